Source: an optimization exercise on an open RTL-to-GDS flow (aim: small area). Production flows keep margins and buffers that such runs may drop.
The RTL was checked by simulation tests, not by an equivalence proof against the original design.
The runs stand in the order in which they began. Some may have run side by side, so a run need not build on the results above it, and the first need not be the original design.
Not every run is shown, and edits may drop behaviour that the tests do not exercise.
No activity file was given, so power comes from the tool's default toggle rates.

[design.v]
module rclc_crc8_step #(
    parameter [7:0] POLY = 8'hD5
) (
    input  wire [7:0] crc_in,
    input  wire [7:0] data_in,
    output wire [7:0] crc_out
);
    wire [7:0] r0 = crc_in ^ data_in;
    wire [7:0] r1 = r0[7] ? ({r0[6:0], 1'b0} ^ POLY) : {r0[6:0], 1'b0};
    wire [7:0] r2 = r1[7] ? ({r1[6:0], 1'b0} ^ POLY) : {r1[6:0], 1'b0};
    wire [7:0] r3 = r2[7] ? ({r2[6:0], 1'b0} ^ POLY) : {r2[6:0], 1'b0};
    wire [7:0] r4 = r3[7] ? ({r3[6:0], 1'b0} ^ POLY) : {r3[6:0], 1'b0};
    wire [7:0] r5 = r4[7] ? ({r4[6:0], 1'b0} ^ POLY) : {r4[6:0], 1'b0};
    wire [7:0] r6 = r5[7] ? ({r5[6:0], 1'b0} ^ POLY) : {r5[6:0], 1'b0};
    wire [7:0] r7 = r6[7] ? ({r6[6:0], 1'b0} ^ POLY) : {r6[6:0], 1'b0};
    wire [7:0] r8 = r7[7] ? ({r7[6:0], 1'b0} ^ POLY) : {r7[6:0], 1'b0};
    assign crc_out = r8;
endmodule
module rclc_deframer (
    input  wire       clk,
    input  wire       rst,         
    input  wire       in_valid,    
    input  wire [7:0] in_byte,
    input  wire       dec_reset,   
    output reg        ev_valid,    
    output reg  [1:0] dec_event,   
    output reg  [2:0] rx_state,    
    output reg        frame_valid,
    output wire [7:0] frame_dc,
    output wire [7:0] frame_len,
    input  wire [5:0] rd_addr,
    output wire [7:0] rd_data      
);
    localparam [7:0] V2_POLY   = 8'hD5;
    localparam [7:0] HDR_V2    = 8'hCC;
    localparam [7:0] HDR_CRC   = 8'hA5;    
    localparam [2:0] S_HEADER = 3'd0,
                     S_DC     = 3'd1,
                     S_LEN    = 3'd2,
                     S_PAY    = 3'd3,
                     S_CRC    = 3'd4;
    localparam [1:0] EV_NONE     = 2'd0,
                     EV_FRAME    = 2'd1,
                     EV_FRAMING  = 2'd2,
                     EV_CHECKSUM = 2'd3;
    reg  [3:0]   rx_dc;
    reg  [5:0]   rx_len;
    reg  [5:0]   rx_rem;       
    reg  [7:0]   rx_crc;
    reg  [3:0]   fr_dc;
    reg  [5:0]   fr_len;
    reg  [495:0] rx_q;
    reg  [495:0] frame_q;
    assign frame_dc  = {4'h0, fr_dc};
    assign frame_len = {2'b00, fr_len};
    wire [7:0] crc_next;
    rclc_crc8_step #(.POLY(V2_POLY)) u_crc (
        .crc_in (rx_crc),
        .data_in(in_byte),
        .crc_out(crc_next)
    );
    wire st_hdr = (rx_state == S_HEADER);
    wire st_dc  = (rx_state == S_DC);
    wire st_len = (rx_state == S_LEN);
    wire st_pay = (rx_state == S_PAY);
    wire st_crc = (rx_state == S_CRC);
    wire crc_ok = (in_byte == rx_crc);
    wire commit = in_valid & ~dec_reset & st_crc & crc_ok;
    always @(posedge clk) begin
        if (in_valid)
            rx_q <= {rx_q[487:0], in_byte};
        if (commit)
            frame_q <= rx_q;
    end
    always @(posedge clk) begin
        if (in_valid) begin
            rx_crc <= st_hdr ? HDR_CRC : crc_next;
            rx_rem <= st_len ? in_byte[5:0] : rx_rem - 6'd1;
            if (st_dc)
                rx_dc <= in_byte[3:0];
            if (st_len)
                rx_len <= in_byte[5:0];
        end
        if (commit) begin
            fr_dc  <= rx_dc;
            fr_len <= rx_len;
        end
    end
    always @(posedge clk) begin
        if (rst) begin
            ev_valid    <= 1'b0;
            dec_event   <= EV_NONE;
            rx_state    <= S_HEADER;
            frame_valid <= 1'b0;
        end else if (dec_reset) begin
            ev_valid <= 1'b0;
            rx_state <= S_HEADER;
        end else if (in_valid) begin
            ev_valid <= 1'b1;
            case (rx_state)
                S_HEADER: begin
                    rx_state  <= (in_byte == HDR_V2) ? S_DC : S_HEADER;
                    dec_event <= (in_byte == HDR_V2) ? EV_NONE : EV_FRAMING;
                end
                S_DC: begin
                    rx_state  <= (in_byte[7:4] != 4'h0) ? S_HEADER : S_LEN;
                    dec_event <= (in_byte[7:4] != 4'h0) ? EV_FRAMING : EV_NONE;
                end
                S_LEN: begin
                    rx_state  <= (in_byte > 8'd62) ? S_HEADER :
                                 (in_byte == 8'd0) ? S_CRC : S_PAY;
                    dec_event <= (in_byte > 8'd62) ? EV_FRAMING : EV_NONE;
                end
                S_PAY: begin
                    rx_state  <= (rx_rem == 6'd1) ? S_CRC : S_PAY;
                    dec_event <= EV_NONE;
                end
                S_CRC: begin
                    if (crc_ok)
                        frame_valid <= 1'b1;
                    rx_state  <= S_HEADER;
                    dec_event <= crc_ok ? EV_FRAME : EV_CHECKSUM;
                end
                default: begin
                    rx_state  <= S_HEADER;
                    dec_event <= EV_FRAMING;
                end
            endcase
        end else begin
            ev_valid <= 1'b0;
        end
    end
    wire [5:0] rd_pos = fr_len + ~rd_addr;
    assign rd_data = frame_q[8*rd_pos +: 8];
endmodule
[run.sh]
#!/bin/bash
# synth_recipe.tcl (not shown) runs the flow's synth.tcl, then flattens the netlist and writes it again
# the make line also repeats each setting of config.mk as NAME=value (left out here)
make -C /OpenROAD-flow-scripts/flow DESIGN_CONFIG=/design/flow/config.mk WORK_HOME=/design/flow/orfs CLKGATE_MAP_FILE= SYNTH_SCRIPT=/design/flow/synth_recipe.tcl finish
[config.mk]
export PLATFORM = sky130hd
export DESIGN_NAME = rclc_deframer
export DESIGN_NICKNAME = rclc_deframer
export VERILOG_FILES = /design/flow/design.v
export SDC_FILE = /design/flow/constraint.sdc
export NUM_CORES = 4
export LEC_CHECK = 0
export CAP_MARGIN = 20
export CORE_MARGIN = 2
export CORE_UTILIZATION = 40
export SLEW_MARGIN = 20
[constraint.sdc]
create_clock -name core_clock -period 10.0 [get_ports {clk}]
set_input_delay 2.0000 -clock core_clock [delete_from_list [all_inputs] [get_ports {clk}]]
set_output_delay 2.0000 -clock core_clock [all_outputs]
set_load 0.01 [all_outputs]
==> results.sh, run 1 <==
export IMPL_status="timing/DRC/antenna clean"
export IMPL_setup_tns_ns=0
export IMPL_dp_hpwl_mm=29.18
export IMPL_fin_util_pct=45.65
export IMPL_clkTransAtPathRegs_ns=0.06
export IMPL_gp_congestion=0.7283
export IMPL_synthCells=1444
export IMPL_overflow=0
export IMPL_die_area_um2=92450
export IMPL_drt_iter0_markers=1413
export IMPL_io_pin_count=49
export IMPL_max_freq_mhz=121.1
export IMPL_postPlaceCellArea_um2=37960
export IMPL_ctsResizeCount=0
export IMPL_maxSlewViolCount=0
export IMPL_wl_per_cell_um=19.68
export IMPL_finClkSkew_ns=0.01604
export IMPL_hold_viol=0
export IMPL_r2r_end="frame_q[55]"
export IMPL_grt_pass1_vias=14910
export IMPL_synth_cell_types=46
export IMPL_drc=0
export IMPL_setup_viol=0
export IMPL_cts_tree="built"
export IMPL_grt_pass1_wl_mm=86.42
export IMPL_viasPerCell=4.981
export IMPL_p_total_mw=8.714
export IMPL_nets=1590
export IMPL_ir_drop_v=0.0001244
export IMPL_final_common_cell="edfxtp_1"
export IMPL_syn_to_final_growth_pct=13.56
export IMPL_die_w_um=304.1
export IMPL_finalCriticalPeriod_ns=8.258
export IMPL_postRouteAntennaNets=0
export IMPL_clockRootBuffer="clkbuf_16"
export IMPL_ff2ff_path_depth=6
export IMPL_min_period_over_period_pct=82.58
export IMPL_cts_htree_levels=3
export IMPL_cts_sinks=1033
export IMPL_wl_mm=55.38
export IMPL_rsz0062_at_grt="no"
export IMPL_first_pass_iters=5
export IMPL_final_cell_mix="1026 x edfxtp_1, 140 x mux4_2, 99 x clkbuf_16"
export IMPL_p_per_area_nw_per_um2=213.1
export IMPL_cts_setup_buffers=0
export IMPL_max_cap_violations=0
export IMPL_r2r_start="rx_crc[7]"
export IMPL_grt_max_degree=181
export IMPL_design_area_um2=40900
export IMPL_synth_ff_type="edfxtp_1"
export IMPL_ys_warn_count=1
export IMPL_hold_buffers=0
export IMPL_holdCritStartpoint="rx_q[489]"
export IMPL_min_to="frame_q[489]"
export IMPL_critPathLaunchType="input pin"
export IMPL_num_vias=14020
export IMPL_ff2ff_setup_slack_ns=6.30
export IMPL_num_rows=110
export IMPL_clock_latency_ns=0.65
export IMPL_clockBufferDepth=3
export IMPL_whs_path_depth=0
export IMPL_leakagePower_nw=13.01
export IMPL_synth_edf_count=1026
export IMPL_crit_fanout=38
export IMPL_initial_core_util_pct=40.19
export IMPL_pre_cts_slack_ns=1.676
export IMPL_critPathArrivalTime_ns=6.26
export IMPL_slew_headroom_pct=26.94
export IMPL_layout_drive_gt1_share_pct=18.86
export IMPL_end_kind="output pin"
export IMPL_antenna_found_initial=0
export IMPL_grt_usage_pct=11.91
export IMPL_path_class="in -> out"
export IMPL_diodes=0
export IMPL_timing_final_ws_setup_ns=1.742
export IMPL_async_flop_share_pct=0
export IMPL_hold_path_class="reg -> reg"
export IMPL_ys_seq_area_share_pct=85.94
export IMPL_synth_area_um2=36010
export IMPL_portBuffers=42
export IMPL_worstPathRequired_ns=8.00
export IMPL_cts_buffers_inserted=95
export IMPL_avgSynthCellArea_um2=24.94
export IMPL_die_h_um=304.1
export IMPL_worst_pin_slew_ns=1.081
export IMPL_synth_seq_cells=1033
export IMPL_core_um2=89600
==> kinds of logic (layout without fill, tap and decap cells) <==
family          Yosys count  after routing  share of synthesized area [%]
compound gates           45             45                         0.8547
xor+xnor                 33             33                         0.9068
fa+ha+maj                 9              9                         0.3335
buf+inv                  59            248                         0.8894
flops                  1033           1033                          85.94
mux                     183            183                          9.961
other cells               1              6                        0.01041
simple gates             81             81                          1.105
==> synthesized netlist by cell type, types with 10 or more instances <==
| cell | instances | area (um2) |
|---|---|---|
| nand2_1 | 20 | 75.07 |
| mux2i_1 | 40 | 400.4 |
| edfxtp_1 | 1026 | 30810 |
| buf_2 | 10 | 50.05 |
| buf_4 | 14 | 105.1 |
| a21oi_1 | 13 | 65.06 |
| xor2_1 | 13 | 113.9 |
| nor2_1 | 22 | 82.58 |
| mux4_2 | 140 | 3153 |
| a211oi_1 | 10 | 75.07 |
| xnor2_1 | 18 | 157.7 |
| clkbuf_1 | 19 | 71.32 |
==> sequential cells by signal, summed over array words and instances (netlist names) <==
register	count
fr_dc	4
frame_q	496
rx_q	496
rx_len	6
rx_dc	4
rx_crc	8
fr_len	6
dec_event	2
ev_valid	1
rx_state	3
rx_rem	6
frame_valid	1
==> stage by stage <==
step	instances	hold slack [ns]
floorplan	1449	0.4003
global placement	2642	0.4003
detailed placement	2642	0.4068
CTS	2814	0.4232
global route	2814	0.4320
finish	2814	0.4209
==> worst max-delay path by stage <==
stage | startpoint | end | slack, ns | cells past startpoint
global placement | rd_addr[0] | rd_data[0] | 1.68 | 12
finish | rd_addr[0] | rd_data[0] | 1.74 | 12
CTS | rd_addr[0] | rd_data[6] | 1.67 | 11
detailed placement | rd_addr[0] | rd_data[4] | 1.68 | 10
floorplan | in_byte[7] | fr_dc[0] | 0.33 | 5
global route | rd_addr[0] | rd_data[0] | 1.55 | 12
==> cell type report <==
class / instances / area, um2
Clock buffer: 121 / 2560
Clock inverter: 51 / 376.6
Fill cell: 7198 / 48700
Inverter: 9 / 33.78
Multi-Input combinational cell: 357 / 4818
Sequential cell: 1033 / 30950
Tap cell: 1176 / 1471
Timing Repair Buffer: 67 / 688.2
==> critical path: stages <==
cell and delay [ns]:
clkdlybuf4s50_1 0.47, inv_1 0.07, ha_4 0.16, fa_4 1.23, buf_4 0.50, mux4_2 0.37, nor2b_1 0.14, a211oi_1 0.25
a211oi_1 0.08, a21oi_1 0.31, a21oi_1 0.13, clkdlybuf4s50_1 0.51
==> power by group <==
part / switching (mW) / leakage (nW) / internal [mW]
Clock: 1.49 / 1.44 / 1.93
Combinational: 0.190 / 1.90 / 0.142
Sequential: 0.0606 / 9.67 / 4.90
Total: 1.74 / 13.0 / 6.98
==> routing by layer <==
metal / track usage (%) / vias up / wire length [um]
li1: - / 6242 / -
met1: 16.76 / 7374 / 25440
met2: 18.76 / 320 / 26340
met3: 2.054 / 80 / 2414
met4: 4.431 / 0 / 1188
met5: 0 / - / 0
==> run 2, diff against run 1 <==
--- a/design.v
+++ b/design.v
@@ -65,11 +65,31 @@
     wire st_pay = (rx_state == S_PAY);
     wire st_crc = (rx_state == S_CRC);
-    wire crc_ok = (in_byte == rx_crc);
+    wire crc_ok = (crc_next == 8'h00);
     wire commit = in_valid & ~dec_reset & st_crc & crc_ok;
+    reg          ph;           
+    wire         rx_ld   = in_valid;
+    wire         rx_ld_n = ~in_valid;
+    wire         fr_ld   = commit;
+    wire         fr_ld_n = ~commit;
+    wire [495:0] rx_d;
+    wire [495:0] frame_d;
+    wire [503:0] rx_src = {rx_q, in_byte ^ {8{ph}}};
+    genvar gh;
+    generate
+        for (gh = 0; gh < 62; gh = gh + 1) begin : g_hold
+            rclc_hold8 u_rx (
+                .s(rx_ld), .s_n(rx_ld_n),
+                .a(rx_src[8*gh +: 8]), .q(rx_q[8*gh +: 8]), .y(rx_d[8*gh +: 8])
+            );
+            rclc_hold8 u_fr (
+                .s(fr_ld), .s_n(fr_ld_n),
+                .a(rx_q[8*gh +: 8]), .q(frame_q[8*gh +: 8]), .y(frame_d[8*gh +: 8])
+            );
+        end
+    endgenerate
     always @(posedge clk) begin
-        if (in_valid)
-            rx_q <= {rx_q[487:0], in_byte};
-        if (commit)
-            frame_q <= rx_q;
+        ph      <= ~(ph | rst);
+        rx_q    <= rx_d;
+        frame_q <= frame_d;
     end
     always @(posedge clk) begin
@@ -131,5 +151,81 @@
         end
     end
-    wire [5:0] rd_pos = fr_len + ~rd_addr;
-    assign rd_data = frame_q[8*rd_pos +: 8];
-endmodule
+    wire [5:0]  rd_pos = fr_len + ~rd_addr;
+    wire [7:0]  rd_hi_n;
+    wire [7:0]  rd_lo_n;
+    wire [63:0] rd_sel;
+    rclc_dec3n u_dec_hi (.a(rd_pos[5:3]), .y_n(rd_hi_n));
+    rclc_dec3n u_dec_lo (.a(rd_pos[2:0]), .y_n(rd_lo_n));
+    genvar gi, gb;
+    generate
+        for (gi = 0; gi < 64; gi = gi + 1) begin : g_sel
+            rclc_nor2 u_sel (.a(rd_hi_n[gi / 8]), .b(rd_lo_n[gi % 8]), .y(rd_sel[gi]));
+        end
+        for (gb = 0; gb < 8; gb = gb + 1) begin : g_rd
+            wire [20:0] grp_n;
+            for (gi = 0; gi < 20; gi = gi + 1) begin : g_grp
+                rclc_rd_aoi3 u_aoi (
+                    .d({frame_q[8*(3*gi+2)+gb], frame_q[8*(3*gi+1)+gb], frame_q[8*(3*gi)+gb]}),
+                    .s(rd_sel[3*gi+2 : 3*gi]),
+                    .y(grp_n[gi])
+                );
+            end
+            rclc_rd_aoi2 u_aoi2 (
+                .d({frame_q[8*61+gb], frame_q[8*60+gb]}),
+                .s(rd_sel[61:60]),
+                .y(grp_n[20])
+            );
+            assign rd_data[gb] = ~&grp_n ^ ph;
+        end
+    endgenerate
+endmodule
+module rclc_rd_aoi3 (
+    input  wire [2:0] d,
+    input  wire [2:0] s,
+    output wire       y
+);
+    assign y = ~|(d & s);
+endmodule
+module rclc_rd_aoi2 (
+    input  wire [1:0] d,
+    input  wire [1:0] s,
+    output wire       y
+);
+    assign y = ~|(d & s);
+endmodule
+module rclc_hold8 (
+    input  wire       s,
+    input  wire       s_n,
+    input  wire [7:0] a,
+    input  wire [7:0] q,
+    output wire [7:0] y
+);
+    genvar k;
+    generate
+        for (k = 0; k < 8; k = k + 1) begin : g_bit
+            rclc_hold1 u_bit (.s(s), .s_n(s_n), .a(a[k]), .q(q[k]), .y(y[k]));
+        end
+    endgenerate
+endmodule
+module rclc_hold1 (
+    input  wire s,
+    input  wire s_n,
+    input  wire a,
+    input  wire q,
+    output wire y
+);
+    assign y = ~((s_n | a) & (s | q));
+endmodule
+module rclc_dec3n (
+    input  wire [2:0] a,
+    output wire [7:0] y_n
+);
+    assign y_n = ~(8'd1 << a);
+endmodule
+module rclc_nor2 (
+    input  wire a,
+    input  wire b,
+    output wire y
+);
+    assign y = ~(a | b);
+endmodule
==> flow/run.sh (new file) <==
#!/bin/bash
# The standard layout, with two layout options changed:
#  - port buffers use the smallest buffer (buf_1) instead of the resizer's pick;
#  - clock tree synthesis with the same clustering settings and no dummy loads.
set -euo pipefail
cat >> config.mk <<'CFG'
export BUFFER_PORTS_ARGS = -buffer_cell sky130_fd_sc_hd__buf_1
export CTS_ARGS = -sink_clustering_enable -repair_clock_nets -sink_clustering_size 16 -sink_clustering_max_diameter 50 -buf_list sky130_fd_sc_hd__clkbuf_8 -dont_use_dummy_load
CFG
bash standard.sh > standard.log 2>&1
==> standard.sh (new file) <==
#!/bin/bash
# synth_recipe.tcl (not shown) runs the flow's synth.tcl, then flattens the netlist and writes it again
# the make line also repeats each setting of config.mk as NAME=value (left out here)
make -C /OpenROAD-flow-scripts/flow DESIGN_CONFIG=/design/flow/config.mk WORK_HOME=/design/flow/orfs CLKGATE_MAP_FILE= SYNTH_SCRIPT=/design/flow/synth_recipe.tcl "${@:-finish}"
--- a/config.mk
+++ b/config.mk
@@ -8,4 +8,10 @@
 export CAP_MARGIN = 20
 export CORE_MARGIN = 2
-export CORE_UTILIZATION = 40
+export CORE_UTILIZATION = 70
+export CTS_BUF_LIST = sky130_fd_sc_hd__clkbuf_8
+export CTS_CLUSTER_DIAMETER = 50
+export CTS_CLUSTER_SIZE = 16
 export SLEW_MARGIN = 20
+export SYNTH_HIERARCHICAL = 1
+export BUFFER_PORTS_ARGS = -buffer_cell sky130_fd_sc_hd__buf_1
+export CTS_ARGS = -sink_clustering_enable -repair_clock_nets -sink_clustering_size 16 -sink_clustering_max_diameter 50 -buf_list sky130_fd_sc_hd__clkbuf_8 -dont_use_dummy_load
removed: run.sh
==> run 2 against run 1 <==
Compared with the run above: worst hold slack gained 0.0021 ns; die area shrank 50%; global-route usage grew 25 points; largest power group unchanged; still clean; clock skew grew 0.038 ns; clock power shrank 44%; synthesized cell count grew 72%; non-clock buffer count shrank 8; total power shrank 19%.
==> results.sh, run 2 <==
export IMPL_status="timing/DRC/antenna clean"
export IMPL_antenna_found_initial=0
export IMPL_grt_max_degree=244
export IMPL_ys_seq_area_share_pct=68.08
export IMPL_wl_met3_mm=8.474
export IMPL_num_rows=76
export IMPL_critPathArrivalTime_ns=6.77
export IMPL_ctsResizeCount=0
export IMPL_synth_ff_type="dfxtp_1"
export IMPL_wl_mm=86.57
export IMPL_hold_viol=0
export IMPL_wl_met1_mm=33.89
export IMPL_synth_edf_count=34
export IMPL_nets=2648
export IMPL_clkTransAtPathRegs_ns=0.08
export IMPL_die_h_um=214.1
export IMPL_rsz0062_at_grt="no"
export IMPL_grt_pass1_wl_mm=132.8
export IMPL_met2_length_mm=39.60
export IMPL_synth_area_um2=30900
export IMPL_cts_buffers_inserted=76
export IMPL_synth_top_cell_by_area="dfxtp_1"
export IMPL_end_kind="output pin"
export IMPL_grt_pass1_vias=22860
export IMPL_final_common_cell="dfxtp_1"
export IMPL_worstPathRequired_ns=8.00
export IMPL_setup_tns_ns=0
export IMPL_finClkSkew_ns=0.05396
export IMPL_drt_iter0_markers=4392
export IMPL_synth_seq_cells=1034
export IMPL_initial_core_util_pct=71.27
export IMPL_leakagePower_nw=11.87
export IMPL_ys_warn_count=7
export IMPL_diodes=0
export IMPL_postRouteAntennaNets=0
export IMPL_hold_buffers=0
export IMPL_top_layer_used="met4"
export IMPL_synth_top_area_share_pct=64.78
export IMPL_cts_tree="built"
export IMPL_grt_usage_pct=36.47
export IMPL_p_int_mw=5.333
export IMPL_p_per_area_nw_per_um2=212.7
export IMPL_fill_cells=2800
export IMPL_die_area_um2=45850
export IMPL_max_freq_mhz=114.0
export IMPL_dp_hpwl_mm=53.60
export IMPL_synth_cell_types=46
export IMPL_path_class="in -> out"
export IMPL_timing_final_ws_setup_ns=1.228
export IMPL_overflow=0
export IMPL_max_cap_violations=0
export IMPL_syn_to_final_growth_pct=7.235
export IMPL_async_flop_share_pct=0
export IMPL_cts_setup_buffers=0
export IMPL_pwr_share_comb_pct=5.6
export IMPL_clockBufferDepth=3
export IMPL_final_cell_mix="1000 x dfxtp_1, 993 x o22ai_1, 160 x a222oi_1"
export IMPL_io_pin_count=49
export IMPL_yosys_top_cells_area="dfxtp_1 65%, o22ai_1 20%, a222oi_1 5.2%"
export IMPL_clock_latency_ns=0.70
export IMPL_first_pass_iters=9
export IMPL_maxSlewViolCount=0
export IMPL_critPathLaunchType="input pin"
export IMPL_portBuffers=42
export IMPL_synthCells=2489
export IMPL_swShare_pct=24.34
export IMPL_slew_headroom_pct=17.17
export IMPL_crit_fanout=8
export IMPL_cts_htree_levels=3
export IMPL_ir_drop_v=0.0001901
export IMPL_p_seq_share_pct=67.4
export IMPL_worst_pin_slew_ns=1.242
export IMPL_avgSynthCellArea_um2=12.42
export IMPL_pre_cts_slack_ns=1.630
export IMPL_die_w_um=214.1
export IMPL_hold_slack_ns=0.4230
export IMPL_reg_top3="frame_q: 496 flops, rx_q: 496 flops, rx_crc: 8 flops"
export IMPL_p_sw_mw=1.716
export IMPL_ff2ff_setup_slack_ns=5.66
export IMPL_core_um2=43360
export IMPL_num_vias=24320
export IMPL_p_total_mw=7.049
export IMPL_drc=0
export IMPL_wl_per_cell_um=27.01
export IMPL_layout_drive_gt1_share_pct=4.695
export IMPL_clkPwrFrac_pct=26.9
export IMPL_hold_path_class="reg -> reg"
export IMPL_viasPerCell=7.588
export IMPL_finalCriticalPeriod_ns=8.772
export IMPL_synth_most_common_cell="dfxtp_1"
export IMPL_setup_viol=0
export IMPL_synth_common_cells="1000 x dfxtp_1, 993 x o22ai_1, 160 x a222oi_1"
export IMPL_min_period_over_period_pct=87.72
export IMPL_cts_sinks=1034
export IMPL_clockRootBuffer="clkbuf_8"
export IMPL_gp_congestion=1.002
==> run 2: cell count changes in the layout (fill, tap and decap cells not counted), moves of 57 or more <==
cell / before / now
a222oi_1: 0 / 160
clkbuf_16: 99 / 0
clkbuf_8: 0 / 76
dfxtp_1: 7 / 1000
edfxtp_1: 1026 / 34
mux4_2: 140 / 0
nor2_1: 22 / 79
o22ai_1: 1 / 993
==> run 2: path summary, 6_finish.rpt <==
path | startpoint | end | cells after the start
setup / recovery | rd_addr[0] | rd_data[1] | 16
hold / removal | rx_dc[2] | fr_dc[2] | 0
setup reg to reg | rx_crc[2] | frame_q[152] | 9
hold reg to reg | rx_dc[2] | fr_dc[2] | 0
==> run 2: Yosys stat by module (local to each module, per instance), a selection <==
module         flops+latches  cells  copies in the design
rclc_deframer           1034   1229                     1
rclc_hold1                 0      1                   992
rclc_rd_aoi2               0      1                     8
rclc_nor2                  0      1                    62
rclc_dec3n                 0      8                     2
rclc_rd_aoi3               0      1                   160
==> run 2: metal layers <==
metal | up-vias | track usage (%)
met5 | - | 0
met4 | 0 | 18.06
met3 | 245 | 7.830
met2 | 1484 | 56.06
met1 | 11860 | 49.37
li1 | 10730 | -
==> run 2: cells by family after synthesis <==
| family | share of synthesized area (%) |
|---|---|
| AO/OA/AOI/OAI | 26.00 |
| XOR/XNOR | 1.826 |
| adder cells (fa/ha/maj) | 0.3482 |
| buffers and inverters | 0.3320 |
| flip-flops | 68.08 |
| multiplexers | 0.03239 |
| other | 0.01213 |
| AND/OR/NAND/NOR | 3.364 |
==> run 2: through the flow <==
stage / instance area [um2] / cells / utilization [%]
after floorplan: 31050 / 2494 / -
after global placement: 32060 / 3128 / 73.93
after detailed placement: 32060 / 3128 / 73.94
after CTS: 33110 / 3204 / 76.35
after global routing: 33140 / 3205 / 76.43
final: 33140 / 3205 / 76.43
==> run 2: critical path, stage by stage <==
cell      delay, ns
buf_1          0.09
inv_1          0.05
ha_1           0.20
fa_1           0.40
a21oi_1        0.18
nor2_1         0.06
nor2_1         0.13
xnor2_1        0.49
or3b_1         0.38
nor2_1         0.24
a222oi_1       0.64
nand4_1        0.32
nor4_1         0.93
nand4_1        0.27
xor2_1         0.21
buf_1          0.17
==> run 2: area by class of cell <==
class / instances / area (um2) / area share [%]
tap: 585 / 732.0 / 2.209
timing repair buffer: 59 / 362.8 / 1.095
clock buffer: 76 / 1046 / 3.156
multi-input combinational: 1440 / 9907 / 29.89
sequential: 1034 / 21040 / 63.49
inverter: 11 / 52.55 / 0.1586
==> run 2: power by group through the flow <==
stage / logic, mW / registers, mW / clock network (mW)
detailed placement: 0.385 / 4.83 / 0
finish: 0.397 / 4.75 / 1.90
global placement: 0.363 / 4.82 / 0
global route: 0.428 / 4.79 / 2.06
CTS: 0.387 / 4.74 / 1.92
floorplan: 0.289 / 4.73 / 0
==> run 3, diff against run 2 <==
==> run.sh (new file) <==
#!/bin/bash
# synth_recipe.tcl (not shown) runs the flow's synth.tcl, then flattens the netlist and writes it again
# the make line also repeats each setting of config.mk as NAME=value (left out here)
make -C /OpenROAD-flow-scripts/flow DESIGN_CONFIG=/design/flow/config.mk WORK_HOME=/design/flow/orfs CLKGATE_MAP_FILE= SYNTH_SCRIPT=/design/flow/synth_recipe.tcl finish
--- a/config.mk
+++ b/config.mk
@@ -14,4 +14,2 @@
 export SLEW_MARGIN = 20
 export SYNTH_HIERARCHICAL = 1
-export BUFFER_PORTS_ARGS = -buffer_cell sky130_fd_sc_hd__buf_1
-export CTS_ARGS = -sink_clustering_enable -repair_clock_nets -sink_clustering_size 16 -sink_clustering_max_diameter 50 -buf_list sky130_fd_sc_hd__clkbuf_8 -dont_use_dummy_load
removed: flow/run.sh
removed: standard.sh
==> run 3 against run 2 <==
Compared with the run above: still clean on timing, DRC and antenna; combinational power grew 3%; global-route usage grew 0.39 points; setup slack lost 0.86 ns; sequential cell count is the same; non-clock buffer count grew 2; clock skew shrank 0.022 ns; worst hold slack lost 0.0024 ns; total power grew 1.3%; cell count grew 0.56%; critical path type unchanged; largest power group unchanged.
==> results.sh, run 3 <==
export IMPL_drc=0
export IMPL_wl_per_cell_um=26.91
export IMPL_clockBufferDepth=3
export IMPL_synth_top_area_share_pct=64.78
export IMPL_cts_sinks=1034
export IMPL_cts_buffers_inserted=76
export IMPL_status="timing/DRC/antenna clean"
export IMPL_min_period_over_period_pct=96.37
export IMPL_final_common_cell="dfxtp_1"
export IMPL_postRouteAntennaNets=0
export IMPL_dp_hpwl_mm=54.72
export IMPL_cpPeakStageDelay_ns=1.03
export IMPL_io_pin_count=49
export IMPL_cts_tree="built"
export IMPL_synth_top_cell_by_area="dfxtp_1"
export IMPL_num_rows=76
export IMPL_slew_headroom_pct=19.33
export IMPL_p_per_area_nw_per_um2=213.0
export IMPL_grt_pass1_wl_mm=134.2
export IMPL_num_vias=24350
export IMPL_final_cell_mix="1000 x dfxtp_1, 993 x o22ai_1, 160 x a222oi_1"
export IMPL_postPlaceCellArea_um2=32350
export IMPL_end_kind="output pin"
export IMPL_synth_common_cells="1000 x dfxtp_1, 993 x o22ai_1, 160 x a222oi_1"
export IMPL_cts_htree_levels=3
export IMPL_grt_usage_pct=36.86
export IMPL_register_area_um2=21040
export IMPL_die_w_um=214.1
export IMPL_synth_most_common_cell="dfxtp_1"
export IMPL_gp_congestion=0.9553
export IMPL_ff2ff_path_depth=9
export IMPL_cts_setup_buffers=0
export IMPL_hold_viol=0
export IMPL_reg_top3="frame_q: 496 flops, rx_q: 496 flops, rx_crc: 8 flops"
export IMPL_placed_cells=3130
export IMPL_ys_warn_count=7
export IMPL_ff2ff_setup_slack_ns=5.79
export IMPL_rsz0062_at_grt="no"
export IMPL_finClkSkew_ns=0.03178
export IMPL_fill_cells=2673
export IMPL_portBuffers=42
export IMPL_drt_iter0_markers=4574
export IMPL_synth_cell_types=46
export IMPL_viasPerCell=7.554
export IMPL_r2r_end="frame_q[423]"
export IMPL_hold_buffers=0
export IMPL_worst_pin_slew_ns=1.199
export IMPL_path_class="in -> out"
export IMPL_whs_path_depth=0
export IMPL_slowest_stage="nor4_1"
export IMPL_ctsResizeCount=0
export IMPL_setup_viol=0
export IMPL_finalCriticalPeriod_ns=9.637
export IMPL_fin_cells=3223
export IMPL_crit_end="rd_data[2]"
export IMPL_synth_edf_count=34
export IMPL_fin_util_pct=77.31
export IMPL_diodes=0
export IMPL_critPathArrivalTime_ns=7.64
export IMPL_hold_path_class="reg -> reg"
export IMPL_synth_ff_type="dfxtp_1"
export IMPL_grt_pass1_vias=23000
export IMPL_nets=2650
export IMPL_wl_mm=86.72
export IMPL_async_flop_share_pct=0
export IMPL_clockRootBuffer="clkbuf_8"
export IMPL_leakagePower_nw=12.07
export IMPL_ys_seq_area_share_pct=68.08
export IMPL_r2r_start="rx_crc[2]"
export IMPL_clock_latency_ns=0.69
export IMPL_antenna_found_initial=0
export IMPL_path_cells="clkdlybuf4s50_1 > inv_1 > ha_1 > a21o_1 > a21oi_1 > o21bai_1 > a21oi_1 > xnor2_1 > or3b_1 > nor2_1 > a222oi_1 > nand4_1 > nor4_1 > nand4_1 > xor2_1 > clkdlybuf4s50_1"
export IMPL_crit_fanout=8
export IMPL_initial_core_util_pct=71.27
export IMPL_design_area_um2=33520
export IMPL_yosys_top_cells_area="dfxtp_1 65%, o22ai_1 20%, a222oi_1 5.2%"
export IMPL_syn_to_final_growth_pct=8.466
export IMPL_overflow=0
export IMPL_die_h_um=214.1
export IMPL_synth_area_um2=30900
export IMPL_worstPathRequired_ns=8.00
export IMPL_critPathBufInv=3
export IMPL_synth_seq_cells=1034
export IMPL_max_cap_violations=0
export IMPL_grt_max_degree=215
export IMPL_setup_worst_path_start="rd_addr[1]"
export IMPL_die_area_um2=45850
export IMPL_synthCells=2489
export IMPL_max_freq_mhz=103.8
export IMPL_clkTransAtPathRegs_ns=0.10
export IMPL_maxSlewViolCount=0
export IMPL_multi_input_area_um2=9901
export IMPL_p_total_mw=7.140
export IMPL_ir_drop_v=0.0002311
export IMPL_hold_slack_ns=0.4206
export IMPL_cp_depth=16
export IMPL_layout_drive_gt1_share_pct=5.080
export IMPL_path_delay_family="simple AND/OR/NAND/NOR gates"
export IMPL_core_um2=43360
export IMPL_first_pass_iters=14
export IMPL_critPathLaunchType="input pin"
export IMPL_avgSynthCellArea_um2=12.42
run 3: cell types whose count changed in the layout (fill, tap and decap cells not counted), sizes merged:
cell	delta
clkdlybuf4s50	+41
buf	-38
inv	+9
clkinv	+3
clkbuf	+2
clkinvlp	+1
run 3: per-module statistics from Yosys, one instance, submodules excluded, a selection:
module | flip-flops and latches | cells | copies in the design
rclc_hold1 | 0 | 1 | 992
rclc_rd_aoi2 | 0 | 1 | 8
rclc_nor2 | 0 | 1 | 62
rclc_rd_aoi3 | 0 | 1 | 160
rclc_deframer | 1034 | 1229 | 1
rclc_dec3n | 0 | 8 | 2
run 3: cells by family (layout without fill, tap and decap cells):
kind of cell | Yosys count | after routing | share of synthesized area [%]
AOI/OAI and AO/OA | 1181 | 1181 | 26.00
DFF | 1034 | 1034 | 68.08
and+or+nand+nor | 197 | 197 | 3.364
xor gates and xnor gates | 47 | 47 | 1.826
buffers and inverters | 20 | 164 | 0.3320
adders and majority gates | 8 | 8 | 0.3482
other | 1 | 6 | 0.01213
muxes | 1 | 1 | 0.03239
run 3: routing by layer:
layer	part of all wire, %	routed length, um	GRT usage (%)
met1	39	34150	50.15
met2	46	40110	57.33
met3	8.6	7438	6.199
met4	5.8	5026	18.98
met5	0	0	0
run 3: worst min path at each step:
| stage | from | end |
|---|---|---|
| floorplan | rx_dc[0] | fr_dc[0] |
| global route | rx_dc[3] | fr_dc[3] |
| CTS | rx_len[1] | fr_len[1] |
| global placement | rx_dc[1] | fr_dc[1] |
| finish | rx_len[1] | fr_len[1] |
| detailed placement | rx_dc[1] | fr_dc[1] |
run 3: per-stage QoR:
step                 TNS, ns  setup WS [ns]
global route               0         0.3302
floorplan           -5987.46         -12.07
detailed placement         0         0.6942
CTS                        0         0.6718
finish                     0         0.3634
global placement           0         0.8894
run 3: report_power, final:
| part | internal, mW | switching (mW) | total (mW) |
|---|---|---|---|
| logic | 0.197 | 0.210 | 0.407 |
| clock network | 0.724 | 1.25 | 1.97 |
| registers | 4.46 | 0.304 | 4.76 |
run 3: layout make-up:
cell class | instances | share of cell area, %
clock buffer | 79 | 3.244
clock inverter | 13 | 0.2277
inverter | 11 | 0.1568
multi-input combinational | 1440 | 29.54
sequential | 1034 | 62.77
tap | 585 | 2.184
timing repair buffer | 61 | 1.885
==> run 4, diff against run 3 <==
--- a/design.v
+++ b/design.v
@@ -6,14 +6,49 @@
     output wire [7:0] crc_out
 );
-    wire [7:0] r0 = crc_in ^ data_in;
-    wire [7:0] r1 = r0[7] ? ({r0[6:0], 1'b0} ^ POLY) : {r0[6:0], 1'b0};
-    wire [7:0] r2 = r1[7] ? ({r1[6:0], 1'b0} ^ POLY) : {r1[6:0], 1'b0};
-    wire [7:0] r3 = r2[7] ? ({r2[6:0], 1'b0} ^ POLY) : {r2[6:0], 1'b0};
-    wire [7:0] r4 = r3[7] ? ({r3[6:0], 1'b0} ^ POLY) : {r3[6:0], 1'b0};
-    wire [7:0] r5 = r4[7] ? ({r4[6:0], 1'b0} ^ POLY) : {r4[6:0], 1'b0};
-    wire [7:0] r6 = r5[7] ? ({r5[6:0], 1'b0} ^ POLY) : {r5[6:0], 1'b0};
-    wire [7:0] r7 = r6[7] ? ({r6[6:0], 1'b0} ^ POLY) : {r6[6:0], 1'b0};
-    wire [7:0] r8 = r7[7] ? ({r7[6:0], 1'b0} ^ POLY) : {r7[6:0], 1'b0};
-    assign crc_out = r8;
+    generate
+        if (POLY == 8'hD5) begin : g_d5
+            wire [7:0] r;
+            wire t8, t9, t10, t11, t12, t13, t14, u4, u0;
+            genvar k;
+            for (k = 0; k < 8; k = k + 1) begin : g_r
+                rclc_xor2 u_r (.a(crc_in[k]), .b(data_in[k]), .y(r[k]));
+            end
+            rclc_xor2 u_t8  (.a(r[2]), .b(r[7]), .y(t8));
+            rclc_xor2 u_t9  (.a(r[1]), .b(t8),   .y(t9));
+            rclc_xor2 u_t10 (.a(r[0]), .b(r[6]), .y(t10));
+            rclc_xor2 u_t11 (.a(r[5]), .b(t10),  .y(t11));
+            rclc_xor2 u_t12 (.a(r[4]), .b(t9),   .y(t12));
+            rclc_xor2 u_t13 (.a(r[3]), .b(t9),   .y(t13));
+            rclc_xor2 u_t14 (.a(r[1]), .b(t10),  .y(t14));
+            rclc_xor2 u_o7  (.a(t8),   .b(t11),  .y(crc_out[7]));
+            rclc_xor2 u_o6  (.a(r[0]), .b(t12),  .y(crc_out[6]));
+            rclc_xor2 u_o5  (.a(r[5]), .b(t13),  .y(crc_out[5]));
+            rclc_xor2 u_u4  (.a(r[2]), .b(r[4]), .y(u4));
+            rclc_xor2 u_o4  (.a(u4),   .b(t14),  .y(crc_out[4]));
+            rclc_xor2 u_o3  (.a(r[6]), .b(t13),  .y(crc_out[3]));
+            rclc_xor2 u_o2  (.a(t9),   .b(t11),  .y(crc_out[2]));
+            assign crc_out[1] = t12;
+            rclc_xor2 u_u0  (.a(r[3]), .b(r[7]), .y(u0));
+            rclc_xor2 u_o0  (.a(u0),   .b(t14),  .y(crc_out[0]));
+        end else begin : g_any
+            wire [7:0] r0 = crc_in ^ data_in;
+            wire [7:0] r1 = r0[7] ? ({r0[6:0], 1'b0} ^ POLY) : {r0[6:0], 1'b0};
+            wire [7:0] r2 = r1[7] ? ({r1[6:0], 1'b0} ^ POLY) : {r1[6:0], 1'b0};
+            wire [7:0] r3 = r2[7] ? ({r2[6:0], 1'b0} ^ POLY) : {r2[6:0], 1'b0};
+            wire [7:0] r4 = r3[7] ? ({r3[6:0], 1'b0} ^ POLY) : {r3[6:0], 1'b0};
+            wire [7:0] r5 = r4[7] ? ({r4[6:0], 1'b0} ^ POLY) : {r4[6:0], 1'b0};
+            wire [7:0] r6 = r5[7] ? ({r5[6:0], 1'b0} ^ POLY) : {r5[6:0], 1'b0};
+            wire [7:0] r7 = r6[7] ? ({r6[6:0], 1'b0} ^ POLY) : {r6[6:0], 1'b0};
+            wire [7:0] r8 = r7[7] ? ({r7[6:0], 1'b0} ^ POLY) : {r7[6:0], 1'b0};
+            assign crc_out = r8;
+        end
+    endgenerate
+endmodule
+module rclc_xor2 (
+    input  wire a,
+    input  wire b,
+    output wire y
+);
+    assign y = a ^ b;
 endmodule
 module rclc_deframer (
@@ -171,7 +206,7 @@
                 );
             end
-            rclc_rd_aoi2 u_aoi2 (
-                .d({frame_q[8*61+gb], frame_q[8*60+gb]}),
-                .s(rd_sel[61:60]),
+            rclc_rd_aoi3 u_aoi_last (
+                .d({1'b0, frame_q[8*61+gb], frame_q[8*60+gb]}),
+                .s({1'b0, rd_sel[61:60]}),
                 .y(grp_n[20])
             );
@@ -183,11 +218,4 @@
     input  wire [2:0] d,
     input  wire [2:0] s,
-    output wire       y
-);
-    assign y = ~|(d & s);
-endmodule
-module rclc_rd_aoi2 (
-    input  wire [1:0] d,
-    input  wire [1:0] s,
     output wire       y
 );
@@ -221,5 +249,33 @@
     output wire [7:0] y_n
 );
-    assign y_n = ~(8'd1 << a);
+    wire [2:0] a_n;
+    genvar k;
+    generate
+        for (k = 0; k < 3; k = k + 1) begin : g_inv
+            rclc_inv u_inv (.a(a[k]), .y(a_n[k]));
+        end
+        for (k = 0; k < 8; k = k + 1) begin : g_dec
+            rclc_nand3 u_nand (
+                .a(k[0] ? a[0] : a_n[0]),
+                .b(k[1] ? a[1] : a_n[1]),
+                .c(k[2] ? a[2] : a_n[2]),
+                .y(y_n[k])
+            );
+        end
+    endgenerate
+endmodule
+module rclc_inv (
+    input  wire a,
+    output wire y
+);
+    assign y = ~a;
+endmodule
+module rclc_nand3 (
+    input  wire a,
+    input  wire b,
+    input  wire c,
+    output wire y
+);
+    assign y = ~(a & b & c);
 endmodule
 module rclc_nor2 (
==> flow/run.sh (new file) <==
#!/bin/bash
# The standard layout, with two layout options changed:
#  - port buffers use the smallest buffer (buf_1) instead of the resizer's pick;
#  - clock tree synthesis with the same clustering settings and no dummy loads.
set -euo pipefail
cat >> config.mk <<'CFG'
export BUFFER_PORTS_ARGS = -buffer_cell sky130_fd_sc_hd__buf_1
export CTS_ARGS = -sink_clustering_enable -repair_clock_nets -sink_clustering_size 18 -sink_clustering_max_diameter 55 -buf_list sky130_fd_sc_hd__clkbuf_8 -dont_use_dummy_load
CFG
bash standard.sh > standard.log 2>&1
==> standard.sh (new file) <==
#!/bin/bash
# synth_recipe.tcl (not shown) runs the flow's synth.tcl, then flattens the netlist and writes it again
# the make line also repeats each setting of config.mk as NAME=value (left out here)
make -C /OpenROAD-flow-scripts/flow DESIGN_CONFIG=/design/flow/config.mk WORK_HOME=/design/flow/orfs CLKGATE_MAP_FILE= SYNTH_SCRIPT=/design/flow/synth_recipe.tcl "${@:-finish}"
--- a/config.mk
+++ b/config.mk
@@ -8,8 +8,10 @@
 export CAP_MARGIN = 20
 export CORE_MARGIN = 2
-export CORE_UTILIZATION = 70
+export CORE_UTILIZATION = 60
 export CTS_BUF_LIST = sky130_fd_sc_hd__clkbuf_8
-export CTS_CLUSTER_DIAMETER = 50
-export CTS_CLUSTER_SIZE = 16
+export CTS_CLUSTER_DIAMETER = 55
+export CTS_CLUSTER_SIZE = 18
 export SLEW_MARGIN = 20
 export SYNTH_HIERARCHICAL = 1
+export BUFFER_PORTS_ARGS = -buffer_cell sky130_fd_sc_hd__buf_1
+export CTS_ARGS = -sink_clustering_enable -repair_clock_nets -sink_clustering_size 18 -sink_clustering_max_diameter 55 -buf_list sky130_fd_sc_hd__clkbuf_8 -dont_use_dummy_load
removed: run.sh
==> run 4 against run 3 <==
Compared with the run above: utilization shrank 12 points; clock skew grew 0.014 ns; synthesized cell count grew 0.36%; setup slack gained 0.84 ns; critical path depth grew 1; highest routed layer unchanged; sequential power is essentially flat; count of clock-buffer cells in the layout shrank 11; area after synthesis shrank 0.53%; register-to-register slack lost 0.53 ns.
==> results.sh, run 4 <==
export IMPL_synth_common_cells="1000 x dfxtp_1, 993 x o22ai_1, 168 x a222oi_1"
export IMPL_wl_mm=86.90
export IMPL_leakagePower_nw=11.75
export IMPL_drt_iter0_markers=3711
export IMPL_multi_input_area_um2=9731
export IMPL_nets=2665
export IMPL_path_cells="buf_1 > inv_1 > ha_1 > a21o_1 > a21oi_1 > o21bai_1 > a21oi_1 > xnor2_1 > inv_1 > nand3_1 > nor2_1 > a222oi_1 > nand4_1 > nor4_1 > nand4_1 > xor2_1 > buf_1"
export IMPL_setup_worst_path_start="rd_addr[1]"
export IMPL_holdCritStartpoint="rx_dc[3]"
export IMPL_drc=0
export IMPL_p_per_area_nw_per_um2=210.6
export IMPL_max_freq_mhz=113.7
export IMPL_hold_viol=0
export IMPL_die_w_um=230.3
export IMPL_portBuffers=42
export IMPL_maxSlewViolCount=0
export IMPL_timing_final_ws_setup_ns=1.202
export IMPL_num_vias=23700
export IMPL_viasPerCell=7.162
export IMPL_synth_cell_types=40
export IMPL_cpPeakStageDelay_ns=1.06
export IMPL_syn_to_final_growth_pct=7.298
export IMPL_initial_core_util_pct=61.02
export IMPL_synth_area_um2=30740
export IMPL_end_kind="output pin"
export IMPL_gp_congestion=0.9767
export IMPL_hold_path_class="reg -> reg"
export IMPL_register_area_um2=21040
export IMPL_crit_fanout=8
export IMPL_layout_drive_gt1_share_pct=3.982
export IMPL_critPathLaunchType="input pin"
export IMPL_max_cap_violations=0
export IMPL_slowest_stage="nor4_1"
export IMPL_reg_top3="frame_q: 496 flops, rx_q: 496 flops, rx_crc: 8 flops"
export IMPL_slew_headroom_pct=15.34
export IMPL_min_period_over_period_pct=87.98
export IMPL_cts_setup_buffers=0
export IMPL_avgSynthCellArea_um2=12.31
export IMPL_critPathArrivalTime_ns=6.80
export IMPL_num_rows=82
export IMPL_fill_cells=3948
export IMPL_postRouteAntennaNets=0
export IMPL_finClkSkew_ns=0.04612
export IMPL_fin_util_pct=65.47
export IMPL_worst_pin_slew_ns=1.270
export IMPL_ys_warn_count=7
export IMPL_worstPathRequired_ns=8.00
export IMPL_grt_pass1_wl_mm=134.3
export IMPL_ctsResizeCount=0
export IMPL_clkTransAtPathRegs_ns=0.08
export IMPL_final_common_cell="dfxtp_1"
export IMPL_clockRootBuffer="clkbuf_8"
export IMPL_synth_edf_count=34
export IMPL_core_um2=50380
export IMPL_io_pin_count=49
export IMPL_status="timing/DRC/antenna clean"
export IMPL_hold_buffers=0
export IMPL_ir_drop_v=0.0001383
export IMPL_async_flop_share_pct=0
export IMPL_synth_top_area_share_pct=65.13
export IMPL_dp_hpwl_mm=54.60
export IMPL_die_h_um=230.3
export IMPL_wl_per_cell_um=26.26
export IMPL_pre_cts_slack_ns=1.477
export IMPL_cts_sinks=1034
export IMPL_rsz0062_at_grt="no"
export IMPL_antenna_found_initial=0
export IMPL_cts_htree_levels=3
export IMPL_synth_top_cell_by_area="dfxtp_1"
export IMPL_grt_max_degree=237
export IMPL_r2r_start="rx_crc[2]"
export IMPL_final_cell_mix="1000 x dfxtp_1, 993 x o22ai_1, 168 x a222oi_1"
export IMPL_cts_buffers_inserted=68
export IMPL_yosys_top_cells_area="dfxtp_1 65%, o22ai_1 20%, a222oi_1 5.5%"
export IMPL_grt_usage_pct=32.12
export IMPL_path_class="in -> out"
export IMPL_synth_seq_cells=1034
export IMPL_synth_most_common_cell="dfxtp_1"
export IMPL_synth_ff_type="dfxtp_1"
export IMPL_clockBufferDepth=3
export IMPL_clock_latency_ns=0.68
export IMPL_die_area_um2=53060
export IMPL_finalCriticalPeriod_ns=8.798
export IMPL_first_pass_iters=11
export IMPL_cts_tree="built"
export IMPL_overflow=0
export IMPL_grt_pass1_vias=22650
export IMPL_hold_slack_ns=0.4272
export IMPL_setup_viol=0
export IMPL_setup_tns_ns=0
export IMPL_diodes=0
export IMPL_ys_seq_area_share_pct=68.45
export IMPL_synthCells=2498
[run 4: cell count changes in the layout (fill, tap and decap cells not counted), moves of 11 or more]
cell | before | now
nand3_1 | 15 | 29
clkbuf_8 | 79 | 68
buf_1 | 0 | 41
conb_1 | 6 | 22
xor2_1 | 18 | 38
clkdlybuf4s50_1 | 41 | 0
[run 4: power breakdown]
| group | internal [mW] | leakage [nW] | total (mW) | switching, mW |
|---|---|---|---|---|
| Clock | 0.616 | 0.489 | 1.81 | 1.19 |
| Combinational | 0.177 | 2.16 | 0.388 | 0.211 |
| Sequential | 4.46 | 9.11 | 4.75 | 0.289 |
| Total | 5.25 | 11.8 | 6.94 | 1.69 |
[run 4: layer usage]
metal / GRT usage (%) / share of wire [%] / vias up
met4: 15.71 / 5.1 / 0
met5: 0 / 0 / -
met3: 6.682 / 7.6 / 220
li1: - / - / 10760
met1: 43.55 / 42 / 11640
met2: 49.27 / 46 / 1072
[run 4: logic make-up (layout without fill, tap and decap cells)]
kind of cell               Yosys count  in the layout  synth area share, %
AOI/OAI and AO/OA                 1181           1181                26.08
xor gates and xnor gates            49             49                1.396
adders and majority gates            8              8               0.3500
buffers and inverters               27            145               0.4314
DFF                               1034           1034                68.45
muxes                                1              1              0.03256
other                                1             22              0.01220
and+or+nand+nor                    197            197                3.252
[run 4: final timing paths]
kind,endpoint,slack [ns],cells past startpoint
worst max-delay path,rd_data[2],1.20,17
worst min-delay path,fr_dc[3],0.43,0
worst max register to register,frame_q[259],5.26,12
worst min register to register,fr_dc[3],0.43,0
[run 4: cell type report]
class / instances / area share (%)
clock buffer: 68 / 2.838
inverter: 17 / 0.2276
multi-input combinational: 1458 / 29.50
sequential: 1034 / 63.79
tap: 672 / 2.549
timing repair buffer: 60 / 1.093
[run 4: modules after synthesis, one instance, submodules excluded, excerpt]
| module | cells | flops+latches | copies in the design |
|---|---|---|---|
| rclc_deframer | 1229 | 1034 | 1 |
| rclc_hold1 | 1 | 0 | 992 |
| rclc_inv | 1 | 0 | 6 |
| rclc_nand3 | 1 | 0 | 16 |
| rclc_nor2 | 1 | 0 | 62 |
| rclc_rd_aoi3 | 1 | 0 | 168 |
| rclc_xor2 | 1 | 0 | 24 |
[run 4: worst max-delay path: cells and delay by family]
family / cells / cell delay, ns
xor+xnor: 2 / 0.56
compound gates: 5 / 1.23
buf+inv: 4 / 0.56
simple gates: 5 / 2.19
fa+ha+maj: 1 / 0.28
[run 4: metrics by stage]
stage	cell area [um2]	total power, mW	cells
global route	32980	7.211	3309
global placement	32010	5.188	3240
floorplan	30880	5.013	2519
detailed placement	32010	5.208	3240
finish	32980	6.945	3309
CTS	32950	6.966	3308
==> run 5, diff against run 4 <==
--- a/config.mk
+++ b/config.mk
@@ -8,5 +8,5 @@
 export CAP_MARGIN = 20
 export CORE_MARGIN = 2
-export CORE_UTILIZATION = 60
+export CORE_UTILIZATION = 70
 export CTS_BUF_LIST = sky130_fd_sc_hd__clkbuf_8
 export CTS_CLUSTER_DIAMETER = 55
==> run 5 against run 4 <==
Compared with the run above: register-to-register slack gained 0.12 ns; die area shrank 14%; maximum frequency shrank 2.8%; highest routed layer is now met5; setup slack lost 0.26 ns; still clean; count of clock-buffer cells in the layout shrank 1; utilization grew 11 points; sequential share of layout area grew 0.34 points; cell area shrank 0.53%.
==> results.sh, run 5 <==
export IMPL_finClkSkew_ns=0.06453
export IMPL_postPlaceCellArea_um2=31890
export IMPL_synth_area_um2=30740
export IMPL_drt_iter0_markers=4455
export IMPL_ys_seq_area_share_pct=68.45
export IMPL_clockRootBuffer="clkbuf_8"
export IMPL_finalCriticalPeriod_ns=9.055
export IMPL_synth_seq_cells=1034
export IMPL_fin_cells=3221
export IMPL_synth_edf_count=34
export IMPL_die_area_um2=45610
export IMPL_num_vias=24050
export IMPL_nets=2664
export IMPL_pwr_share_comb_pct=5.6
export IMPL_p_int_mw=5.242
export IMPL_hold_buffers=0
export IMPL_dp_hpwl_mm=53.26
export IMPL_synth_common_cells="1000 x dfxtp_1, 993 x o22ai_1, 168 x a222oi_1"
export IMPL_hold_viol=0
export IMPL_initial_core_util_pct=71.20
export IMPL_critPathLaunchType="input pin"
export IMPL_synth_ff_type="dfxtp_1"
export IMPL_die_h_um=213.6
export IMPL_wl_per_cell_um=26.17
export IMPL_path_class="in -> out"
export IMPL_ctsResizeCount=0
export IMPL_ir_drop_v=0.0001801
export IMPL_clock_latency_ns=0.70
export IMPL_synth_top_area_share_pct=65.13
export IMPL_worstPathRequired_ns=8.00
export IMPL_setup_viol=0
export IMPL_synth_cell_types=40
export IMPL_yosys_top_cells_area="dfxtp_1 65%, o22ai_1 20%, a222oi_1 5.5%"
export IMPL_ys_warn_count=7
export IMPL_drc=0
export IMPL_avgSynthCellArea_um2=12.31
export IMPL_end_kind="output pin"
export IMPL_syn_to_final_growth_pct=6.732
export IMPL_clkPwrFrac_pct=25.9
export IMPL_placed_cells=3154
export IMPL_num_rows=76
export IMPL_p_per_area_nw_per_um2=211.5
export IMPL_swShare_pct=24.45
export IMPL_synth_top_cell_by_area="dfxtp_1"
export IMPL_min_period_over_period_pct=90.55
export IMPL_hold_slack_ns=0.4307
export IMPL_antenna_found_initial=1
export IMPL_cts_setup_buffers=0
export IMPL_postRouteAntennaNets=0
export IMPL_clkTransAtPathRegs_ns=0.10
export IMPL_final_common_cell="dfxtp_1"
export IMPL_maxSlewViolCount=0
export IMPL_reg_top3="frame_q: 496 flops, rx_q: 496 flops, rx_crc: 8 flops"
export IMPL_p_seq_share_pct=68.5
export IMPL_hold_path_class="reg -> reg"
export IMPL_p_total_mw=6.939
export IMPL_cts_buffers_inserted=67
export IMPL_cts_sinks=1034
export IMPL_grt_usage_pct=36.20
export IMPL_cts_htree_levels=3
export IMPL_overflow=0
export IMPL_leakagePower_nw=11.73
export IMPL_max_cap_violations=0
export IMPL_synth_most_common_cell="dfxtp_1"
export IMPL_wl_mm=84.29
export IMPL_io_pin_count=49
export IMPL_final_cell_mix="1000 x dfxtp_1, 993 x o22ai_1, 168 x a222oi_1"
export IMPL_slew_headroom_pct=18.98
export IMPL_critPathArrivalTime_ns=7.05
export IMPL_gp_congestion=0.9377
export IMPL_rsz0062_at_grt="no"
export IMPL_worst_pin_slew_ns=1.215
export IMPL_portBuffers=42
export IMPL_grt_pass1_wl_mm=128.3
export IMPL_die_w_um=213.6
export IMPL_grt_max_degree=233
export IMPL_async_flop_share_pct=0
export IMPL_viasPerCell=7.466
export IMPL_first_pass_iters=13
export IMPL_cts_tree="built"
export IMPL_design_area_um2=32810
export IMPL_max_freq_mhz=110.4
export IMPL_grt_pass1_vias=22490
export IMPL_synthCells=2498
export IMPL_core_um2=43170
export IMPL_clockBufferDepth=3
export IMPL_p_sw_mw=1.696
export IMPL_status="timing/DRC/antenna clean"
export IMPL_layout_drive_gt1_share_pct=3.794
export IMPL_crit_fanout=8
export IMPL_diodes=0
[run 5: cell count changes in the layout (fill, tap and decap cells not counted), sizes merged]
cell    delta
clkbuf     -1
[run 5: power groups by stage]
stage / combinational, mW / clock [mW] / sequential (mW)
floorplan: 0.280 / 0 / 4.73
global placement: 0.356 / 0 / 4.82
detailed placement: 0.377 / 0 / 4.83
CTS: 0.378 / 1.81 / 4.74
global route: 0.419 / 1.96 / 4.79
finish: 0.389 / 1.80 / 4.75
[run 5: area by class of cell]
class / instances / area, um2
clock buffers: 67 / 922.1
fillers: 2879 / 10360
inverters: 17 / 75.07
multi-input cells: 1458 / 9706
flip-flops and latches: 1034 / 21040
well taps: 585 / 732.0
repair buffers: 60 / 334.1
[run 5: modules after synthesis, one instance, submodules excluded, excerpt]
module         cells  cell area, um2  copies in the design
rclc_inv           1           3.754                     6
rclc_nor2          1           3.754                    62
rclc_hold1         1           6.256                   992
rclc_deframer   1229           22300                     1
rclc_rd_aoi3       1           10.01                   168
rclc_nand3         1           5.005                    16
rclc_xor2          1           8.758                    24
[run 5: worst paths after layout]
check / startpoint / to / slack (ns) / depth (start not counted)
hold reg to reg: rx_dc[1] / fr_dc[1] / 0.43 / 0
setup reg to reg: rx_crc[2] / frame_q[301] / 5.38 / 12
setup / recovery: rd_addr[0] / rd_data[5] / 0.95 / 17
hold / removal: rx_dc[1] / fr_dc[1] / 0.43 / 0
[run 5: stage by stage]
stage / setup TNS, ns / worst slack [ns] / utilization [%]
after CTS: 0 / 1.374 / 76.00
final: 0 / 0.9455 / 76.00
after global routing: 0 / 0.9242 / 76.00
after floorplan: -6092.15 / -12.28 / -
after global placement: 0 / 1.442 / 73.86
after detailed placement: 0 / 1.396 / 73.86
[run 5: critical path: stages]
cell and delay, ns:
buf_1 0.07, inv_1 0.04, ha_1 0.20, fa_1 0.41, a21oi_1 0.17, nor2_1 0.06
nor2_1 0.11, xnor2_1 0.31, inv_1 0.18, nand3_1 0.35, nor2_1 0.32, a222oi_1 0.79
nand4_1 0.35, nor4_1 1.06, nand4_1 0.27, xor2_1 0.21, buf_1 0.17
[run 5: cell families after synthesis]
family,share of synthesized area [%]
AOI/OAI and AO/OA,26.08
DFF,68.45
and+or+nand+nor,3.252
xor gates and xnor gates,1.396
buffers and inverters,0.4314
adders and majority gates,0.3500
other,0.01220
muxes,0.03256
[run 5: metal layers]
layer | vias up | GRT usage (%) | wire [um]
li1 | 10770 | - | -
met1 | 11710 | 49.56 | 33830
met2 | 1295 | 55.23 | 38120
met3 | 270 | 6.342 | 7245
met4 | 2 | 19.66 | 5070
met5 | - | 0 | 14
==> run 6, diff against run 5 <==
==> flow/run.sh (replaced) <==
#!/bin/bash
# The standard layout, with two layout options changed:
#  - port buffers use the smallest buffer (buf_1) instead of the resizer's pick;
#  - clock tree synthesis with the same clustering settings and no dummy loads;
#  - the buffers abc put in are removed at floorplan (as global placement
#    does anyway) instead of a floorplan-stage timing repair.
set -euo pipefail
cat >> config.mk <<'CFG'
export REMOVE_ABC_BUFFERS = 1
export BUFFER_PORTS_ARGS = -buffer_cell sky130_fd_sc_hd__buf_1
export CTS_ARGS = -sink_clustering_enable -repair_clock_nets -sink_clustering_size 18 -sink_clustering_max_diameter 55 -buf_list sky130_fd_sc_hd__clkbuf_8 -dont_use_dummy_load
CFG
bash standard.sh > standard.log 2>&1
--- a/config.mk
+++ b/config.mk
@@ -8,5 +8,5 @@
 export CAP_MARGIN = 20
 export CORE_MARGIN = 2
-export CORE_UTILIZATION = 70
+export CORE_UTILIZATION = 60
 export CTS_BUF_LIST = sky130_fd_sc_hd__clkbuf_8
 export CTS_CLUSTER_DIAMETER = 55
@@ -14,4 +14,5 @@
 export SLEW_MARGIN = 20
 export SYNTH_HIERARCHICAL = 1
+export REMOVE_ABC_BUFFERS = 1
 export BUFFER_PORTS_ARGS = -buffer_cell sky130_fd_sc_hd__buf_1
 export CTS_ARGS = -sink_clustering_enable -repair_clock_nets -sink_clustering_size 18 -sink_clustering_max_diameter 55 -buf_list sky130_fd_sc_hd__clkbuf_8 -dont_use_dummy_load
==> run 6 against run 5 <==
Compared with the run above: largest cell class unchanged; non-clock buffer count shrank 2; count of clock-buffer cells in the layout is 3 higher; cell area is 0.29% higher; critical endpoint is now rd_data[3]; maximum frequency increased by 1.9%; highest routed layer is now met4; first-iteration DRC count shrank 17%; clock skew is 0.0033 ns higher; die area up 16%; area after synthesis unchanged; combinational power about the same; utilization fell by 11 points.
==> results.sh, run 6 <==
export IMPL_setup_viol=0
export IMPL_final_cell_mix="1000 x dfxtp_1, 993 x o22ai_1, 168 x a222oi_1"
export IMPL_grt_pass1_wl_mm=136.2
export IMPL_p_seq_share_pct=68.1
export IMPL_nets=2665
export IMPL_die_h_um=230.3
export IMPL_cts_buffers_inserted=70
export IMPL_crit_top_cell="nor2_1"
export IMPL_r2r_start="rx_crc[7]"
export IMPL_grt_usage_pct=32.72
export IMPL_ys_warn_count=7
export IMPL_slowest_stage="a222oi_1"
export IMPL_reg_top3="frame_q: 496 flops, rx_q: 496 flops, rx_crc: 8 flops"
export IMPL_synth_ff_type="dfxtp_1"
export IMPL_num_vias=23790
export IMPL_pwr_share_comb_pct=5.5
export IMPL_clkPwrFrac_pct=26.3
export IMPL_viasPerCell=7.190
export IMPL_worstPathRequired_ns=8.00
export IMPL_dp_hpwl_mm=56.46
export IMPL_finalCriticalPeriod_ns=8.887
export IMPL_clkTransAtPathRegs_ns=0.11
export IMPL_hold_buffers=0
export IMPL_initial_core_util_pct=61.02
export IMPL_hold_path_class="reg -> reg"
export IMPL_ys_seq_area_share_pct=68.45
export IMPL_syn_to_final_growth_pct=7.042
export IMPL_path_class="in -> out"
export IMPL_fin_cells=3309
export IMPL_end_kind="output pin"
export IMPL_postRouteAntennaNets=0
export IMPL_leakagePower_nw=11.74
export IMPL_path_cells="buf_1 > inv_1 > ha_1 > fa_1 > a21oi_1 > nor2_1 > nor2_1 > xnor2_1 > inv_1 > nand3_1 > nor2_1 > a222oi_1 > nand4_1 > nor4_1 > nand4_1 > xor2_1 > buf_1"
export IMPL_cts_htree_levels=3
export IMPL_rsz0062_at_grt="no"
export IMPL_critPathArrivalTime_ns=6.89
export IMPL_maxSlewViolCount=0
export IMPL_grt_max_degree=232
export IMPL_diodes=0
export IMPL_p_int_mw=5.267
export IMPL_grt_pass1_vias=22750
export IMPL_final_common_cell="dfxtp_1"
export IMPL_p_sw_mw=1.718
export IMPL_min_period_over_period_pct=88.87
export IMPL_die_w_um=230.3
export IMPL_clock_latency_ns=0.68
export IMPL_status="timing/DRC/antenna clean"
export IMPL_critPathLaunchType="input pin"
export IMPL_avgSynthCellArea_um2=12.31
export IMPL_max_freq_mhz=112.5
export IMPL_overflow=0
export IMPL_placed_cells=3239
export IMPL_cts_sinks=1034
export IMPL_core_um2=50380
export IMPL_synth_common_cells="1000 x dfxtp_1, 993 x o22ai_1, 168 x a222oi_1"
export IMPL_setup_tns_ns=0
export IMPL_clockBufferDepth=3
export IMPL_synth_top_area_share_pct=65.13
export IMPL_layout_drive_gt1_share_pct=3.754
export IMPL_synth_most_common_cell="dfxtp_1"
export IMPL_synth_top_cell_by_area="dfxtp_1"
export IMPL_clockRootBuffer="clkbuf_8"
export IMPL_synthCells=2498
export IMPL_slew_headroom_pct=9.485
export IMPL_max_cap_violations=0
export IMPL_num_rows=82
export IMPL_wl_per_cell_um=26.93
export IMPL_gp_congestion=0.9570
export IMPL_swShare_pct=24.59
export IMPL_io_pin_count=49
export IMPL_die_area_um2=53060
export IMPL_synth_edf_count=34
export IMPL_cts_tree="built"
export IMPL_ir_drop_v=0.0001596
export IMPL_p_per_area_nw_per_um2=212.3
export IMPL_wl_mm=89.12
export IMPL_fill_cells=3824
export IMPL_async_flop_share_pct=0
export IMPL_synth_area_um2=30740
export IMPL_worst_pin_slew_ns=1.345
export IMPL_first_pass_iters=10
export IMPL_holdCritStartpoint="rx_dc[0]"
export IMPL_finClkSkew_ns=0.06782
export IMPL_drt_iter0_markers=3705
export IMPL_cts_setup_buffers=0
export IMPL_synth_seq_cells=1034
export IMPL_hold_viol=0
export IMPL_setup_worst_path_start="rd_addr[0]"
export IMPL_antenna_found_initial=0
export IMPL_drc=0
export IMPL_ctsResizeCount=0
export IMPL_crit_fanout=8
export IMPL_synth_cell_types=40
export IMPL_portBuffers=42
export IMPL_cpPeakStageDelay_ns=0.98
export IMPL_yosys_top_cells_area="dfxtp_1 65%, o22ai_1 20%, a222oi_1 5.5%"
==> run 6: area by class of cell <==
class | count | area (um2) | share of cell area (%)
multi-input cells | 1458 | 9662 | 29.36
clock buffers | 70 | 963.4 | 2.928
well taps | 672 | 840.8 | 2.555
inverters | 17 | 78.83 | 0.2396
repair buffers | 58 | 319.1 | 0.9697
flip-flops and latches | 1034 | 21040 | 63.94
==> run 6: per-stage QoR <==
stage / cell area [um2] / setup slack, ns / hold slack (ns) / util, % / total power, mW
after floorplan: 30750 / -42.29 / 0.4003 / - / 5.013
after global placement: 31930 / 1.375 / 0.4041 / 63.39 / 5.190
after detailed placement: 31930 / 1.299 / 0.4045 / 63.39 / 5.218
after CTS: 32900 / 1.277 / 0.3753 / 65.30 / 6.996
after global routing: 32900 / 0.9443 / 0.3912 / 65.32 / 7.225
final: 32900 / 1.113 / 0.3716 / 65.32 / 6.985
==> run 6: modules after synthesis, one instance, submodules excluded, a selection <==
module	cells inside	flip-flops and latches	copies in the design	cell area (um2)
rclc_deframer	1229	1034	1	22300
rclc_rd_aoi3	1	0	168	10.01
rclc_nor2	1	0	62	3.754
rclc_nand3	1	0	16	5.005
rclc_hold1	1	0	992	6.256
rclc_xor2	1	0	24	8.758
rclc_inv	1	0	6	3.754
==> run 6: critical path: cells and delay by family <==
| family | cells | cell delay, ns |
|---|---|---|
| xor+xnor | 2 | 0.57 |
| buf+inv | 4 | 0.52 |
| compound gates | 2 | 1.15 |
| simple gates | 7 | 2.02 |
| fa+ha+maj | 2 | 0.61 |
==> run 6: power by group through the flow <==
stage | sequential, mW | clock, mW | combinational [mW]
final | 4.76 | 1.84 | 0.387
after global routing | 4.80 | 2.01 | 0.418
after CTS | 4.75 | 1.87 | 0.378
after detailed placement | 4.84 | 0 | 0.378
after global placement | 4.83 | 0 | 0.357
after floorplan | 4.74 | 0 | 0.277
==> run 6: cell families (layout without fill, tap and decap cells) <==
| kind of cell | Yosys count | after routing | share of synthesized area (%) |
|---|---|---|---|
| xor+xnor | 49 | 49 | 1.396 |
| mux | 1 | 1 | 0.03256 |
| fa+ha+maj | 8 | 8 | 0.3500 |
| other cells | 1 | 22 | 0.01220 |
| simple gates | 197 | 197 | 3.252 |
| compound gates | 1181 | 1181 | 26.08 |
| flops | 1034 | 1034 | 68.45 |
| buf+inv | 27 | 145 | 0.4314 |
==> run 6: metal layers <==
metal	part of all wire, %	up-vias	global-route usage (%)
li1	-	10770	-
met1	42	11760	45.11
met2	47	1079	52.29
met3	7.3	182	5.262
met4	3.8	0	12.20
met5	0	-	0
==> run 6: path summary, 6_finish.rpt <==
kind	endpoint	slack, ns	depth (start not counted)
worst max register to register	frame_q[338]	4.63	11
worst max-delay path	rd_data[3]	1.11	17
worst min-delay path	fr_dc[0]	0.37	0
worst min register to register	fr_dc[0]	0.37	0
==> run 7, diff against run 6 <==
--- a/design.v
+++ b/design.v
@@ -128,17 +128,35 @@
         frame_q <= frame_d;
     end
-    always @(posedge clk) begin
-        if (in_valid) begin
-            rx_crc <= st_hdr ? HDR_CRC : crc_next;
-            rx_rem <= st_len ? in_byte[5:0] : rx_rem - 6'd1;
-            if (st_dc)
-                rx_dc <= in_byte[3:0];
-            if (st_len)
-                rx_len <= in_byte[5:0];
-        end
-        if (commit) begin
-            fr_dc  <= rx_dc;
-            fr_len <= rx_len;
+    wire       dc_ld   = st_dc;
+    wire       dc_ld_n = ~st_dc;
+    wire       len_ld   = st_len;
+    wire       len_ld_n = ~st_len;
+    wire [7:0] rx_crc_d;
+    wire [5:0] rx_rem_d, rx_len_d, fr_len_d;
+    wire [3:0] rx_dc_d, fr_dc_d;
+    wire [5:0] rem_next = st_len ? in_byte[5:0] : rx_rem - 6'd1;
+    wire [7:0] crc_load = st_hdr ? HDR_CRC : crc_next;
+    genvar gl;
+    generate
+        for (gl = 0; gl < 8; gl = gl + 1) begin : g_ld8
+            rclc_ld1 u_crc (.s(rx_ld), .s_n(rx_ld_n), .a(crc_load[gl]), .q(rx_crc[gl]), .y(rx_crc_d[gl]));
+        end
+        for (gl = 0; gl < 6; gl = gl + 1) begin : g_ld6
+            rclc_ld1 u_rem (.s(rx_ld),  .s_n(rx_ld_n),  .a(rem_next[gl]),    .q(rx_rem[gl]), .y(rx_rem_d[gl]));
+            rclc_ld1 u_len (.s(len_ld), .s_n(len_ld_n), .a(in_byte[gl]),     .q(rx_len[gl]), .y(rx_len_d[gl]));
+            rclc_ld1 u_fln (.s(fr_ld),  .s_n(fr_ld_n),  .a(rx_len[gl]),      .q(fr_len[gl]), .y(fr_len_d[gl]));
+        end
+        for (gl = 0; gl < 4; gl = gl + 1) begin : g_ld4
+            rclc_ld1 u_dc  (.s(dc_ld),  .s_n(dc_ld_n),  .a(in_byte[gl]),     .q(rx_dc[gl]),  .y(rx_dc_d[gl]));
+            rclc_ld1 u_fdc (.s(fr_ld),  .s_n(fr_ld_n),  .a(rx_dc[gl]),       .q(fr_dc[gl]),  .y(fr_dc_d[gl]));
         end
+    endgenerate
+    always @(posedge clk) begin
+        rx_crc <= rx_crc_d;
+        rx_rem <= rx_rem_d;
+        rx_dc  <= rx_dc_d;
+        rx_len <= rx_len_d;
+        fr_dc  <= fr_dc_d;
+        fr_len <= fr_len_d;
     end
     always @(posedge clk) begin
@@ -286,2 +304,11 @@
     assign y = ~(a | b);
 endmodule
+module rclc_ld1 (
+    input  wire s,
+    input  wire s_n,
+    input  wire a,
+    input  wire q,
+    output wire y
+);
+    assign y = (s_n | a) & (s | q);
+endmodule
--- a/flow/run.sh
+++ b/flow/run.sh
@@ -1,4 +1,4 @@
 #!/bin/bash
-# The standard layout, with two layout options changed:
+# The standard layout, with three layout options changed:
 #  - port buffers use the smallest buffer (buf_1) instead of the resizer's pick;
 #  - clock tree synthesis with the same clustering settings and no dummy loads;
--- a/config.mk
+++ b/config.mk
@@ -8,5 +8,5 @@
 export CAP_MARGIN = 20
 export CORE_MARGIN = 2
-export CORE_UTILIZATION = 60
+export CORE_UTILIZATION = 70
 export CTS_BUF_LIST = sky130_fd_sc_hd__clkbuf_8
 export CTS_CLUSTER_DIAMETER = 55
==> run 7 against run 6 <==
Compared with the run above: area after synthesis decreased by 0.11%; non-clock buffer count increased by 4; setup slack improved by 0.20 ns; critical endpoint is now rd_data[5]; synthesized cell count increased by 1.6%; largest power group unchanged; cell area decreased by 0.52%; worst hold slack improved by 0.079 ns.
==> results.sh, run 7 <==
export IMPL_status="timing/DRC/antenna clean"
export IMPL_synth_top_cell_by_area="dfxtp_1"
export IMPL_fin_util_pct=75.82
export IMPL_syn_to_final_growth_pct=6.605
export IMPL_clock_latency_ns=0.70
export IMPL_end_kind="output pin"
export IMPL_ff2ff_path_depth=11
export IMPL_wl_per_cell_um=25.49
export IMPL_ir_drop_v=0.0001528
export IMPL_ys_warn_count=7
export IMPL_hold_path_class="reg -> reg"
export IMPL_max_freq_mhz=115.1
export IMPL_finClkSkew_ns=0.07716
export IMPL_ctsResizeCount=0
export IMPL_reg_top3="frame_q: 496 flops, rx_q: 496 flops, rx_crc: 8 flops"
export IMPL_hold_viol=0
export IMPL_crit_fanout=8
export IMPL_synth_ff_type="dfxtp_1"
export IMPL_maxSlewViolCount=0
export IMPL_p_per_area_nw_per_um2=212.6
export IMPL_nets=2705
export IMPL_finalCriticalPeriod_ns=8.688
export IMPL_clockRootBuffer="clkbuf_8"
export IMPL_worstPathRequired_ns=8.00
export IMPL_setup_tns_ns=0
export IMPL_holdCritStartpoint="frame_q[17]"
export IMPL_hold_buffers=0
export IMPL_grt_pass1_vias=22640
export IMPL_layout_drive_gt1_share_pct=3.661
export IMPL_rsz0062_at_grt="no"
export IMPL_met2_length_mm=36.96
export IMPL_design_area_um2=32730
export IMPL_r2r_end="frame_q[222]"
export IMPL_synth_common_cells="1034 x dfxtp_1, 993 x o22ai_1, 168 x a222oi_1"
export IMPL_synth_area_um2=30710
export IMPL_synth_edf_count=0
export IMPL_synth_top_area_share_pct=67.41
export IMPL_first_pass_iters=14
export IMPL_final_common_cell="dfxtp_1"
export IMPL_grt_max_degree=198
export IMPL_grt_pass1_wl_mm=128.8
export IMPL_grt_usage_pct=35.78
export IMPL_die_area_um2=45560
export IMPL_top_layer_used="met4"
export IMPL_synthCells=2537
export IMPL_ff2ff_setup_slack_ns=5.63
export IMPL_leakagePower_nw=11.82
export IMPL_die_h_um=213.4
export IMPL_worst_pin_slew_ns=1.130
export IMPL_yosys_top_cells_area="dfxtp_1 67%, o22ai_1 20%, a222oi_1 5.5%"
export IMPL_cts_sinks=1034
export IMPL_final_cell_mix="1034 x dfxtp_1, 993 x o22ai_1, 168 x a222oi_1"
export IMPL_whs_path_depth=1
export IMPL_portBuffers=42
export IMPL_max_cap_violations=0
export IMPL_die_w_um=213.4
export IMPL_cts_setup_buffers=0
export IMPL_pre_cts_slack_ns=1.557
export IMPL_synth_cell_types=39
export IMPL_diodes=0
export IMPL_dp_hpwl_mm=52.83
export IMPL_synth_most_common_cell="dfxtp_1"
export IMPL_async_flop_share_pct=0
export IMPL_avgSynthCellArea_um2=12.10
export IMPL_drt_iter0_markers=4325
export IMPL_cts_buffers_inserted=68
export IMPL_postRouteAntennaNets=0
export IMPL_wl_mm=83.14
export IMPL_critPathLaunchType="input pin"
export IMPL_postPlaceCellArea_um2=31800
export IMPL_num_vias=24440
export IMPL_initial_core_util_pct=71.13
export IMPL_timing_final_ws_setup_ns=1.312
export IMPL_clockBufferDepth=3
export IMPL_cts_tree="built"
export IMPL_viasPerCell=7.494
export IMPL_drc=0
export IMPL_path_class="in -> out"
export IMPL_synth_seq_cells=1034
export IMPL_wl_met1_mm=34.82
export IMPL_cts_htree_levels=3
export IMPL_setup_viol=0
export IMPL_overflow=0
export IMPL_min_to="frame_q[17]"
export IMPL_gp_congestion=0.9830
export IMPL_ys_seq_area_share_pct=67.41
export IMPL_p_total_mw=6.960
export IMPL_clkTransAtPathRegs_ns=0.08
export IMPL_critPathArrivalTime_ns=6.69
export IMPL_r2r_start="rx_crc[7]"
export IMPL_min_period_over_period_pct=86.88
export IMPL_core_um2=43170
export IMPL_num_rows=76
export IMPL_io_pin_count=49
export IMPL_slew_headroom_pct=23.94
export IMPL_wl_met3_mm=8.486
export IMPL_antenna_found_initial=0
-- run 7: cell types whose count changed in the layout (fill, tap and decap cells not counted), moves of 5 or more --
cell and change:
nor2_1 -5, o22a_1 +34, dfxtp_1 +34, buf_4 +5
edfxtp_1 -34
-- run 7: final cells by class --
| cell class | count | area (um2) |
|---|---|---|
| Tap cell | 585 | 732.0 |
| Fill cell | 2912 | 10440 |
| Clock buffer | 68 | 935.9 |
| Sequential cell | 1034 | 20700 |
| Multi-Input combinational cell | 1491 | 9932 |
| Inverter | 22 | 97.59 |
| Timing Repair Buffer | 62 | 336.6 |
-- run 7: per-stage QoR --
stage | instances | hold WS [ns]
3_5_place_dp | 3194 | 0.4411
5_1_grt | 3262 | 0.4673
3_3_place_gp | 3194 | 0.4357
6_report | 3262 | 0.4508
4_1_cts | 3262 | 0.4528
2_1_floorplan | 2547 | 0.4226
-- run 7: cells by family after synthesis --
| logic type | Yosys count | synth area share, % |
|---|---|---|
| multiplexers | 1 | 0.03260 |
| buffers and inverters | 33 | 0.5215 |
| AND/OR/NAND/NOR | 196 | 3.199 |
| XOR/XNOR | 49 | 1.398 |
| other | 1 | 0.01221 |
| AO/OA/AOI/OAI | 1215 | 27.07 |
| flip-flops | 1034 | 67.41 |
| adder cells (fa/ha/maj) | 8 | 0.3504 |
-- run 7: critical path: stages --
cell	delay [ns]
buf_1	0.07
inv_1	0.05
ha_1	0.16
inv_1	0.06
fa_1	0.40
inv_1	0.08
a21o_1	0.10
a21oi_1	0.07
xnor2_1	0.62
inv_1	0.20
nand3_1	0.34
nor2_1	0.24
a222oi_1	0.47
nand4_1	0.22
nor4_1	1.00
nand4_1	0.22
xor2_1	0.19
buf_1	0.18
-- run 7: how the worst max path moves through the flow --
stage | startpoint | to | slack (ns)
finish | rd_addr[0] | rd_data[5] | 1.31
floorplan | in_byte[7] | fr_dc[0] | -42.63
detailed placement | rd_addr[0] | rd_data[5] | 1.56
global route | rd_addr[0] | rd_data[5] | 1.22
CTS | rd_addr[0] | rd_data[5] | 1.56
global placement | rd_addr[0] | rd_data[0] | 1.63
-- run 7: per-layer routing --
layer | vias up | track usage (%)
met5 | - | 0
met1 | 11940 | 51.52
met2 | 1405 | 54.30
met4 | 0 | 12.36
li1 | 10910 | -
met3 | 183 | 7.045
-- run 7: modules after synthesis (local to each module, per instance), excerpt --
module         cells  times used  area, um2
rclc_ld1           1          34      8.758
rclc_nor2          1          62      3.754
rclc_rd_aoi3       1         168      10.01
rclc_nand3         1          16      5.005
rclc_inv           1           6      3.754
rclc_hold1         1         992      6.256
rclc_deframer   1234           1      21970
rclc_xor2          1          24      8.758
-- run 7: where the power goes --
group | leakage, nW | switching, mW | internal (mW)
clock network | 0.489 | 1.20 | 0.616
registers | 9.08 | 0.294 | 4.45
logic | 2.25 | 0.215 | 0.190
==> run 8, diff against run 7 <==
--- a/config.mk
+++ b/config.mk
@@ -8,5 +8,5 @@
 export CAP_MARGIN = 20
 export CORE_MARGIN = 2
-export CORE_UTILIZATION = 70
+export CORE_UTILIZATION = 78
 export CTS_BUF_LIST = sky130_fd_sc_hd__clkbuf_8
 export CTS_CLUSTER_DIAMETER = 55
==> run 8 against run 7 <==
Compared with the run above: setup slack better by 0.060 ns; total power decreased by 0.14%; sequential power barely moved; highest routed layer is now met5; non-clock buffer count decreased by 5; die area shrank 10%; largest power group unchanged; first-iteration DRC count increased by 4.1%; critical endpoint is now rd_data[0]; maximum frequency increased by 0.69%; cell count shrank 2.2%; via count increased by 1.5%; sequential share of layout area up 0.17 points; still clean; utilization up 8.5 points; critical path type unchanged.
==> results.sh, run 8 <==
export IMPL_status="timing/DRC/antenna clean"
export IMPL_portBuffers=42
export IMPL_synth_compound_area_share_pct=27.07
export IMPL_hold_buffers=0
export IMPL_viasPerCell=7.775
export IMPL_synth_most_common_cell="dfxtp_1"
export IMPL_design_area_um2=32650
export IMPL_worstPathRequired_ns=8.00
export IMPL_critPathLaunchType="input pin"
export IMPL_initial_core_util_pct=79.27
export IMPL_gp_congestion=0.9608
export IMPL_die_w_um=202.4
export IMPL_synth_common_cells="1034 x dfxtp_1, 993 x o22ai_1, 168 x a222oi_1"
export IMPL_grt_usage_pct=39.22
export IMPL_antenna_found_initial=4
export IMPL_hold_path_class="reg -> reg"
export IMPL_critPathArrivalTime_ns=6.63
export IMPL_synth_top_area_share_pct=67.41
export IMPL_die_h_um=202.4
export IMPL_ys_warn_count=7
export IMPL_wl_met1_mm=33.47
export IMPL_cts_sinks=1034
export IMPL_reg_top3="frame_q: 496 flops, rx_q: 496 flops, rx_crc: 8 flops"
export IMPL_met2_length_mm=37.78
export IMPL_fin_util_pct=84.28
export IMPL_dp_hpwl_mm=50.88
export IMPL_crit_fanout=8
export IMPL_drc=0
export IMPL_p_per_area_nw_per_um2=212.9
export IMPL_yosys_top_cells_area="dfxtp_1 67%, o22ai_1 20%, a222oi_1 5.5%"
export IMPL_path_class="in -> out"
export IMPL_ff2ff_path_depth=11
export IMPL_hold_viol=0
export IMPL_drt_iter0_markers=4504
export IMPL_finalCriticalPeriod_ns=8.629
export IMPL_synth_seq_cells=1034
export IMPL_syn_to_final_growth_pct=6.320
export IMPL_p_int_mw=5.245
export IMPL_leakagePower_nw=11.81
export IMPL_core_um2=38740
export IMPL_die_area_um2=40970
export IMPL_slew_headroom_pct=16.49
export IMPL_pwr_share_comb_pct=5.9
export IMPL_cts_htree_levels=3
export IMPL_path_delay_family="simple AND/OR/NAND/NOR gates"
export IMPL_finClkSkew_ns=0.04197
export IMPL_wl_met3_mm=8.683
export IMPL_async_flop_share_pct=0
export IMPL_synth_cell_types=39
export IMPL_clockBufferDepth=3
export IMPL_synth_comb_area_leader="compound AO/OA/AOI/OAI gates"
export IMPL_nets=2699
export IMPL_grt_pass1_wl_mm=129.2
export IMPL_slowest_stage="nor4_1"
export IMPL_wl_mm=83.04
export IMPL_timing_final_ws_setup_ns=1.371
export IMPL_maxSlewViolCount=0
export IMPL_synth_adder_area_share_pct=0.3504
export IMPL_whs_path_depth=1
export IMPL_postPlaceCellArea_um2=31690
export IMPL_muxShareOfSynthArea_pct=0.03260
export IMPL_p_total_mw=6.950
export IMPL_max_cap_violations=0
export IMPL_ys_seq_area_share_pct=67.41
export IMPL_cts_tree="built"
export IMPL_yosys_area_share_xor_xnor_pct=1.398
export IMPL_swShare_pct=24.53
export IMPL_top_layer_used="met5"
export IMPL_clkPwrFrac_pct=25.8
export IMPL_cts_buffers_inserted=67
export IMPL_min_to="ph"
export IMPL_fin_cells=3190
export IMPL_r2r_start="rx_crc[2]"
export IMPL_first_pass_iters=14
export IMPL_synth_top_cell_by_area="dfxtp_1"
export IMPL_setup_viol=0
export IMPL_ff2ff_setup_slack_ns=4.69
export IMPL_ir_drop_v=0.0001822
export IMPL_final_common_cell="dfxtp_1"
export IMPL_ctsResizeCount=0
export IMPL_cpPeakStageDelay_ns=0.87
export IMPL_rsz0062_at_grt="no"
export IMPL_synth_ff_type="dfxtp_1"
export IMPL_final_cell_mix="1034 x dfxtp_1, 993 x o22ai_1, 168 x a222oi_1"
export IMPL_layout_drive_gt1_share_pct=3.444
export IMPL_end_kind="output pin"
export IMPL_io_pin_count=49
export IMPL_num_vias=24800
export IMPL_p_seq_share_pct=68.3
export IMPL_clkTransAtPathRegs_ns=0.10
export IMPL_wl_per_cell_um=26.03
export IMPL_grt_max_degree=246
export IMPL_min_period_over_period_pct=86.29
export IMPL_synth_edf_count=0
export IMPL_postRouteAntennaNets=0
export IMPL_holdCritStartpoint="ph"
export IMPL_synthCells=2537
export IMPL_placed_cells=3121
export IMPL_avgSynthCellArea_um2=12.10
export IMPL_overflow=0
export IMPL_synth_area_um2=30710
export IMPL_clock_latency_ns=0.67
export IMPL_path_cells="buf_1 > inv_1 > ha_1 > a21o_1 > a21oi_1 > xnor2_1 > inv_1 > nand3_1 > nor2_1 > a222oi_1 > nand4_1 > nor4_1 > nand4_1 > xor2_1 > buf_1"
export IMPL_num_rows=72
export IMPL_clockRootBuffer="clkbuf_8"
export IMPL_critPathBufInv=4
export IMPL_worst_pin_slew_ns=1.253
export IMPL_r2r_end="frame_q[312]"
export IMPL_p_sw_mw=1.705
export IMPL_max_freq_mhz=115.9
export IMPL_grt_pass1_vias=23080
export IMPL_hold_slack_ns=0.4335
export IMPL_synthSimpleGateAreaFrac_pct=3.199
export IMPL_pre_cts_slack_ns=1.590
export IMPL_setup_tns_ns=0
export IMPL_cts_setup_buffers=0
==> run 8: cell counts after synthesis <==
Identical to the previous run, type by type.
==> run 8: worst max-delay path by stage <==
| stage | start | to | slack (ns) | cells after the start |
|---|---|---|---|---|
| 6_report | rd_addr[1] | rd_data[0] | 1.37 | 15 |
| 5_1_grt | rd_addr[1] | rd_data[6] | 1.26 | 17 |
| 4_1_cts | rd_addr[1] | rd_data[6] | 1.57 | 17 |
| 3_5_place_dp | rd_addr[1] | rd_data[6] | 1.59 | 17 |
| 3_3_place_gp | rd_addr[1] | rd_data[6] | 1.71 | 17 |
| 2_1_floorplan | in_byte[7] | fr_dc[0] | -42.63 | 10 |
==> run 8: power by group through the flow <==
| stage | Clock (mW) | Sequential, mW | Combinational (mW) |
|---|---|---|---|
| detailed placement | 0 | 4.82 | 0.397 |
| CTS | 1.79 | 4.73 | 0.400 |
| global route | 1.93 | 4.78 | 0.442 |
| floorplan | 0 | 4.73 | 0.294 |
| finish | 1.79 | 4.75 | 0.412 |
| global placement | 0 | 4.80 | 0.367 |
==> run 8: cell families after synthesis <==
group                    after synthesis
XOR/XNOR                              49
AO/OA/AOI/OAI                       1215
flip-flops                          1034
AND/OR/NAND/NOR                      196
adder cells (fa/ha/maj)                8
multiplexers                           1
other                                  1
buffers and inverters                 33
==> run 8: layout make-up <==
class,count,area [um2]
Clock buffer,67,922.1
Inverter,22,97.59
Sequential cell,1034,20700
Timing Repair Buffer,57,344.1
Fill cell,2095,6091
Multi-Input combinational cell,1491,9932
Tap cell,518,648.1
Antenna cell,1,2.502
==> run 8: layer usage <==
| layer | up-vias | global-route usage, % |
|---|---|---|
| li1 | 10910 | - |
| met3 | 224 | 7.014 |
| met5 | - | 0 |
| met2 | 1586 | 59.78 |
| met1 | 12080 | 56.21 |
| met4 | 6 | 15.35 |
==> run 8: worst reg2reg max path, stage by stage, from the launching register on <==
cell and delay (ns):
dfxtp_1 0.35, xor2_1 0.28, xor2_1 0.35, xor2_1 0.40
xor2_1 0.32, xor2_1 0.14, nor4_1 0.48, nand2_1 0.17
nor2_4 0.79, buf_4 0.78, buf_12 0.69, o22ai_1 0.41
==> run 8: Yosys stat by module, one instance, submodules excluded, excerpt <==
module,copies in the design,flops+latches,cells inside
rclc_nand3,16,0,1
rclc_inv,6,0,1
rclc_deframer,1,1034,1234
rclc_rd_aoi3,168,0,1
rclc_xor2,24,0,1
rclc_nor2,62,0,1
rclc_ld1,34,0,1
rclc_hold1,992,0,1

-- what the ideal ports hide --
No port has a modelled driver above. Below, the same layouts with a new extraction and two added sets of constraints. Step 1: set_driving_cell puts a clkbuf_16 on clk and a buf_2 on each other input, an assumption about the parent block. Step 2 adds t to the input delays and takes it off the output delays; t is the mean of the earliest and latest rising clock arrival at the registers after step 1. Input paths then give back, and output paths get back, about the clock's delay inside the block. a / b / c = no drivers / after step 1 / after step 2; a / b = the first two.
run | shift t [ns] | setup slack, ns | clock arrival spread, ns
run 1 | 0.693 | 1.742 / 1.718 / 1.718 | 0.019 / 0.018
run 2 | 0.733 | 1.228 / 1.198 / 1.198 | 0.054 / 0.054
run 3 | 0.730 | 0.363 / 0.330 / 0.330 | 0.034 / 0.033
run 4 | 0.719 | 1.202 / 1.180 / 1.180 | 0.048 / 0.048
run 5 | 0.728 | 0.945 / 0.914 / 0.914 | 0.064 / 0.065
run 6 | 0.714 | 1.113 / 1.090 / 1.090 | 0.081 / 0.081
run 7 | 0.716 | 1.312 / 1.292 / 1.292 | 0.078 / 0.077
run 8 | 0.710 | 1.371 / 1.344 / 1.344 | 0.043 / 0.043
After both steps every run listed still meets setup and hold. The setup slack of run 3, which loses most, moves by -0.033 ns with the drivers and by -0.033 ns with both steps.
